Source: an optimization exercise on an open RTL-to-GDS flow (aim: small area, a short achievable clock period and few clock cycles). Production flows keep margins and buffers that such runs may drop.
At most, simulation tests tie the RTL to the original design; equivalence was not proved.
Order is by start time. A run may have started before the one above it ended, and the first run may already hold edits.
The series may have gaps, and a smaller design here may also do less where the tests do not look.
Function not checked in runs 1, 2 and 6: the RTL went through the layout flow alone.
Power and IR drop assume default switching activity.

===== flow/design.v =====
module owd_core (
    input              clk,
    input              rst,
    input              start,
    input              cancel,
    input      [31:0]  sample_rate_hz,
    input              force_overdrive,
    input              channel_valid,
    input      [7:0]   channel,
    output reg         cur_valid,
    output reg [1:0]   cur_cmd,
    output reg [31:0]  cur_n,
    input              cur_ack,
    input      [63:0]  cur_sample,
    input              cur_level,
    input              cur_eos,
    output             snk_valid,
    output     [180:0] snk_data,
    output             idle,
    output             busy,
    output             halted,
    output reg [1:0]   halt_reason,
    output     [7:0]   chan
);
    localparam [31:0] MIN_SAMPLE_RATE_HZ = 32'd2000000;
    localparam [1:0] CMD_QUERY = 2'd0, CMD_ADV_EDGE = 2'd1, CMD_PEEK_EDGE = 2'd2, CMD_ADV_BY = 2'd3;
    localparam [1:0] REC_FRAME = 2'd0, REC_COMMIT = 2'd1, REC_MARKER = 2'd2, REC_PROGRESS = 2'd3;
    localparam [2:0] MK_INVALID = 3'd0, MK_START = 3'd1, MK_DOWNARROW = 3'd2, MK_ZERO = 3'd3,
                     MK_ONE = 3'd4;
    localparam [1:0] LAYER_UNKNOWN = 2'd0, LAYER_DATA = 2'd1, LAYER_COMMAND = 2'd2,
                     LAYER_CRC = 2'd3;
    localparam [1:0] HR_NONE = 2'd0, HR_CANCELLED = 2'd1, HR_EOS = 2'd2, HR_CONFIG = 2'd3;
    localparam [4:0] S_IDLE = 5'd0,  S_HALT = 5'd1,  S_CFGE = 5'd2,  S_Q   = 5'd3,
                     S_M0   = 5'd4,  S_M1   = 5'd5,  S_M2   = 5'd6,  S_GAPF = 5'd7,
                     S_DISP = 5'd8,  S_RA   = 5'd9,  S_B    = 5'd10, S_C1  = 5'd11,
                     S_C2   = 5'd12, S_FR   = 5'd13, S_PR   = 5'd14, S_CX  = 5'd15,
                     S_FIX  = 5'd16, S_EFIX = 5'd17, S_RQ  = 5'd18, S_GQ  = 5'd19;
    reg [4:0]  ph;
    reg [7:0]  cfg_chan;
    reg [63:0] rise, fall, field_start;
    reg [47:0] acc;
    reg [5:0]  bits;
    reg [1:0]  layer;
    reg        unk;         
    reg        defer;       
    reg        warn;
    reg        h_lt10;      
    reg        h_gap;       
    reg        hacc;        
    reg        lvl;         
    reg        lazy;        
    reg        prog_rise;   
    reg        fr_done;
    reg        asm_pend, asm_bit;
    reg        c_rst, c_warn, c_gtchk, c_gtsp;
    reg [15:0] t10;
    reg [1:0]  t40lo;
    reg [15:0] t15;
    reg        t30lo;
    reg [3:0]  t480lo;
    reg [18:0] t88;
    reg [20:0] t380;
    wire [22:0] t1000 = acc[22:0];
    wire [16:0] t30  = {t15, t30lo};
    wire [17:0] t40  = {t10, t40lo};
    wire [20:0] t480 = {t15, t30lo, t480lo};
    reg [5:0]  tstep;
    wire [12:0] tQ   = acc[12:0];
    wire [19:0] tR   = acc[32:13];
    wire [22:0] tqb  = field_start[22:0];
    wire [19:0] trem = field_start[42:23];
    reg        rv;
    reg [1:0]  rtype;
    reg [1:0]  rbase;       
    reg [2:0]  rmk;
    reg        rfd;         
    reg        rfr;         
    assign idle   = (ph == S_IDLE);
    assign halted = (ph == S_HALT);
    assign busy   = !idle && !halted;
    assign chan   = cfg_chan;
    wire thr_ready = (tstep == 6'd50);
    reg        te_div, te_first, te_b;
    reg [3:0]  te_wr;       
    always @(*) begin
        te_div = 1'b0; te_first = 1'b0; te_b = 1'b0; te_wr = 4'd0;
        case (tstep)
            6'd0, 6'd1, 6'd2, 6'd3, 6'd4, 6'd5, 6'd6, 6'd7, 6'd8, 6'd9, 6'd10, 6'd11, 6'd12:
                te_div = 1'b1;
            6'd13: te_wr = 4'd1;
            6'd14: te_b = 1'b1;
            6'd15: ;
            6'd16: te_wr = 4'd2;
            6'd17: ;
            6'd18: begin te_wr = 4'd5; te_first = 1'b1; te_b = 1'b1; end
            6'd19, 6'd20: te_b = 1'b1;
            6'd21: te_wr = 4'd3;
            6'd22: te_wr = 4'd4;
            6'd23, 6'd24, 6'd25: ;
            6'd26: begin te_wr = 4'd8; te_first = 1'b1; end
            6'd27, 6'd28: te_b = 1'b1;
            6'd29, 6'd30, 6'd31: ;
            6'd32: begin te_wr = 4'd6; te_first = 1'b1; end
            6'd33, 6'd34, 6'd35, 6'd36, 6'd37: te_b = 1'b1;
            6'd38, 6'd39: ;
            6'd40: begin te_wr = 4'd7; te_first = 1'b1; te_b = 1'b1; end
            6'd41, 6'd42, 6'd43: te_b = 1'b1;
            6'd44: ;
            6'd45: te_b = 1'b1;
            6'd46, 6'd47, 6'd48: ;
            6'd49: te_wr = 4'd9;
            default: ;
        endcase
    end
    wire [3:0]  te_bitidx  = 4'd12 - tstep[3:0];
    wire        te_ratebit = sample_rate_hz[te_bitidx];
    wire [19:0] te_sr  = te_first ? tR : trem;
    wire [22:0] te_sq  = te_first ? {10'd0, tQ} : tqb;
    wire [19:0] te_add = te_div ? {19'd0, te_ratebit} : (te_b ? tR : 20'd0);
    wire [21:0] te_t0  = {1'b0, te_sr, 1'b0} + {2'd0, te_add};
    wire        te_c2  = (te_t0 >= 22'd2000000);
    wire        te_c1  = (te_t0 >= 22'd1000000);
    wire [21:0] te_rm  = te_t0 - (te_c2 ? 22'd2000000 : te_c1 ? 22'd1000000 : 22'd0);
    wire [19:0] te_rn  = te_rm[19:0];
    wire [1:0]  te_cn  = {te_c2, te_c1 & !te_c2};
    wire [22:0] te_qn  = {te_sq[21:0], 1'b0} + {21'd0, te_cn} +
                         ((!te_div && te_b) ? {10'd0, tQ} : 23'd0);
    wire [63:0] sb      = (ph == S_M1) ? rise : fall;
    wire [39:0] sb_hi_p1 = sb[63:24] + 40'd1;
    wire        d_eq0   = (cur_sample[63:24] == sb[63:24]);
    wire        d_eq1   = (cur_sample[63:24] == sb_hi_p1);
    wire [23:0] cur_lo  = cur_sample[23:0];
    wire [23:0] sb_lo   = sb[23:0];
    function lt24;
        input [23:0] a, b;
        reg [31:0] l0, e0;
        reg [15:0] l1, e1;
        reg [7:0]  l2, e2;
        reg [3:0]  l3, e3;
        reg [1:0]  l4, e4;
        integer i;
        begin
            l0 = {8'd0, ~a & b};
            e0 = {8'hFF, ~(a ^ b)};
            for (i = 0; i < 16; i = i + 1) begin
                l1[i] = l0[2*i+1] | (e0[2*i+1] & l0[2*i]);
                e1[i] = e0[2*i+1] & e0[2*i];
            end
            for (i = 0; i < 8; i = i + 1) begin
                l2[i] = l1[2*i+1] | (e1[2*i+1] & l1[2*i]);
                e2[i] = e1[2*i+1] & e1[2*i];
            end
            for (i = 0; i < 4; i = i + 1) begin
                l3[i] = l2[2*i+1] | (e2[2*i+1] & l2[2*i]);
                e3[i] = e2[2*i+1] & e2[2*i];
            end
            for (i = 0; i < 2; i = i + 1) begin
                l4[i] = l3[2*i+1] | (e3[2*i+1] & l3[2*i]);
                e4[i] = e3[2*i+1] & e3[2*i];
            end
            lt24 = l4[1] | (e4[1] & l4[0]);
        end
    endfunction
    wire d_bw    = lt24(cur_lo, sb_lo);
    wire d_small = d_bw ? d_eq1 : d_eq0;
    function below;
        input [23:0] c, s, t;
        input        k2;
        input        bw;
        reg   [25:0] x, y, z, sm, cy, a, b;
        reg   [23:0] g0, p0;
        reg   [11:0] g1, p1;
        reg   [5:0]  g2, p2;
        reg   [2:0]  g3, p3;
        reg          c24, c25, u24, u25;
        integer i;
        begin
            x  = {2'b00, c};
            y  = {2'b11, ~s};
            z  = {2'b11, ~t};
            sm = x ^ y ^ z;
            cy = (x & y) | (x & z) | (y & z);
            a  = sm;
            b  = {cy[24:0], k2};
            g0 = a[23:0] & b[23:0];
            p0 = a[23:0] | b[23:0];
            g0[0] = p0[0];
            for (i = 0; i < 12; i = i + 1) begin
                g1[i] = g0[2*i+1] | (p0[2*i+1] & g0[2*i]);
                p1[i] = p0[2*i+1] & p0[2*i];
            end
            for (i = 0; i < 6; i = i + 1) begin
                g2[i] = g1[2*i+1] | (p1[2*i+1] & g1[2*i]);
                p2[i] = p1[2*i+1] & p1[2*i];
            end
            for (i = 0; i < 3; i = i + 1) begin
                g3[i] = g2[2*i+1] | (p2[2*i+1] & g2[2*i]);
                p3[i] = p2[2*i+1] & p2[2*i];
            end
            c24 = g3[2] | (p3[2] & (g3[1] | (p3[1] & g3[0])));
            u24 = a[24] ^ b[24] ^ c24;
            c25 = (a[24] & b[24]) | ((a[24] | b[24]) & c24);
            u25 = a[25] ^ b[25] ^ c25;
            below = bw ? (u25 & ~u24) : u25;
        end
    endfunction
    wire dd_lt10   = d_small &&  below(cur_lo, sb_lo, {8'd0, t10},   1'b1, d_bw);
    wire [22:0] tb_sel  = (ph == S_M1) ? t1000 : (ph == S_RQ) ? {2'd0, t480} : {2'd0, t380};
    wire        b_below = below(cur_lo, sb_lo, {1'b0, tb_sel}, (ph == S_RQ), d_bw);
    wire dd_gt1000 = !d_small || !b_below;
    wire dd_gt15   = !d_small || !below(cur_lo, sb_lo, {8'd0, t15},   1'b0, d_bw);
    wire dd_gt30   = !d_small || !below(cur_lo, sb_lo, {7'd0, t30},   1'b0, d_bw);
    wire dd_gt40   = !d_small || !below(cur_lo, sb_lo, {6'd0, t40},   1'b0, d_bw);
    wire dd_lt88   = d_small &&  below(cur_lo, sb_lo, {5'd0, t88},   1'b1, d_bw);
    wire dd_gt380  = !d_small || !b_below;
    wire dd_lt480  = d_small && b_below;
    wire x_gh   = !defer && h_lt10;
    wire x_gl   = !defer && dd_lt10;
    wire x_rst  = dd_gt380 || (force_overdrive && dd_gt40 && dd_lt88);
    wire x_warn = dd_gt380;      
    reg [5:0] layer_width;
    always @(*) begin
        case (layer)
            LAYER_DATA:    layer_width = 6'd16;
            LAYER_COMMAND: layer_width = 6'd48;
            default:       layer_width = 6'd8;
        endcase
    end
    wire asm_full = (bits + 6'd1 == layer_width);
    wire asm_on   = (layer != LAYER_UNKNOWN);
    wire [4:0] asm_next = !asm_on ? S_PR : asm_full ? S_FR : S_PR;
    always @(*) begin
        cur_valid = 1'b0;
        cur_cmd   = CMD_ADV_EDGE;
        cur_n     = 32'd0;
        case (ph)
            S_Q, S_GQ, S_RA: begin cur_valid = 1'b1; cur_cmd = CMD_QUERY; end
            S_M0, S_RQ: cur_valid = 1'b1;
            S_M1:   cur_valid = thr_ready;
            S_M2:   begin cur_valid = 1'b1; cur_cmd = CMD_PEEK_EDGE; end
            S_B, S_FIX: begin cur_valid = 1'b1; cur_cmd = CMD_ADV_BY; cur_n = {15'd0, t30}; end
            S_C1, S_EFIX: begin cur_valid = 1'b1; cur_cmd = CMD_ADV_BY; cur_n = {16'd0, t15}; end
            S_C2:   begin cur_valid = 1'b1; cur_cmd = CMD_ADV_BY; cur_n = {16'd0, t15} + {31'd0, t30lo}; end
            default: ;
        endcase
    end
    wire ack = cur_valid && cur_ack;
    wire [63:0] s_samp   = (rbase == 2'd1) ? rise : (rbase == 2'd2) ? field_start : fall;
    wire        r_frame  = (rtype == REC_FRAME);
    wire        r_marker = (rtype == REC_MARKER);
    wire        r_commit = (rtype == REC_COMMIT);
    assign snk_valid         = rv;
    assign snk_data[1:0]     = rtype;
    assign snk_data[65:2]    = r_commit ? 64'd0 : s_samp;
    assign snk_data[68:66]   = r_marker ? rmk : r_frame ? rise[2:0] : 3'd0;
    assign snk_data[129:69]  = r_frame ? rise[63:3] : 61'd0;
    assign snk_data[131:130] = rfd ? layer : 2'd0;
    assign snk_data[179:132] = rfd ? acc : 48'd0;
    assign snk_data[180]     = rfr & warn;
    wire m2_ok   = (ph == S_M2) && ack;
    wire do_disp = (m2_ok && !x_gh && !x_gl && !unk) || (ph == S_DISP);
    wire f_rst   = (ph == S_DISP) ? c_rst   : x_rst;
    wire f_warn  = (ph == S_DISP) ? c_warn  : x_warn;
    wire f_gtchk = (ph == S_DISP) ? c_gtchk : dd_gt15;
    wire f_gtsp  = (ph == S_DISP) ? c_gtsp  : dd_gt30;
    wire [24:0] fsp_lo  = {1'b0, fall[23:0]} + {8'd0, t30};
    wire [63:0] fall_sp = {fsp_lo[24] ? sb_hi_p1 : fall[63:24], fsp_lo[23:0]};
    always @(posedge clk) begin
        begin
            rv  <= 1'b0;
            rfd <= 1'b0;
            rfr <= 1'b0;
            if (!thr_ready) begin
                tstep <= tstep + 6'd1;
                field_start[42:0] <= {te_rn, te_qn};
                case (te_wr)
                    4'd1: acc[32:0] <= {trem, tqb[12:0]};
                    4'd2: t10    <= tqb[15:0];
                    4'd3: t15    <= tqb[15:0];
                    4'd4: t30lo  <= tqb[0];
                    4'd5: t40lo  <= tqb[1:0];
                    4'd6: t88    <= tqb[18:0];
                    4'd7: t380   <= tqb[20:0];
                    4'd8: t480lo <= tqb[3:0];
                    4'd9: acc[22:0] <= tqb[22:0];
                    default: ;
                endcase
            end
            if (asm_pend) begin
                asm_pend <= 1'b0;
                if (asm_on) begin
                    if (asm_bit)
                        acc[bits] <= 1'b1;
                    bits <= bits + 6'd1;
                end
            end
            if ((ph == S_M2) && (bits == 6'd0))
                field_start <= fall;
            begin
                case (ph)
                    S_IDLE: begin
                        if (start) begin
                            if (sample_rate_hz < MIN_SAMPLE_RATE_HZ || !channel_valid) begin
                                halt_reason <= HR_CONFIG;
                                ph          <= S_CFGE;
                            end else begin
                                cfg_chan    <= channel;
                                halt_reason <= HR_NONE;
                                layer       <= LAYER_UNKNOWN;
                                bits        <= 6'd0;
                                unk         <= 1'b1;
                                defer       <= 1'b0;
                                hacc        <= 1'b0;
                                lazy        <= 1'b0;
                                fr_done     <= 1'b0;
                                asm_pend    <= 1'b0;
                                tstep       <= 6'd0;
                                field_start[42:0] <= {1'b0, sample_rate_hz[31:13], 23'd0};
                                ph          <= S_Q;
                            end
                        end
                    end
                    S_CFGE: ph <= S_HALT;
                    S_Q: if (ack) begin
                        rise <= cur_sample;
                        lvl  <= cur_level;
                        ph   <= cur_level ? S_M1 : S_M0;
                    end
                    S_M0: if (ack) begin
                        if (!hacc)
                            rise <= cur_sample;
                        hacc <= 1'b0;
                        lazy <= 1'b0;
                        ph   <= S_M1;
                    end
                    S_M1: if (ack) begin
                        fall   <= cur_sample;
                        h_lt10 <= dd_lt10;
                        h_gap  <= dd_gt1000;
                        ph     <= S_M2;
                    end
                    S_M2: if (ack) begin
                        if (!x_rst)
                            fall <= fall_sp;
                        if (!x_gl)
                            rise <= cur_sample;
                        if (x_gh || x_gl) begin
                            rmk   <= MK_INVALID;
                            hacc  <= !x_gh;
                            ph    <= S_GQ;
                        end else begin
                            defer   <= 1'b0;
                            c_rst   <= x_rst;
                            c_warn  <= x_warn;
                            c_gtchk <= dd_gt15;
                            c_gtsp  <= dd_gt30;
                            if (unk) begin
                                rmk   <= h_gap ? MK_START : MK_DOWNARROW;
                                ph    <= S_GQ;
                            end
                        end
                    end
                    S_GQ: if (ack) begin
                        fall  <= cur_sample;
                        rv    <= 1'b1;
                        rtype <= REC_MARKER;
                        rbase <= 2'd0;
                        ph    <= !unk ? S_M0 : (rmk == MK_START) ? S_GAPF :
                                 (rmk == MK_DOWNARROW) ? S_DISP : S_M0;
                    end
                    S_RQ: if (ack) begin
                        warn   <= warn && dd_lt480;
                        rv     <= 1'b1;
                        rtype  <= REC_FRAME;
                        rbase  <= 2'd0;
                        rfr    <= 1'b1;
                        layer  <= LAYER_DATA;
                        bits   <= 6'd0;
                        acc    <= 48'd0;
                        unk    <= 1'b0;
                        defer  <= 1'b1;
                        lvl       <= 1'b1;
                        prog_rise <= 1'b1;
                        ph        <= S_PR;
                    end
                    S_GAPF: begin
                        rv    <= 1'b1;
                        rtype <= REC_COMMIT;
                        layer <= LAYER_DATA;
                        bits  <= 6'd0;
                        acc   <= 48'd0;
                        unk   <= 1'b0;
                        ph    <= S_DISP;
                    end
                    S_RA: if (ack) begin
                        fall <= cur_sample;
                        ph   <= S_RQ;
                    end
                    S_B, S_C2: if (ack) begin
                        fall      <= cur_sample;
                        rv        <= 1'b1;
                        rtype     <= REC_MARKER;
                        rbase     <= 2'd0;
                        rmk       <= cur_level ? MK_ONE : MK_ZERO;
                        lvl       <= cur_level;
                        prog_rise <= 1'b0;
                        asm_pend  <= 1'b1;
                        asm_bit   <= cur_level;
                        ph        <= asm_next;
                    end
                    S_C1: if (ack) begin
                        fall <= cur_sample;
                        if (cur_level) begin
                            rv        <= 1'b1;
                            rtype     <= REC_MARKER;
                            rbase     <= 2'd0;
                            rmk       <= MK_INVALID;
                            lvl       <= 1'b1;
                            prog_rise <= 1'b0;
                            ph        <= S_PR;
                        end else begin
                            ph <= S_C2;
                        end
                    end
                    S_FR: begin
                        rv      <= 1'b1;
                        rtype   <= REC_FRAME;
                        rbase   <= 2'd2;
                        rfd     <= 1'b1;
                        fr_done <= 1'b1;
                        ph      <= S_PR;
                    end
                    S_PR: begin
                        rv    <= 1'b1;
                        rtype <= REC_PROGRESS;
                        rbase <= prog_rise ? 2'd1 : 2'd0;
                        if (fr_done) begin
                            fr_done <= 1'b0;
                            bits    <= 6'd0;
                            acc     <= 48'd0;
                            layer   <= (layer == LAYER_DATA) ? LAYER_COMMAND : LAYER_CRC;
                        end
                        if (cancel)
                            ph <= lazy ? S_FIX : S_CX;
                        else
                            ph <= lvl ? S_M1 : S_M0;
                    end
                    S_CX: begin
                        halt_reason <= HR_CANCELLED;
                        ph          <= S_HALT;
                    end
                    S_FIX: if (ack) begin
                        halt_reason <= HR_CANCELLED;
                        ph          <= S_HALT;
                    end
                    S_EFIX: if (ack) begin
                        halt_reason <= HR_EOS;
                        ph          <= S_HALT;
                    end
                    default: ;  
                endcase
                if (do_disp) begin
                    if (f_rst) begin
                        rv     <= 1'b1;
                        rtype  <= REC_COMMIT;
                        warn   <= f_warn;
                        ph     <= S_RQ;
                    end else if (f_gtsp) begin
                        if (ph == S_DISP)
                            fall  <= fall_sp;
                        rv        <= 1'b1;
                        rtype     <= REC_MARKER;
                        rbase     <= 2'd0;
                        rmk       <= MK_ZERO;
                        lvl       <= 1'b0;
                        prog_rise <= 1'b0;
                        lazy      <= 1'b1;
                        asm_pend  <= 1'b1;
                        asm_bit   <= 1'b0;
                        ph        <= asm_next;
                    end else if (f_gtchk) begin
                        ph <= S_B;
                    end else begin
                        ph <= S_C1;
                    end
                end
            end
        end
        if (ack && cur_eos) begin
            rv <= 1'b0;
            if (ph == S_B) begin
                ph <= S_EFIX;
            end else begin
                halt_reason <= HR_EOS;
                ph          <= S_HALT;
            end
        end
        if (rst) begin
            ph          <= S_IDLE;
            halt_reason <= HR_NONE;
            cfg_chan    <= 8'd0;
            rv          <= 1'b0;
        end
    end
endmodule

===== flow/run.sh =====
#!/bin/bash
# synth_recipe.tcl (not shown) runs the flow's synth.tcl, then flattens the netlist and writes it again
# the make line also repeats each setting of config.mk as NAME=value (left out here)
make -C /OpenROAD-flow-scripts/flow DESIGN_CONFIG=/design/flow/config.mk WORK_HOME=/design/flow/orfs CLKGATE_MAP_FILE= SYNTH_SCRIPT=/design/flow/synth_recipe.tcl finish

===== flow/config.mk =====
export PLATFORM = sky130hd
export DESIGN_NAME = owd_core
export DESIGN_NICKNAME = owd_core
export VERILOG_FILES = /design/flow/design.v
export SDC_FILE = /design/flow/constraint.sdc
export NUM_CORES = 4
export LEC_CHECK = 0
export ABC_CLOCK_PERIOD_IN_PS = 3500
export CAP_MARGIN = 30
export CORE_MARGIN = 2
export CORE_UTILIZATION = 55
export SETUP_SLACK_MARGIN = 5
export SLEW_MARGIN = 30

===== flow/constraint.sdc =====
create_clock -name core_clock -period 12.0 [get_ports {clk}]
set_input_delay 2.4000 -clock core_clock [delete_from_list [all_inputs] [get_ports {clk}]]
set_output_delay 2.4000 -clock core_clock [all_outputs]
set_load 0.01 [all_outputs]

==> results.py, run 1 <==
metrics = {
    "sta": {
        "min_period_ns": 6.902,
        "fin_hold_ws_ns": 0.4576,
        "hold_viol": 0,
        "finalSetupViolations": 0,
        "clock.fmax_mhz": 144.9,
        "fin_crit_sh": 0.5751,
        "setup_ws_ns": 5.098,
        "worst_pin_slew_ns": 1.036,
        "rsz0062_at_grt": "false",
        "skew_ns": 0.02516,
        "slew_headroom": 0.3029,
        "slew_viol_final": 0,
        "fin_setup_tns_ns": 0,
    },
    "drt": {
        "via_per_inst": 6.947,
        "drt-initial-drc-count": 5407,
        "met2_length_um": 57440,
        "dr_wl_met3_um": 19720,
        "vias": 34440,
        "wl_met1_um": 52520,
        "postRouteAntennaNets": 0,
        "totalWireLength_um": 136900,
        "wl_per_cell_um": 27.62,
        "dr.pass1.iters": 8,
        "top_layer": "met5",
        "drcViolationCount": 0,
    },
    "critical_path": {
        "crit_fanout": 16,
        "start_kind": "input pin",
        "critPathKind": "input pin to flop",
        "r2r_cells": 26,
        "cp-end-kind": "flop",
        "critPathArrivalTime_ns": 7.40,
        "cp.required_ns": 12.50,
    },
    "place": {
        "dp_hpwl_um": 97600,
        "placed_area_mm2": 0.03569,
        "portBuffers": 327,
        "routabilityCongestion": 1.010,
        "post-place-ws_ns": 3.048,
    },
    "global_routing": {
        "grt.total_usage": 0.4415,
        "grt_max_degree": 65,
        "grt_pass1_vias": 32560,
        "grt_pass1_wl_um": 201700,
        "antenna_found_initial": 10,
        "grt-ovfl-total": 0,
    },
    "yosys": {
        "ys.flop_type": "dfxtp_1",
        "synth_edf_count": 176,
        "ys_async_sr_fraction": 0,
        "ys_types": 106,
        "syn_inst": 3891,
        "yosysWarningCount": 1,
        "avgSynthCellArea_um2": 8.180,
        "netlist_area_mm2": 0.03183,
        "ys_seq_area_frac": 0.2950,
        "synth_seq_cells": 381,
    },
    "die": {
        "initial_core_util": 0.5538,
        "io_pins": 343,
        "core_area_mm2": 0.05748,
        "rows": 88,
        "dieArea_mm2": 0.05981,
        "die_w_um": 244.6,
        "die_h_um": 244.6,
    },
    "clocking": {
        "clockBufferDepth": 3,
        "cts_tree": "built",
        "cts_hold_buf": 0,
        "htree_levels": 2,
        "cts_root_buffer": "clkbuf_16",
        "clk_latency_ns": 0.62,
        "clkSinkCount": 381,
        "numCtsBuffers": 46,
        "clk_pin_slew_worst_paths_ns": 0.06,
    },
    "layout": {
        "stdcell_area_mm2": 0.03844,
        "area_growth_syn_to_layout_pct": 20.78,
        "final_cell_mix": "nand2_1, a21oi_1, clkdlybuf4s50_1",
        "final_common_cell": "nand2_1",
        "fin_nets": 4488,
        "layout-drive-gt1-share": 0.09436,
    },
    "run": {
        "drv_cap": 0,
    },
    "pwr": {
        "p_leak_nw": 14.57,
        "p_per_area_mw_per_mm2": 236.7,
        "vdd_drop_max_mv": 0.1664,
    },
    "outcome": {
        "status": "timing/DRC/antenna clean",
    },
    "hold_path": {
        "min_path_cells": 2,
        "worstHoldPathType": "flop to flop",
    },
}
==> area by class of cell <==
| type | instances | area [um2] |
|---|---|---|
| multi-input combinational | 3056 | 21140 |
| fill | 4699 | 19030 |
| sequential | 381 | 9394 |
| timing repair buffer | 458 | 4463 |
| clock buffer | 62 | 1366 |
| tap | 765 | 957.2 |
| inverter | 206 | 824.5 |
| clock inverter | 23 | 285.3 |
| antenna | 6 | 15.01 |
==> layer usage <==
layer,track usage,up-vias
met4,0.2003,6
met2,0.6445,2783
li1,-,14690
met3,0.1206,586
met1,0.6080,16370
met5,0,-
==> repair_timing <==
item,4_1_cts,5_1_grt
pin swaps,17,27
gates resized for setup,84,72
endpoints found under the setup margin,168,155
gates cloned,5,1
setup buffers,31,27
==> synth_stat cells (all sizes together), types with 9 or more instances <==
cell type	count	area (um2)
and4	9	78.83
xor2	49	429.2
o211ai	40	300.3
nor3	96	485.5
a22oi	102	770.7
or2	14	87.59
fa	111	2222
o31ai	18	148.9
or4	10	78.82
nand2	505	1898
and2	163	1020
a21boi	10	78.83
ha	115	1439
a211oi	52	395.4
o221ai	11	96.34
a221oi	16	146.4
maj3	33	330.3
nor4	35	276.5
xnor2	78	683.2
inv	206	773.2
nand3	80	400.4
a2111oi	12	130.1
edfxtp	176	5285
a31oi	80	500.5
mux2	36	405.4
dfxtp	205	4104
a21oi	327	1637
clkbuf	184	690.7
nand3b	12	90.09
mux2i	51	510.5
nand2b	54	337.8
a222oi	28	280.3
buf	78	409.1
a21o	22	165.2
a221o	37	370.4
o311ai	11	96.35
o21a	12	90.09
nor2b	51	319.1
o22ai	29	181.4
nor2	243	919.6
o2111ai	18	157.7
o21ai	266	1331
nand4	42	277.8
and3	36	225.2
or3	21	136.4
==> cell families (layout without fill, tap and decap cells) <==
family / count (synthesis) / in the layout / share of synthesized area
other: 1 / 21 / 0.0001178
AND/OR/NAND/NOR: 1387 / 1387 / 0.2128
AO/OA/AOI/OAI: 1177 / 1177 / 0.2413
XOR/XNOR: 127 / 127 / 0.03495
multiplexers: 91 / 91 / 0.03161
buffers and inverters: 468 / 749 / 0.05885
flip-flops: 381 / 381 / 0.2950
adder cells (fa/ha/maj): 259 / 259 / 0.1254
==> state kept, by name, summed over array words and instances (netlist names), 3 cells and up <==
| signal | count |
|---|---|
| t15 | 16 |
| tstep | 6 |
| t380 | 21 |
| cfg_chan | 8 |
| t88 | 19 |
| ph | 5 |
| te_wr | 4 |
| fall | 64 |
| bits | 6 |
| rmk | 3 |
| t10 | 16 |
| field_start | 64 |
| acc | 48 |
| rise | 64 |
| t480lo | 4 |
==> worst max-delay path: stages <==
cell	delay, ns
dlygate4sd2_1	0.31
clkinvlp_4	0.19
fa_1	0.52
nor2b_1	0.15
a221o_1	0.31
a2111oi_2	0.36
buf_4	0.20
nand4_1	0.31
a41o_1	0.34
a221oi_1	0.27
nor3_1	0.12
maj3_1	0.37
maj3_1	0.43
nand4_4	0.16
buf_4	0.15
o31ai_4	0.10
buf_4	0.25
o21ai_0	0.11
a21oi_1	0.07
a221o_1	0.27
==> power breakdown <==
part           internal, mW  total (mW)  switching [mW]  leakage (nW)
Clock                 0.928        1.56           0.634         0.797
Sequential             1.70        2.33           0.634          3.31
Combinational          2.16        5.21            3.05          10.5
Total                  4.78        9.10            4.32          14.6
==> worst paths after layout <==
path	slack [ns]	start	endpoint
worst max register to register	5.14	ph[4]$_SDFFE_PP0P_	fall[58]$_DFF_P_
worst min-delay path	0.46	cfg_chan[1]$_SDFFE_PP0P_	cfg_chan[1]$_SDFFE_PP0P_
worst min register to register	0.46	cfg_chan[1]$_SDFFE_PP0P_	cfg_chan[1]$_SDFFE_PP0P_
worst max-delay path	5.10	cur_sample[11]	fall[44]$_DFF_P_
==> stage by stage <==
step	total power, mW	cells	utilization
after global routing	9.521	4952	0.6686
after detailed placement	7.143	4802	0.6209
after CTS	8.804	4923	0.6611
after floorplan	5.216	3905	-
final	9.098	4957	0.6689
after global placement	7.016	4800	0.6202
==> inputs of run 2 (changes only) <==
--- a/flow/design.v
+++ b/flow/design.v
@@ -127,10 +127,11 @@
                          ((!te_div && te_b) ? {10'd0, tQ} : 23'd0);
     wire [63:0] sb      = (ph == S_M1) ? rise : fall;
     wire [39:0] sb_hi_p1 = sb[63:24] + 40'd1;
+    wire [24:0] dlo     = {1'b0, cur_sample[23:0]} - {1'b0, sb[23:0]};
     wire        d_eq0   = (cur_sample[63:24] == sb[63:24]);
     wire        d_eq1   = (cur_sample[63:24] == sb_hi_p1);
-    wire [23:0] cur_lo  = cur_sample[23:0];
-    wire [23:0] sb_lo   = sb[23:0];
+    wire        d_small = dlo[24] ? d_eq1 : d_eq0;    
+    wire [23:0] dl      = dlo[23:0];
     function lt24;
         input [23:0] a, b;
         reg [31:0] l0, e0;
@@ -161,59 +162,17 @@
             lt24 = l4[1] | (e4[1] & l4[0]);
         end
     endfunction
-    wire d_bw    = lt24(cur_lo, sb_lo);
-    wire d_small = d_bw ? d_eq1 : d_eq0;
-    function below;
-        input [23:0] c, s, t;
-        input        k2;
-        input        bw;
-        reg   [25:0] x, y, z, sm, cy, a, b;
-        reg   [23:0] g0, p0;
-        reg   [11:0] g1, p1;
-        reg   [5:0]  g2, p2;
-        reg   [2:0]  g3, p3;
-        reg          c24, c25, u24, u25;
-        integer i;
-        begin
-            x  = {2'b00, c};
-            y  = {2'b11, ~s};
-            z  = {2'b11, ~t};
-            sm = x ^ y ^ z;
-            cy = (x & y) | (x & z) | (y & z);
-            a  = sm;
-            b  = {cy[24:0], k2};
-            g0 = a[23:0] & b[23:0];
-            p0 = a[23:0] | b[23:0];
-            g0[0] = p0[0];
-            for (i = 0; i < 12; i = i + 1) begin
-                g1[i] = g0[2*i+1] | (p0[2*i+1] & g0[2*i]);
-                p1[i] = p0[2*i+1] & p0[2*i];
-            end
-            for (i = 0; i < 6; i = i + 1) begin
-                g2[i] = g1[2*i+1] | (p1[2*i+1] & g1[2*i]);
-                p2[i] = p1[2*i+1] & p1[2*i];
-            end
-            for (i = 0; i < 3; i = i + 1) begin
-                g3[i] = g2[2*i+1] | (p2[2*i+1] & g2[2*i]);
-                p3[i] = p2[2*i+1] & p2[2*i];
-            end
-            c24 = g3[2] | (p3[2] & (g3[1] | (p3[1] & g3[0])));
-            u24 = a[24] ^ b[24] ^ c24;
-            c25 = (a[24] & b[24]) | ((a[24] | b[24]) & c24);
-            u25 = a[25] ^ b[25] ^ c25;
-            below = bw ? (u25 & ~u24) : u25;
-        end
-    endfunction
-    wire dd_lt10   = d_small &&  below(cur_lo, sb_lo, {8'd0, t10},   1'b1, d_bw);
     wire [22:0] tb_sel  = (ph == S_M1) ? t1000 : (ph == S_RQ) ? {2'd0, t480} : {2'd0, t380};
-    wire        b_below = below(cur_lo, sb_lo, {1'b0, tb_sel}, (ph == S_RQ), d_bw);
-    wire dd_gt1000 = !d_small || !b_below;
-    wire dd_gt15   = !d_small || !below(cur_lo, sb_lo, {8'd0, t15},   1'b0, d_bw);
-    wire dd_gt30   = !d_small || !below(cur_lo, sb_lo, {7'd0, t30},   1'b0, d_bw);
-    wire dd_gt40   = !d_small || !below(cur_lo, sb_lo, {6'd0, t40},   1'b0, d_bw);
-    wire dd_lt88   = d_small &&  below(cur_lo, sb_lo, {5'd0, t88},   1'b1, d_bw);
-    wire dd_gt380  = !d_small || !b_below;
-    wire dd_lt480  = d_small && b_below;
+    wire        b_lt    = lt24(dl, {1'b0, tb_sel});
+    wire        b_gt    = lt24({1'b0, tb_sel}, dl);
+    wire dd_lt10   = d_small && lt24(dl, {8'd0, t10});
+    wire dd_gt1000 = !d_small || b_gt;
+    wire dd_gt15   = !d_small || lt24({8'd0, t15}, dl);
+    wire dd_gt30   = !d_small || lt24({7'd0, t30}, dl);
+    wire dd_gt40   = !d_small || lt24({6'd0, t40}, dl);
+    wire dd_lt88   = d_small && lt24(dl, {5'd0, t88});
+    wire dd_gt380  = !d_small || b_gt;
+    wire dd_lt480  = d_small && b_lt;
     wire x_gh   = !defer && h_lt10;
     wire x_gl   = !defer && dd_lt10;
     wire x_rst  = dd_gt380 || (force_overdrive && dd_gt40 && dd_lt88);
==> run 2 against run 1 <==
  * Still clean on timing, DRC and antenna
  * Count of clock-buffer cells in the layout fell by 5
  * Clock skew rose by 0.024 ns
  * Register-to-register slack barely moved
  * First-iteration DRC count fell by 19%
  * Design area rose by 0.69%
  * Non-clock buffer count did not move
  * Routed wire length fell by 4.5%
  * Via count fell by 2.1%
  * Critical endpoint is now rv$_SDFF_PP0_
  * Highest routed layer unchanged
==> results.py, run 2 <==
metrics = {
    "outcome": {
        "status": "timing/DRC/antenna clean",
    },
    "clocking": {
        "cts_hold_buf": 0,
        "clk_latency_ns": 0.63,
        "htree_levels": 2,
        "cts_root_buffer": "clkbuf_16",
        "numCtsBuffers": 44,
        "clockBufferDepth": 3,
        "clk_pin_slew_worst_paths_ns": 0.06,
        "clkSinkCount": 381,
        "cts_tree": "built",
    },
    "yosys": {
        "ys_async_sr_fraction": 0,
        "ys_seq_area_frac": 0.2956,
        "yosys.cell_count.top_type": "nand2_1",
        "netlist_area_mm2": 0.03176,
        "yosys-top-cells-area": "edfxtp_1, dfxtp_1, ha_1",
        "yosys-top-cells-count": "nand2_1, a21oi_1, nor2_1",
        "ys.flop_type": "dfxtp_1",
        "synth_top_area_share": 0.1664,
        "synth_edf_count": 176,
        "synth_top_cell_by_area": "edfxtp_1",
        "syn_inst": 3995,
        "synth_seq_cells": 381,
        "ys_types": 98,
        "avgSynthCellArea_um2": 7.951,
        "yosysWarningCount": 1,
    },
    "layout": {
        "final_common_cell": "nand2_1",
        "layout-drive-gt1-share": 0.1071,
        "final_cell_mix": "nand2_1, a21oi_1, clkdlybuf4s50_1",
        "reg.largest.list": "fall (64), field_start (64), rise (64)",
        "fin_cells": 5042,
        "fillers": 4886,
        "area_growth_syn_to_layout_pct": 21.86,
        "fin_nets": 4590,
    },
    "sta": {
        "skew_ns": 0.04904,
        "setup_ws_ns": 4.992,
        "rsz0062_at_grt": "true",
        "finalSetupViolations": 0,
        "slew_headroom": 0.2935,
        "slew_viol_final": 0,
        "fin_hold_ws_ns": 0.4526,
        "worst_pin_slew_ns": 1.050,
        "hold_viol": 0,
        "min_period_ns": 7.008,
        "fin_crit_sh": 0.5840,
        "clock.fmax_mhz": 142.7,
        "fin_setup_tns_ns": 0,
    },
    "critical_path": {
        "r2r_setup_slack_ns": 5.13,
        "r2r_start": "ph[3]$_SDFFE_PP0P_",
        "cp-end-kind": "flop",
        "crit_family": "simple AND/OR/NAND/NOR gates",
        "critPathKind": "input pin to flop",
        "start_kind": "input pin",
        "crit_path_top_delay_cell": "or4_1",
        "cp.required_ns": 12.43,
        "cpMostUsedCell": "buf_4",
        "rr_endpoint": "fall[22]$_DFF_P_",
        "max_stage_delay_ns": 0.57,
        "crit_fanout": 10,
        "crit_chain": "clkdlybuf4s50_1 -> ha_2 -> nand4_1 -> or4_1 -> a31oi_1 -> o31a_2 -> buf_4 -> nor3_1 -> mux2i_1 -> o2111ai_1 -> nor4b_2 -> nand4_1 -> buf_4 -> nor4b_4 -> buf_4 -> a21oi_2 -> a22oi_1 -> a31oi_1",
        "critPathArrivalTime_ns": 7.43,
        "r2r_cells": 27,
        "worst-path-buf-inv": 4,
    },
    "place": {
        "routabilityCongestion": 0.9962,
        "dp_cells": 4892,
        "portBuffers": 327,
        "dp_hpwl_um": 93230,
        "post-place-ws_ns": 2.526,
    },
    "global_routing": {
        "grt.total_usage": 0.4169,
        "grt_pass1_vias": 30320,
        "grt_pass1_wl_um": 191400,
        "grt_max_degree": 67,
        "antenna_found_initial": 4,
        "grt-ovfl-total": 0,
    },
    "die": {
        "die_w_um": 244.3,
        "dieArea_mm2": 0.05969,
        "die_h_um": 244.3,
        "rows": 88,
        "core_area_mm2": 0.05737,
        "io_pins": 343,
        "initial_core_util": 0.5537,
    },
    "hold_path": {
        "worstHoldPathType": "flop to flop",
        "hold_end": "cfg_chan[7]$_SDFFE_PP0P_",
        "min_path_cells": 2,
        "worstHoldStart": "cfg_chan[7]$_SDFFE_PP0P_",
    },
    "drt": {
        "via_per_inst": 6.687,
        "drcViolationCount": 0,
        "wl_per_cell_um": 25.94,
        "vias": 33720,
        "drt-initial-drc-count": 4376,
        "dr.pass1.iters": 6,
        "postRouteAntennaNets": 0,
        "totalWireLength_um": 130800,
    },
    "pwr": {
        "p_leak_nw": 14.91,
        "vdd_drop_max_mv": 0.2280,
        "p_per_area_mw_per_mm2": 207.3,
    },
    "run": {
        "drv_cap": 0,
    },
}
-- run 2: kinds of logic after synthesis --
family                     synth area share
and+or+nand+nor                      0.2341
AOI/OAI and AO/OA                    0.2456
buffers and inverters               0.05672
DFF                                  0.2956
adders and majority gates           0.09454
xor gates and xnor gates            0.03915
muxes                               0.03419
other                             0.0001181
-- run 2: final cells by class --
cell class                      count  area (um2)  area share
Multi-Input combinational cell   3193       21710      0.5609
Sequential cell                   381        9395      0.2427
Clock buffer                       57        1285     0.03320
Clock inverter                     25       361.6    0.009342
Timing Repair Buffer              458        4387      0.1133
Tap cell                          765       957.2     0.02473
Inverter                          162       608.1     0.01571
Antenna cell                        1       2.502  0.00006465
-- run 2: tightest hold or removal path, stage by stage (launching register included) --
cell and delay, ns:
dfxtp_1 0.31, nand2_1 0.05, a21oi_1 0.05
-- run 2: timing repair --
| action | CTS | global route |
|---|---|---|
| setup buffers | 31 | 28 |
| pin swaps | 30 | 35 |
| gates cloned | 4 | 1 |
| setup endpoints to repair | 176 | 165 |
| gates resized for setup | 118 | 117 |
-- run 2: worst max path at each step --
| stage | from | endpoint | depth (start not counted) |
|---|---|---|---|
| after global routing | te_first$_DFF_P_ | field_start[19]$_DFF_P_ | 32 |
| after CTS | te_b$_DFF_P_ | field_start[19]$_DFF_P_ | 33 |
| final | cur_sample[21] | rv$_SDFF_PP0_ | 18 |
| after floorplan | cur_sample[15] | fall[21]$_DFF_P_ | 22 |
| after global placement | cur_sample[1] | fall[22]$_DFF_P_ | 24 |
| after detailed placement | cur_sample[1] | fall[22]$_DFF_P_ | 24 |
-- run 2: power by group --
group | switching, mW | internal [mW]
clock | 0.634 | 0.917
sequential | 0.515 | 1.64
combinational | 2.45 | 1.87
-- run 2: through the flow --
step | area, um2 | total power [mW] | util
global placement | 35610 | 6.034 | 0.6207
floorplan | 32010 | 4.612 | -
finish | 38710 | 8.024 | 0.6748
global route | 38700 | 8.431 | 0.6747
CTS | 38140 | 7.745 | 0.6649
detailed placement | 35630 | 6.061 | 0.6211
-- run 2: routing by layer --
layer / routed length [um] / vias to the layer above / GRT usage
li1: - / 15160 / -
met3: 17450 / 330 / 0.1204
met5: 64 / - / 0.008170
met2: 54400 / 2228 / 0.6091
met4: 5198 / 2 / 0.1392
met1: 53660 / 16000 / 0.5869
==> inputs of run 3 (changes only) <==
--- a/flow/design.v
+++ b/flow/design.v
@@ -216,7 +216,7 @@
     assign snk_data[131:130] = rfd ? layer : 2'd0;
     assign snk_data[179:132] = rfd ? acc : 48'd0;
     assign snk_data[180]     = rfr & warn;
-    wire m2_ok   = (ph == S_M2) && ack;
+    wire m2_ok   = (ph == S_M2) && ack && !cur_eos;
     wire do_disp = (m2_ok && !x_gh && !x_gl && !unk) || (ph == S_DISP);
     wire f_rst   = (ph == S_DISP) ? c_rst   : x_rst;
     wire f_warn  = (ph == S_DISP) ? c_warn  : x_warn;
@@ -253,7 +253,7 @@
                     bits <= bits + 6'd1;
                 end
             end
-            if ((ph == S_M2) && (bits == 6'd0))
+            if ((ph == S_M2) && ack && (bits == 6'd0))
                 field_start <= fall;
             begin
                 case (ph)
==> run 3 against run 2 <==
  * First-iteration DRC count up 12%
  * Routed wire length up 1.3%
  * Register-to-register slack improved by 0.03 ns
  * Synthesized area down 0.64%
  * Die area decreased by 0.63%
  * Largest power group unchanged
==> results.py, run 3 <==
metrics = {
    "drt": {
        "drt-initial-drc-count": 4920,
        "totalWireLength_um": 132400,
        "wl_per_cell_um": 26.78,
        "via_per_inst": 6.844,
        "postRouteAntennaNets": 0,
        "dr.pass1.iters": 8,
        "drcViolationCount": 0,
        "vias": 33840,
    },
    "yosys": {
        "synth_edf_count": 176,
        "ys_seq_area_frac": 0.2975,
        "synth_top_cell_by_area": "edfxtp_1",
        "ys_async_sr_fraction": 0,
        "netlist_area_mm2": 0.03156,
        "ys_types": 102,
        "synth_top_area_share": 0.1675,
        "synth_comb_area_leader": "compound AO/OA/AOI/OAI gates",
        "synth_compound_gate_area_share": 0.2604,
        "yosysWarningCount": 1,
        "synth_fa_ha_area_frac": 0.09514,
        "ys.flop_type": "dfxtp_1",
        "yosys-top-cells-area": "edfxtp_1, dfxtp_1, ha_1",
        "yosys-mux-area-fraction": 0.03425,
        "synth-simple-area-share": 0.2182,
        "yosys.cell_count.top_type": "nand2_1",
        "synth_seq_cells": 381,
        "syn_inst": 3899,
        "synth_xor_area_frac": 0.03873,
        "avgSynthCellArea_um2": 8.095,
        "yosys-top-cells-count": "nand2_1, a21oi_1, nor2_1",
    },
    "hold_path": {
        "worstHoldPathType": "flop to flop",
    },
    "die": {
        "core_area_mm2": 0.05660,
        "dieArea_mm2": 0.05932,
        "die_w_um": 243.6,
        "initial_core_util": 0.5576,
        "die_h_um": 243.6,
        "rows": 87,
        "io_pins": 343,
    },
    "sta": {
        "hold_viol": 0,
        "finalSetupViolations": 0,
        "clock.fmax_mhz": 145.1,
        "skew_ns": 0.03895,
        "slew_headroom": 0.3320,
        "fin_crit_sh": 0.5744,
        "rsz0062_at_grt": "true",
        "fin_setup_tns_ns": 0,
        "min_period_ns": 6.893,
        "setup_ws_ns": 5.107,
        "slew_viol_final": 0,
        "worst_pin_slew_ns": 0.9966,
        "fin_hold_ws_ns": 0.4515,
    },
    "clocking": {
        "clk_pin_slew_worst_paths_ns": 0.06,
        "cts_tree": "built",
        "cts_root_buffer": "clkbuf_16",
        "clkSinkCount": 381,
        "clockBufferDepth": 3,
        "numCtsBuffers": 47,
        "htree_levels": 2,
        "cts_hold_buf": 0,
        "clk_latency_ns": 0.63,
    },
    "layout": {
        "reg.largest.list": "fall (64), field_start (64), rise (64)",
        "multiInputGateArea_mm2": 0.02133,
        "final_common_cell": "nand2_1",
        "fin_nets": 4499,
        "fillers": 4797,
        "final_cell_mix": "nand2_1, a21oi_1, clkdlybuf4s50_1",
        "layout-drive-gt1-share": 0.09553,
        "area_growth_syn_to_layout_pct": 21.05,
        "regArea_mm2": 0.009394,
    },
    "place": {
        "portBuffers": 327,
        "dp_hpwl_um": 95370,
        "routabilityCongestion": 1.038,
        "post-place-ws_ns": 3.453,
    },
    "critical_path": {
        "critPathKind": "input pin to flop",
        "crit_family": "compound AO/OA/AOI/OAI gates",
        "cpMostUsedCell": "or3_1",
        "crit_chain": "clkdlybuf4s50_1 -> ha_1 -> a21oi_1 -> o21ai_0 -> a211oi_2 -> o21ba_4 -> nand2_1 -> o41a_1 -> nor4_1 -> nand4bb_1 -> nor4_4 -> buf_4 -> o21ai_4 -> or3_1 -> a2111oi_1 -> or3_1",
        "cp.required_ns": 12.57,
        "crit_path_top_delay_cell": "o41a_1",
        "max_stage_delay_ns": 0.53,
        "cp-end-kind": "flop",
        "critPathArrivalTime_ns": 7.47,
        "start_kind": "input pin",
        "crit_fanout": 18,
        "worst-path-buf-inv": 2,
    },
    "global_routing": {
        "grt-ovfl-total": 0,
        "grt_pass1_wl_um": 191700,
        "antenna_found_initial": 4,
        "grt.total_usage": 0.4197,
        "grt_pass1_vias": 30620,
        "grt_max_degree": 65,
    },
    "outcome": {
        "status": "timing/DRC/antenna clean",
    },
    "pwr": {
        "p_total_mw": 9.013,
        "p_per_area_mw_per_mm2": 235.9,
        "vdd_drop_max_mv": 0.2108,
        "p_leak_nw": 14.48,
    },
    "run": {
        "drv_cap": 0,
    },
}
[run 3: cell count changes in the layout (fill, tap and decap cells not counted), moves of 17 or more]
cell and delta:
a22oi_1 -19, nor2b_1 -19, nor2_1 -38, nand2_1 -19, a21o_1 -23, ha_1 +17
[run 3: what timing repair did]
| item | 4_1_cts | 5_1_grt |
|---|---|---|
| setup endpoints to repair | 163 | 155 |
| setup buffers | 21 | 20 |
| cloned | 4 | 6 |
| resized for setup | 89 | 84 |
| pin swaps | 20 | 41 |
[run 3: power by group]
group          internal, mW  leakage, nW  total (mW)  switching (mW)
combinational          2.17         10.4        5.23            3.05
clock                 0.819        0.758        1.45           0.635
sequential             1.72         3.31        2.33           0.608
total                  4.72         14.5        9.01            4.30
[run 3: final cells by class]
| class | count | share of cell area |
|---|---|---|
| Clock inverter | 26 | 0.006255 |
| Clock buffer | 61 | 0.03426 |
| Sequential cell | 381 | 0.2459 |
| Antenna cell | 1 | 0.00006550 |
| Multi-Input combinational cell | 3111 | 0.5583 |
| Inverter | 167 | 0.01651 |
| Tap cell | 756 | 0.02476 |
| Timing Repair Buffer | 441 | 0.1140 |
[run 3: kinds of logic (layout without fill, tap and decap cells)]
group | after synthesis | in the layout
adder cells (fa/ha/maj) | 237 | 237
AO/OA/AOI/OAI | 1240 | 1241
other | 1 | 16
buffers and inverters | 422 | 695
AND/OR/NAND/NOR | 1382 | 1382
flip-flops | 381 | 381
multiplexers | 98 | 98
XOR/XNOR | 138 | 138
[run 3: routing by layer]
metal / global-route usage / vias to the layer above / share of wire
li1: - / 15000 / -
met1: 0.5913 / 15860 / 0.40
met2: 0.6033 / 2539 / 0.41
met3: 0.1023 / 440 / 0.14
met4: 0.1940 / 2 / 0.054
met5: 0 / - / 0.000098
[run 3: final timing paths]
kind / start / to / slack [ns] / depth (start not counted)
worst max-delay path: cur_sample[19] / ph[4]$_SDFFE_PP0P_ / 5.11 / 16
worst min-delay path: cfg_chan[1]$_SDFFE_PP0P_ / cfg_chan[1]$_SDFFE_PP0P_ / 0.45 / 2
worst max register to register: te_first$_DFF_P_ / field_start[18]$_DFF_P_ / 5.16 / 31
worst min register to register: cfg_chan[1]$_SDFFE_PP0P_ / cfg_chan[1]$_SDFFE_PP0P_ / 0.45 / 2
[run 3: through the flow]
step | utilization | std cells | cell area (um2)
after floorplan | - | 3913 | 31660
after global placement | 0.6242 | 4804 | 35330
after detailed placement | 0.6244 | 4804 | 35350
after CTS | 0.6630 | 4916 | 37530
after global routing | 0.6749 | 4943 | 38200
final | 0.6750 | 4944 | 38210
[run 3: worst register-to-register path: cells and delay by family (launching register included)]
family / cells / cell delay, ns
adders and majority gates: 4 / 1.02
buffers and inverters: 5 / 0.63
AOI/OAI and AO/OA: 16 / 3.15
DFF: 1 / 0.38
muxes: 2 / 0.74
and+or+nand+nor: 4 / 0.78
Testbench counts for the RTL of run 3, summed over its fixed seeds: cycles 58,474.
==> inputs of run 4 (changes only) <==
--- a/flow/config.mk
+++ b/flow/config.mk
@@ -8,6 +8,6 @@
 export ABC_CLOCK_PERIOD_IN_PS = 3500
 export CAP_MARGIN = 30
 export CORE_MARGIN = 2
-export CORE_UTILIZATION = 55
+export CORE_UTILIZATION = 62
 export SETUP_SLACK_MARGIN = 5
 export SLEW_MARGIN = 30
==> run 4 against run 3 <==
  * Combinational power increased by 3%
  * Sequential power up 3%
  * Global-route usage is 6.7 points higher
  * Count of clock-buffer cells in the layout shrank 6
  * Critical path depth down 1
  * Largest power group unchanged
  * Core utilization is 9.1 points higher
  * Sequential share of layout area shrank 0.13 points
  * Critical path type unchanged
  * First-iteration DRC count increased by 40%
==> results.py, run 4 <==
metrics = {
    "place": {
        "portBuffers": 327,
        "dp_hpwl_um": 96060,
        "routabilityCongestion": 1.080,
    },
    "yosys": {
        "avgSynthCellArea_um2": 8.095,
        "netlist_area_mm2": 0.03156,
        "synth_comb_area_leader": "compound AO/OA/AOI/OAI gates",
        "synth_top_area_share": 0.1675,
        "yosysWarningCount": 1,
        "synth_edf_count": 176,
        "syn_inst": 3899,
        "synth_seq_cells": 381,
        "ys.flop_type": "dfxtp_1",
        "yosys.cell_count.top_type": "nand2_1",
        "ys_seq_area_frac": 0.2975,
        "synth_xor_area_frac": 0.03873,
        "yosys-top-cells-count": "nand2_1, a21oi_1, nor2_1",
        "ys_types": 102,
        "synth-simple-area-share": 0.2182,
        "yosys-mux-area-fraction": 0.03425,
        "synth_top_cell_by_area": "edfxtp_1",
        "ys_async_sr_fraction": 0,
        "synth_fa_ha_area_frac": 0.09514,
        "synth_compound_gate_area_share": 0.2604,
        "yosys-top-cells-area": "edfxtp_1, dfxtp_1, ha_1",
    },
    "drt": {
        "totalWireLength_um": 136600,
        "drcViolationCount": 0,
        "dr.pass1.iters": 11,
        "drt-initial-drc-count": 6881,
        "via_per_inst": 7.330,
        "wl_per_cell_um": 28.00,
        "vias": 35760,
        "postRouteAntennaNets": 0,
    },
    "pwr": {
        "p_leak_nw": 14.59,
        "vdd_drop_max_mv": 0.2321,
        "p_total_mw": 9.241,
        "p_per_area_mw_per_mm2": 240.6,
    },
    "critical_path": {
        "r2r_start": "te_first$_DFF_P_",
        "crit_start": "cur_sample[19]",
        "cp.required_ns": 12.29,
        "rr_endpoint": "field_start[17]$_DFF_P_",
        "critPathArrivalTime_ns": 7.27,
        "crit_fanout": 29,
        "start_kind": "input pin",
        "critPathKind": "input pin to flop",
        "r2r_setup_slack_ns": 5.03,
        "cp-endpoint": "rise[3]$_DFFE_PP_",
        "cp-end-kind": "flop",
        "r2r_cells": 32,
    },
    "layout": {
        "layout-drive-gt1-share": 0.1014,
        "final_cell_mix": "nand2_1, a21oi_1, clkdlybuf4s50_1",
        "fin_nets": 4514,
        "area_growth_syn_to_layout_pct": 21.68,
        "final_common_cell": "nand2_1",
        "fillers": 3454,
        "regArea_mm2": 0.009393,
        "multiInputGateArea_mm2": 0.02143,
        "reg.largest.list": "fall (64), field_start (64), rise (64)",
    },
    "die": {
        "die_w_um": 229.6,
        "io_pins": 343,
        "core_area_mm2": 0.05017,
        "dieArea_mm2": 0.05273,
        "rows": 82,
        "initial_core_util": 0.6291,
        "die_h_um": 229.6,
    },
    "global_routing": {
        "grt-ovfl-total": 0,
        "grt_pass1_wl_um": 198400,
        "grt_pass1_vias": 33330,
        "grt_max_degree": 65,
        "grt.total_usage": 0.4867,
        "top_usage_layer": "met2",
        "grt_use_met3": 0.1589,
        "grtUsageMet2": 0.7086,
        "grt_util_met1": 0.6365,
        "antenna_found_initial": 10,
    },
    "sta": {
        "skew_ns": 0.03279,
        "worst_pin_slew_ns": 1.101,
        "slew_headroom": 0.2632,
        "min_period_ns": 6.985,
        "finalSetupViolations": 0,
        "hold_viol": 0,
        "rsz0062_at_grt": "false",
        "clock.fmax_mhz": 143.2,
        "fin_crit_sh": 0.5821,
        "fin_setup_tns_ns": 0,
        "slew_viol_final": 0,
    },
    "outcome": {
        "status": "timing/DRC/antenna clean",
    },
    "clocking": {
        "cts_tree": "built",
        "clk_pin_slew_worst_paths_ns": 0.06,
        "numCtsBuffers": 45,
        "cts_root_buffer": "clkbuf_16",
        "clk_latency_ns": 0.62,
        "clockBufferDepth": 3,
        "clkSinkCount": 381,
        "htree_levels": 2,
        "cts_hold_buf": 0,
    },
    "run": {
        "drv_cap": 0,
    },
    "hold_path": {
        "worstHoldPathType": "flop to flop",
    },
}
[run 4: cell counts after synthesis]
No cell type changed its count.
[run 4: stage by stage]
step / setup slack [ns] / cell area (um2) / std cells / hold WS, ns / utilization
6_report: 5.015 / 38400 / 4878 / 0.4618 / 0.7655
5_1_grt: 4.860 / 38390 / 4874 / 0.4786 / 0.7653
4_1_cts: 4.991 / 37740 / 4845 / 0.4621 / 0.7523
3_5_place_dp: 3.082 / 35170 / 4708 / 0.4491 / 0.7011
3_3_place_gp: 3.293 / 35110 / 4705 / 0.4429 / 0.6998
2_1_floorplan: 5.019 / 31660 / 3913 / 0.4064 / -
[run 4: cell families (layout without fill, tap and decap cells)]
group	Yosys count	count (layout)
buf+inv	422	707
flops	381	381
mux	98	98
fa+ha+maj	237	237
xor+xnor	138	138
compound gates	1240	1242
other cells	1	20
simple gates	1382	1383
[run 4: layout make-up]
| cell class | count | area share |
|---|---|---|
| diodes | 5 | 0.0003258 |
| clock buffers | 55 | 0.03167 |
| clock inverters | 29 | 0.008731 |
| inverters | 167 | 0.01649 |
| multi-input cells | 3113 | 0.5580 |
| flip-flops and latches | 381 | 0.2446 |
| well taps | 672 | 0.02189 |
| repair buffers | 456 | 0.1183 |
[run 4: worst min path at each step]
| stage | start | end | slack, ns | depth (start not counted) |
|---|---|---|---|---|
| finish | acc[38]$_DFF_P_ | acc[38]$_DFF_P_ | 0.46 | 2 |
| global route | acc[45]$_DFF_P_ | acc[45]$_DFF_P_ | 0.48 | 2 |
| CTS | acc[45]$_DFF_P_ | acc[45]$_DFF_P_ | 0.46 | 2 |
| detailed placement | acc[38]$_DFF_P_ | acc[38]$_DFF_P_ | 0.45 | 2 |
| global placement | cfg_chan[5]$_SDFFE_PP0P_ | cfg_chan[5]$_SDFFE_PP0P_ | 0.44 | 2 |
| floorplan | fall[43]$_DFF_P_ | field_start[43]$_DFFE_PP_ | 0.41 | 0 |
[run 4: routing by layer]
metal | share of wire | wire length (um)
met2 | 0.41 | 56020
met3 | 0.16 | 22380
met1 | 0.35 | 48170
met5 | 0.000088 | 12
met4 | 0.073 | 9999
[run 4: timing repair]
| item | 4_1_cts | 5_1_grt |
|---|---|---|
| gates cloned | 7 | 3 |
| pin swaps | 38 | 42 |
| resized for setup | 115 | 97 |
| setup buffers | 46 | 23 |
| endpoints found under the setup margin | 171 | 164 |
[run 4: critical path, stage by stage]
cell and delay, ns:
clkdlybuf4s50_1 0.49, ha_1 0.50, nand2_1 0.16, nor3_1 0.31, nand3_1 0.16, a211oi_1 0.72, nor2_4 0.23, mux2i_1 0.24
xor2_1 0.47, nand4bb_1 0.35, nor4_4 0.10, buf_4 0.15, buf_4 0.14, a21oi_4 0.43, clkbuf_16 0.36
[run 4: power by group]
group / leakage [nW] / internal (mW) / switching (mW)
clock network: 0.746 / 0.840 / 0.623
logic: 10.5 / 2.23 / 3.16
registers: 3.31 / 1.72 / 0.670
==> inputs of run 5 (changes only) <==
--- a/flow/config.mk
+++ b/flow/config.mk
@@ -8,6 +8,6 @@
 export ABC_CLOCK_PERIOD_IN_PS = 3500
 export CAP_MARGIN = 30
 export CORE_MARGIN = 2
-export CORE_UTILIZATION = 62
+export CORE_UTILIZATION = 50
 export SETUP_SLACK_MARGIN = 5
 export SLEW_MARGIN = 30
==> run 5 against run 4 <==
  * Count of clock-buffer cells in the layout is 6 higher
  * Via count is 2.4% lower
  * Critical path depth is 25 higher
  * Highest routed layer unchanged
==> results.py, run 5 <==
metrics = {
    "outcome": {
        "status": "timing/DRC/antenna clean",
    },
    "layout": {
        "fin_util": 0.6144,
        "reg.largest.list": "fall (64), field_start (64), rise (64)",
        "layout-drive-gt1-share": 0.1071,
        "multiInputGateArea_mm2": 0.02141,
        "final_cell_mix": "nand2_1, a21oi_1, clkdlybuf4s50_1",
        "area_growth_syn_to_layout_pct": 22.12,
        "fin_nets": 4534,
        "regArea_mm2": 0.009395,
        "fillers": 5373,
        "final_common_cell": "nand2_1",
    },
    "clocking": {
        "clk_pin_slew_worst_paths_ns": 0.06,
        "clkSinkCount": 381,
        "cts_tree": "built",
        "numCtsBuffers": 45,
        "clockBufferDepth": 3,
        "htree_levels": 2,
        "cts_root_buffer": "clkbuf_16",
        "clk_latency_ns": 0.64,
    },
    "drt": {
        "via_per_inst": 6.889,
        "drt-initial-drc-count": 5336,
        "dr.pass1.iters": 8,
        "postRouteAntennaNets": 0,
        "vias": 34920,
        "drcViolationCount": 0,
        "wl_per_cell_um": 28.91,
        "totalWireLength_um": 146500,
    },
    "critical_path": {
        "r2r_cells": 40,
        "max_stage_delay_ns": 0.42,
        "rr_endpoint": "field_start[5]$_DFF_P_",
        "cp.required_ns": 12.50,
        "crit_path_top_delay_cell": "fa_2",
        "cp-end-kind": "flop",
        "critPathArrivalTime_ns": 7.44,
        "r2r_setup_slack_ns": 5.07,
        "cpMostUsedCell": "buf_4",
        "start_kind": "flop",
        "crit_fanout": 12,
        "r2r_start": "te_b$_DFF_P_",
        "critPathKind": "flop to flop",
    },
    "sta": {
        "slew_viol_final": 0,
        "fin_crit_sh": 0.5777,
        "clock.fmax_mhz": 144.3,
        "fin_setup_tns_ns": 0,
        "hold_viol": 0,
        "worst_pin_slew_ns": 0.9930,
        "finalSetupViolations": 0,
        "min_period_ns": 6.932,
        "skew_ns": 0.04788,
        "setup_ws_ns": 5.068,
        "slew_headroom": 0.3358,
        "rsz0062_at_grt": "true",
    },
    "yosys": {
        "yosys-top-cells-count": "nand2_1, a21oi_1, nor2_1",
        "synth_edf_count": 176,
        "synth_seq_cells": 381,
        "ys_seq_area_frac": 0.2975,
        "synth_top_cell_by_area": "edfxtp_1",
        "yosysWarningCount": 1,
        "ys_async_sr_fraction": 0,
        "syn_inst": 3899,
        "synth_top_area_share": 0.1675,
        "avgSynthCellArea_um2": 8.095,
        "yosys.cell_count.top_type": "nand2_1",
        "netlist_area_mm2": 0.03156,
        "yosys-top-cells-area": "edfxtp_1, dfxtp_1, ha_1",
        "ys.flop_type": "dfxtp_1",
        "ys_types": 102,
    },
    "die": {
        "core_area_mm2": 0.06274,
        "io_pins": 343,
        "dieArea_mm2": 0.06515,
        "die_h_um": 255.2,
        "initial_core_util": 0.5031,
        "rows": 92,
        "die_w_um": 255.2,
    },
    "pwr": {
        "p_leak_nw": 14.59,
        "vdd_drop_max_mv": 0.1915,
        "p_total_mw": 9.329,
        "p_per_area_mw_per_mm2": 242.1,
    },
    "hold_path": {
        "worstHoldPathType": "flop to flop",
        "worstHoldStart": "cfg_chan[0]$_SDFFE_PP0P_",
        "hold_end": "cfg_chan[0]$_SDFFE_PP0P_",
        "min_path_cells": 2,
    },
    "global_routing": {
        "antenna_found_initial": 7,
        "grt_pass1_wl_um": 207900,
        "grt.total_usage": 0.4278,
        "grt-ovfl-total": 0,
        "grt_pass1_vias": 31980,
        "grt_max_degree": 66,
    },
    "place": {
        "portBuffers": 327,
        "dp_hpwl_um": 105600,
        "routabilityCongestion": 1.055,
        "post-place-ws_ns": 3.309,
    },
    "run": {
        "drv_cap": 0,
    },
}
## run 5: cell families (layout without fill, tap and decap cells)
family	count (synthesis)	after routing	synth area share
other	1	16	0.0001188
XOR/XNOR	138	138	0.03873
multiplexers	98	98	0.03425
AND/OR/NAND/NOR	1382	1384	0.2182
AO/OA/AOI/OAI	1240	1242	0.2604
flip-flops	381	381	0.2975
adder cells (fa/ha/maj)	237	237	0.09514
buffers and inverters	422	726	0.05570
## run 5: layout make-up
| type | count | share of cell area |
|---|---|---|
| Antenna cell | 1 | 0.00006493 |
| Multi-Input combinational cell | 3114 | 0.5555 |
| Clock buffer | 61 | 0.03240 |
| Clock inverter | 23 | 0.006525 |
| Timing Repair Buffer | 475 | 0.1179 |
| Inverter | 167 | 0.01633 |
| Tap cell | 846 | 0.02746 |
| Sequential cell | 381 | 0.2438 |
## run 5: report_power, final
| part | switching (mW) | internal [mW] |
|---|---|---|
| Clock | 0.632 | 0.805 |
| Combinational | 3.25 | 2.21 |
| Sequential | 0.712 | 1.72 |
| Total | 4.59 | 4.73 |
## run 5: worst max-delay path, delay by kind of cell, from the launching register on
kind | cells | cell delay (ns)
compound gates | 9 | 1.96
buf+inv | 19 | 1.84
fa+ha+maj | 5 | 1.55
simple gates | 7 | 1.09
flops | 1 | 0.32
## run 5: per-layer routing
layer  up-vias  GRT usage  part of all wire
met3       521     0.1019              0.13
met4         4     0.2069             0.059
met2      2714     0.6337              0.42
met1     16610     0.5838              0.39
li1      15060          -                 -
met5         -          0           0.00017
## run 5: metrics by stage
step / hold WS, ns / std cells / instance area [um2]
final: 0.4520 / 5068 / 38540
after floorplan: 0.4064 / 3913 / 31660
after CTS: 0.4543 / 5039 / 37830
after global placement: 0.4433 / 4892 / 35420
after global routing: 0.4909 / 5068 / 38540
after detailed placement: 0.4470 / 4892 / 35430
## run 5: repair_timing
item / CTS / global route
hold buffers: 0 / 0
setup buffers: 60 / 22
gates resized for setup: 102 / 103
setup endpoints to repair: 168 / 151
pin swaps: 28 / 45
gates cloned: 3 / 4
## run 5: worst max-delay path by stage
stage	from	end	slack (ns)	depth (start not counted)
floorplan	cur_sample[4]	rise[0]$_DFFE_PP_	5.02	18
global placement	cur_sample[0]	ph[0]$_SDFFE_PP0P_	3.44	25
detailed placement	cur_sample[2]	rise[8]$_DFFE_PP_	3.31	20
CTS	cur_sample[3]	ph[4]$_SDFFE_PP0P_	5.00	22
global route	te_b$_DFF_P_	field_start[5]$_DFF_P_	4.85	40
finish	te_b$_DFF_P_	field_start[5]$_DFF_P_	5.07	40
==> inputs of run 6 (changes only) <==
--- a/flow/design.v
+++ b/flow/design.v
@@ -32,7 +32,7 @@
     localparam [1:0] HR_NONE = 2'd0, HR_CANCELLED = 2'd1, HR_EOS = 2'd2, HR_CONFIG = 2'd3;
     localparam [4:0] S_IDLE = 5'd0,  S_HALT = 5'd1,  S_CFGE = 5'd2,  S_Q   = 5'd3,
                      S_M0   = 5'd4,  S_M1   = 5'd5,  S_M2   = 5'd6,  S_GAPF = 5'd7,
-                     S_DISP = 5'd8,  S_RA   = 5'd9,  S_B    = 5'd10, S_C1  = 5'd11,
+                     S_DISP = 5'd8,                   S_B    = 5'd10, S_C1  = 5'd11,
                      S_C2   = 5'd12, S_FR   = 5'd13, S_PR   = 5'd14, S_CX  = 5'd15,
                      S_FIX  = 5'd16, S_EFIX = 5'd17, S_RQ  = 5'd18, S_GQ  = 5'd19;
     reg [4:0]  ph;
@@ -193,7 +193,7 @@
         cur_cmd   = CMD_ADV_EDGE;
         cur_n     = 32'd0;
         case (ph)
-            S_Q, S_GQ, S_RA: begin cur_valid = 1'b1; cur_cmd = CMD_QUERY; end
+            S_Q, S_GQ: begin cur_valid = 1'b1; cur_cmd = CMD_QUERY; end
             S_M0, S_RQ: cur_valid = 1'b1;
             S_M1:   cur_valid = thr_ready;
             S_M2:   begin cur_valid = 1'b1; cur_cmd = CMD_PEEK_EDGE; end
@@ -351,10 +351,6 @@
                         unk   <= 1'b0;
                         ph    <= S_DISP;
                     end
-                    S_RA: if (ack) begin
-                        fall <= cur_sample;
-                        ph   <= S_RQ;
-                    end
                     S_B, S_C2: if (ack) begin
                         fall      <= cur_sample;
                         rv        <= 1'b1;
--- a/flow/config.mk
+++ b/flow/config.mk
@@ -8,6 +8,6 @@
 export ABC_CLOCK_PERIOD_IN_PS = 3500
 export CAP_MARGIN = 30
 export CORE_MARGIN = 2
-export CORE_UTILIZATION = 50
+export CORE_UTILIZATION = 55
 export SETUP_SLACK_MARGIN = 5
 export SLEW_MARGIN = 30
==> run 6 against run 5 <==
  * Still clean
  * Register-to-register slack worse by 0.15 ns
  * Combinational power down 43%
  * Global-route usage rose by 0.15 points
  * Critical path depth fell by 13
  * Sequential power down 15%
  * Via count grew 0.13%
  * Clock power shrank 3%
  * Total power decreased by 29%
  * Final cell count is 1.5% higher
  * Largest cell class unchanged
  * Largest power group unchanged
==> results.py, run 6 <==
metrics = {
    "yosys": {
        "synth_edf_count": 176,
        "avgSynthCellArea_um2": 7.943,
        "yosys-top-cells-count": "nand2_1, a21oi_1, nor2_1",
        "ys_async_sr_fraction": 0,
        "synth_top_cell_by_area": "edfxtp_1",
        "synth_top_area_share": 0.1637,
        "netlist_area_mm2": 0.03229,
        "ys_seq_area_frac": 0.2907,
        "yosysWarningCount": 1,
        "syn_inst": 4066,
        "yosys.cell_count.top_type": "nand2_1",
        "ys.flop_type": "dfxtp_1",
        "ys_types": 104,
        "synth_seq_cells": 381,
        "yosys-top-cells-area": "edfxtp_1, dfxtp_1, ha_1",
    },
    "drt": {
        "totalWireLength_um": 137000,
        "dr_wl_met3_um": 20030,
        "vias": 34960,
        "wl_per_cell_um": 26.64,
        "drcViolationCount": 0,
        "top_layer": "met5",
        "met2_length_um": 55400,
        "wl_met1_um": 54660,
        "via_per_inst": 6.799,
        "dr.pass1.iters": 9,
        "postRouteAntennaNets": 0,
        "drt-initial-drc-count": 5065,
    },
    "clocking": {
        "clk_pin_slew_worst_paths_ns": 0.06,
        "clkSinkCount": 381,
        "clk_latency_ns": 0.61,
        "cts_root_buffer": "clkbuf_16",
        "htree_levels": 2,
        "cts_tree": "built",
        "cts_hold_buf": 0,
        "clockBufferDepth": 3,
        "numCtsBuffers": 44,
    },
    "run": {
        "drv_cap": 0,
    },
    "sta": {
        "worst_pin_slew_ns": 1.095,
        "rsz0062_at_grt": "true",
        "slew_headroom": 0.2622,
        "finalSetupViolations": 0,
        "fin_setup_tns_ns": 0,
        "fin_crit_sh": 0.5972,
        "slew_viol_final": 0,
        "clock.fmax_mhz": 139.5,
        "skew_ns": 0.01919,
        "min_period_ns": 7.166,
        "hold_viol": 0,
    },
    "die": {
        "core_area_mm2": 0.05792,
        "rows": 88,
        "dieArea_mm2": 0.06067,
        "die_h_um": 246.3,
        "io_pins": 343,
        "initial_core_util": 0.5576,
        "die_w_um": 246.3,
    },
    "hold_path": {
        "worstHoldPathType": "flop to flop",
    },
    "layout": {
        "final_cell_mix": "nand2_1, clkdlybuf4s50_1, a21oi_1",
        "final_common_cell": "nand2_1",
        "fin_util": 0.6875,
        "layout-drive-gt1-share": 0.1157,
        "fin_nets": 4690,
        "area_growth_syn_to_layout_pct": 23.29,
        "reg.largest.list": "fall (64), field_start (64), rise (64)",
    },
    "global_routing": {
        "grt.total_usage": 0.4293,
        "grt_pass1_wl_um": 197900,
        "grt-ovfl-total": 0,
        "grt_max_degree": 65,
        "grt_pass1_vias": 31160,
        "antenna_found_initial": 6,
    },
    "pwr": {
        "p_total_mw": 6.598,
        "clockPowerShare": 0.213,
        "seq_power_share": 0.316,
        "vdd_drop_max_mv": 0.1259,
        "switching_share": 0.4300,
        "switchingPower_mw": 2.837,
        "internal_power_mw": 3.761,
        "p_leak_nw": 15.18,
        "pwr-share-comb": 0.472,
        "p_per_area_mw_per_mm2": 165.7,
    },
    "outcome": {
        "status": "timing/DRC/antenna clean",
    },
    "place": {
        "dp_hpwl_um": 96970,
        "portBuffers": 327,
        "routabilityCongestion": 1.051,
    },
    "critical_path": {
        "critPathKind": "input pin to flop",
        "critPathArrivalTime_ns": 7.68,
        "cp.required_ns": 12.51,
        "cp-end-kind": "flop",
        "start_kind": "input pin",
        "r2r_setup_slack_ns": 4.92,
        "crit_fanout": 4,
    },
}
-- run 6: cell types whose count changed in the layout (fill, tap and decap cells not counted), moves of 23 or more --
cell     delta
mux2i_1    +23
nand2_1    +77
a31oi_1    +23
a22oi_1    -23
o21ai_0    +37
a221o_1    -34
a21o_1     +28
-- run 6: power by group through the flow --
| stage | combinational (mW) | clock [mW] | sequential (mW) |
|---|---|---|---|
| after floorplan | 1.91 | 0 | 1.83 |
| after global placement | 2.78 | 0 | 2.08 |
| after detailed placement | 2.80 | 0 | 2.08 |
| after CTS | 2.91 | 1.40 | 2.05 |
| after global routing | 3.35 | 1.45 | 2.09 |
| final | 3.11 | 1.40 | 2.08 |
-- run 6: cell type report --
class                      instances  area (um2)
antenna                            2       5.005
clock buffer                      61        1267
clock inverter                    20       193.9
fill                            4872       18100
inverter                         161       621.8
multi-input combinational       3275       22590
sequential                       381        9397
tap                              765       957.2
timing repair buffer             477        4782
-- run 6: per-layer routing --
metal / global-route usage / vias to the layer above
met2: 0.6115 / 2497
li1: - / 15500
met5: 0 / -
met4: 0.1681 / 4
met3: 0.1245 / 437
met1: 0.6071 / 16520
-- run 6: worst paths after layout --
path                                          startpoint                  endpoint  cells after the start
worst max-delay path                       cur_sample[0]        ph[0]$_SDFFE_PP0P_                     27
worst min-delay path            cfg_chan[3]$_SDFFE_PP0P_  cfg_chan[3]$_SDFFE_PP0P_                      2
worst max register to register        ph[0]$_SDFFE_PP0P_          fall[19]$_DFF_P_                     29
worst min register to register  cfg_chan[3]$_SDFFE_PP0P_  cfg_chan[3]$_SDFFE_PP0P_                      2
-- run 6: cell families (layout without fill, tap and decap cells) --
kind of cell,Yosys count,in the layout,share of synthesized area
buf+inv,427,719,0.05292
compound gates,1224,1224,0.2450
xor+xnor,150,150,0.04134
fa+ha+maj,240,240,0.09391
other cells,1,17,0.0001161
simple gates,1513,1516,0.2320
mux,130,130,0.04394
flops,381,381,0.2907
-- run 6: critical path, cell delays in order --
cell and delay [ns]:
buf_12 0.11, inv_12 0.04, ha_4 0.12, fa_2 0.22, nor2b_2 0.05, o31a_1 0.32, o31ai_4 0.24, nand2_2 0.10
o21ai_2 0.12, nand2b_1 0.08, a21o_1 0.19, a21o_1 0.19, a21o_1 0.15, a21o_1 0.20, xnor2_4 0.17, buf_12 0.14
buf_4 0.12, buf_4 0.13, ha_1 0.28, a211o_1 0.30, a2111oi_2 0.38, a31oi_2 0.23, nor4_2 0.28, nand4_1 0.22
and2_4 0.27, a2111o_1 0.38, a221oi_2 0.23
-- run 6: metrics by stage --
stage	instance area (um2)	setup WS [ns]	std cells	hold slack (ns)
finish	39820	4.834	5142	0.4546
global route	39810	4.683	5141	0.4771
CTS	38700	4.966	5101	0.4550
detailed placement	36250	2.834	4969	0.4469
global placement	36220	2.993	4968	0.4432
floorplan	32520	4.661	4080	0.4029
-- run 6: what timing repair did --
| item | in CTS | in global routing |
|---|---|---|
| setup buffers | 45 | 32 |
| gates resized for setup | 124 | 151 |
| cloned | 6 | 6 |
| pin swaps | 55 | 73 |
| setup endpoints to repair | 177 | 167 |

re-timing with driven ports:
In the flow no input, the clock included, has a driving cell. The finished layouts below were timed again as built, in two steps.
Step 1: set_driving_cell puts a clkbuf_16 on clk and a buf_2 on each other input, an assumption about the parent block.
Step 2 adds t to the input delays and takes it off the output delays; t is the mean of the earliest and latest rising clock arrival at the registers after step 1. Input paths then give back, and output paths get back, about the clock's delay inside the block.
Three values: ideal, step 1, step 2; two values: the first two.
run | shift t [ns] | setup WS [ns] | worst hold slack (ns)
run 1 | 0.676 | 5.098 / 5.138 / 4.470 | 0.458 / 0.458 / 0.458
run 2 | 0.673 | 4.992 / 5.022 / 4.349 | 0.453 / 0.453 / 0.453
run 3 | 0.680 | 5.107 / 5.136 / 4.456 | 0.452 / 0.452 / 0.452
run 4 | 0.671 | 5.015 / 5.031 / 4.373 | 0.462 / 0.462 / 0.462
run 5 | 0.685 | 5.068 / 5.068 / 4.422 | 0.452 / 0.452 / 0.452
run 6 | 0.669 | 4.834 / 4.853 / 4.184 | 0.455 / 0.455 / 0.455
After both steps setup and hold are still met in every run listed. The setup slack of run 3, which loses most, moves by +0.029 ns with the drivers and by -0.651 ns with both steps.
